From an optimization exercise on the open Yosys and OpenROAD flow, aimed at small area, a short achievable clock period and few clock cycles per item; shortcuts taken in it are not production practice. The RTL was checked by simulation tests, not by an equivalence proof against the original design. Order is by start time. A run may have started before the one above it ended, and the first run may already hold edits. Some runs may be left out. An edit can pass the tests and still lose a function that they never use.

### design/flow/design.v
module misty1_s7 (
    input  wire [6:0] idx,
    output reg  [6:0] val
);
    always @(*) begin
        case (idx)
            7'd0: val = 7'd27;
            7'd1: val = 7'd50;
            7'd2: val = 7'd51;
            7'd3: val = 7'd90;
            7'd4: val = 7'd59;
            7'd5: val = 7'd16;
            7'd6: val = 7'd23;
            7'd7: val = 7'd84;
            7'd8: val = 7'd91;
            7'd9: val = 7'd26;
            7'd10: val = 7'd114;
            7'd11: val = 7'd115;
            7'd12: val = 7'd107;
            7'd13: val = 7'd44;
            7'd14: val = 7'd102;
            7'd15: val = 7'd73;
            7'd16: val = 7'd31;
            7'd17: val = 7'd36;
            7'd18: val = 7'd19;
            7'd19: val = 7'd108;
            7'd20: val = 7'd55;
            7'd21: val = 7'd46;
            7'd22: val = 7'd63;
            7'd23: val = 7'd74;
            7'd24: val = 7'd93;
            7'd25: val = 7'd15;
            7'd26: val = 7'd64;
            7'd27: val = 7'd86;
            7'd28: val = 7'd37;
            7'd29: val = 7'd81;
            7'd30: val = 7'd28;
            7'd31: val = 7'd4;
            7'd32: val = 7'd11;
            7'd33: val = 7'd70;
            7'd34: val = 7'd32;
            7'd35: val = 7'd13;
            7'd36: val = 7'd123;
            7'd37: val = 7'd53;
            7'd38: val = 7'd68;
            7'd39: val = 7'd66;
            7'd40: val = 7'd43;
            7'd41: val = 7'd30;
            7'd42: val = 7'd65;
            7'd43: val = 7'd20;
            7'd44: val = 7'd75;
            7'd45: val = 7'd121;
            7'd46: val = 7'd21;
            7'd47: val = 7'd111;
            7'd48: val = 7'd14;
            7'd49: val = 7'd85;
            7'd50: val = 7'd9;
            7'd51: val = 7'd54;
            7'd52: val = 7'd116;
            7'd53: val = 7'd12;
            7'd54: val = 7'd103;
            7'd55: val = 7'd83;
            7'd56: val = 7'd40;
            7'd57: val = 7'd10;
            7'd58: val = 7'd126;
            7'd59: val = 7'd56;
            7'd60: val = 7'd2;
            7'd61: val = 7'd7;
            7'd62: val = 7'd96;
            7'd63: val = 7'd41;
            7'd64: val = 7'd25;
            7'd65: val = 7'd18;
            7'd66: val = 7'd101;
            7'd67: val = 7'd47;
            7'd68: val = 7'd48;
            7'd69: val = 7'd57;
            7'd70: val = 7'd8;
            7'd71: val = 7'd104;
            7'd72: val = 7'd95;
            7'd73: val = 7'd120;
            7'd74: val = 7'd42;
            7'd75: val = 7'd76;
            7'd76: val = 7'd100;
            7'd77: val = 7'd69;
            7'd78: val = 7'd117;
            7'd79: val = 7'd61;
            7'd80: val = 7'd89;
            7'd81: val = 7'd72;
            7'd82: val = 7'd3;
            7'd83: val = 7'd87;
            7'd84: val = 7'd124;
            7'd85: val = 7'd79;
            7'd86: val = 7'd98;
            7'd87: val = 7'd60;
            7'd88: val = 7'd29;
            7'd89: val = 7'd33;
            7'd90: val = 7'd94;
            7'd91: val = 7'd39;
            7'd92: val = 7'd106;
            7'd93: val = 7'd112;
            7'd94: val = 7'd77;
            7'd95: val = 7'd58;
            7'd96: val = 7'd1;
            7'd97: val = 7'd109;
            7'd98: val = 7'd110;
            7'd99: val = 7'd99;
            7'd100: val = 7'd24;
            7'd101: val = 7'd119;
            7'd102: val = 7'd35;
            7'd103: val = 7'd5;
            7'd104: val = 7'd38;
            7'd105: val = 7'd118;
            7'd106: val = 7'd0;
            7'd107: val = 7'd49;
            7'd108: val = 7'd45;
            7'd109: val = 7'd122;
            7'd110: val = 7'd127;
            7'd111: val = 7'd97;
            7'd112: val = 7'd80;
            7'd113: val = 7'd34;
            7'd114: val = 7'd17;
            7'd115: val = 7'd6;
            7'd116: val = 7'd71;
            7'd117: val = 7'd22;
            7'd118: val = 7'd82;
            7'd119: val = 7'd78;
            7'd120: val = 7'd113;
            7'd121: val = 7'd62;
            7'd122: val = 7'd105;
            7'd123: val = 7'd67;
            7'd124: val = 7'd52;
            7'd125: val = 7'd92;
            7'd126: val = 7'd88;
            7'd127: val = 7'd125;
            default: val = 7'd0;
        endcase
    end
endmodule
module misty1_s9 (
    input  wire [8:0] idx,
    output reg  [8:0] val
);
    always @(*) begin
        case (idx)
            9'd0: val = 9'd451;
            9'd1: val = 9'd203;
            9'd2: val = 9'd339;
            9'd3: val = 9'd415;
            9'd4: val = 9'd483;
            9'd5: val = 9'd233;
            9'd6: val = 9'd251;
            9'd7: val = 9'd53;
            9'd8: val = 9'd385;
            9'd9: val = 9'd185;
            9'd10: val = 9'd279;
            9'd11: val = 9'd491;
            9'd12: val = 9'd307;
            9'd13: val = 9'd9;
            9'd14: val = 9'd45;
            9'd15: val = 9'd211;
            9'd16: val = 9'd199;
            9'd17: val = 9'd330;
            9'd18: val = 9'd55;
            9'd19: val = 9'd126;
            9'd20: val = 9'd235;
            9'd21: val = 9'd356;
            9'd22: val = 9'd403;
            9'd23: val = 9'd472;
            9'd24: val = 9'd163;
            9'd25: val = 9'd286;
            9'd26: val = 9'd85;
            9'd27: val = 9'd44;
            9'd28: val = 9'd29;
            9'd29: val = 9'd418;
            9'd30: val = 9'd355;
            9'd31: val = 9'd280;
            9'd32: val = 9'd331;
            9'd33: val = 9'd338;
            9'd34: val = 9'd466;
            9'd35: val = 9'd15;
            9'd36: val = 9'd43;
            9'd37: val = 9'd48;
            9'd38: val = 9'd314;
            9'd39: val = 9'd229;
            9'd40: val = 9'd273;
            9'd41: val = 9'd312;
            9'd42: val = 9'd398;
            9'd43: val = 9'd99;
            9'd44: val = 9'd227;
            9'd45: val = 9'd200;
            9'd46: val = 9'd500;
            9'd47: val = 9'd27;
            9'd48: val = 9'd1;
            9'd49: val = 9'd157;
            9'd50: val = 9'd248;
            9'd51: val = 9'd416;
            9'd52: val = 9'd365;
            9'd53: val = 9'd499;
            9'd54: val = 9'd28;
            9'd55: val = 9'd326;
            9'd56: val = 9'd125;
            9'd57: val = 9'd209;
            9'd58: val = 9'd130;
            9'd59: val = 9'd490;
            9'd60: val = 9'd387;
            9'd61: val = 9'd301;
            9'd62: val = 9'd244;
            9'd63: val = 9'd414;
            9'd64: val = 9'd467;
            9'd65: val = 9'd221;
            9'd66: val = 9'd482;
            9'd67: val = 9'd296;
            9'd68: val = 9'd480;
            9'd69: val = 9'd236;
            9'd70: val = 9'd89;
            9'd71: val = 9'd145;
            9'd72: val = 9'd17;
            9'd73: val = 9'd303;
            9'd74: val = 9'd38;
            9'd75: val = 9'd220;
            9'd76: val = 9'd176;
            9'd77: val = 9'd396;
            9'd78: val = 9'd271;
            9'd79: val = 9'd503;
            9'd80: val = 9'd231;
            9'd81: val = 9'd364;
            9'd82: val = 9'd182;
            9'd83: val = 9'd249;
            9'd84: val = 9'd216;
            9'd85: val = 9'd337;
            9'd86: val = 9'd257;
            9'd87: val = 9'd332;
            9'd88: val = 9'd259;
            9'd89: val = 9'd184;
            9'd90: val = 9'd340;
            9'd91: val = 9'd299;
            9'd92: val = 9'd430;
            9'd93: val = 9'd23;
            9'd94: val = 9'd113;
            9'd95: val = 9'd12;
            9'd96: val = 9'd71;
            9'd97: val = 9'd88;
            9'd98: val = 9'd127;
            9'd99: val = 9'd420;
            9'd100: val = 9'd308;
            9'd101: val = 9'd297;
            9'd102: val = 9'd132;
            9'd103: val = 9'd349;
            9'd104: val = 9'd413;
            9'd105: val = 9'd434;
            9'd106: val = 9'd419;
            9'd107: val = 9'd72;
            9'd108: val = 9'd124;
            9'd109: val = 9'd81;
            9'd110: val = 9'd458;
            9'd111: val = 9'd35;
            9'd112: val = 9'd317;
            9'd113: val = 9'd423;
            9'd114: val = 9'd357;
            9'd115: val = 9'd59;
            9'd116: val = 9'd66;
            9'd117: val = 9'd218;
            9'd118: val = 9'd402;
            9'd119: val = 9'd206;
            9'd120: val = 9'd193;
            9'd121: val = 9'd107;
            9'd122: val = 9'd159;
            9'd123: val = 9'd497;
            9'd124: val = 9'd300;
            9'd125: val = 9'd388;
            9'd126: val = 9'd250;
            9'd127: val = 9'd406;
            9'd128: val = 9'd481;
            9'd129: val = 9'd361;
            9'd130: val = 9'd381;
            9'd131: val = 9'd49;
            9'd132: val = 9'd384;
            9'd133: val = 9'd266;
            9'd134: val = 9'd148;
            9'd135: val = 9'd474;
            9'd136: val = 9'd390;
            9'd137: val = 9'd318;
            9'd138: val = 9'd284;
            9'd139: val = 9'd96;
            9'd140: val = 9'd373;
            9'd141: val = 9'd463;
            9'd142: val = 9'd103;
            9'd143: val = 9'd281;
            9'd144: val = 9'd101;
            9'd145: val = 9'd104;
            9'd146: val = 9'd153;
            9'd147: val = 9'd336;
            9'd148: val = 9'd8;
            9'd149: val = 9'd7;
            9'd150: val = 9'd380;
            9'd151: val = 9'd183;
            9'd152: val = 9'd36;
            9'd153: val = 9'd25;
            9'd154: val = 9'd222;
            9'd155: val = 9'd295;
            9'd156: val = 9'd219;
            9'd157: val = 9'd228;
            9'd158: val = 9'd425;
            9'd159: val = 9'd82;
            9'd160: val = 9'd265;
            9'd161: val = 9'd144;
            9'd162: val = 9'd412;
            9'd163: val = 9'd449;
            9'd164: val = 9'd40;
            9'd165: val = 9'd435;
            9'd166: val = 9'd309;
            9'd167: val = 9'd362;
            9'd168: val = 9'd374;
            9'd169: val = 9'd223;
            9'd170: val = 9'd485;
            9'd171: val = 9'd392;
            9'd172: val = 9'd197;
            9'd173: val = 9'd366;
            9'd174: val = 9'd478;
            9'd175: val = 9'd433;
            9'd176: val = 9'd195;
            9'd177: val = 9'd479;
            9'd178: val = 9'd54;
            9'd179: val = 9'd238;
            9'd180: val = 9'd494;
            9'd181: val = 9'd240;
            9'd182: val = 9'd147;
            9'd183: val = 9'd73;
            9'd184: val = 9'd154;
            9'd185: val = 9'd438;
            9'd186: val = 9'd105;
            9'd187: val = 9'd129;
            9'd188: val = 9'd293;
            9'd189: val = 9'd11;
            9'd190: val = 9'd94;
            9'd191: val = 9'd180;
            9'd192: val = 9'd329;
            9'd193: val = 9'd455;
            9'd194: val = 9'd372;
            9'd195: val = 9'd62;
            9'd196: val = 9'd315;
            9'd197: val = 9'd439;
            9'd198: val = 9'd142;
            9'd199: val = 9'd454;
            9'd200: val = 9'd174;
            9'd201: val = 9'd16;
            9'd202: val = 9'd149;
            9'd203: val = 9'd495;
            9'd204: val = 9'd78;
            9'd205: val = 9'd242;
            9'd206: val = 9'd509;
            9'd207: val = 9'd133;
            9'd208: val = 9'd253;
            9'd209: val = 9'd246;
            9'd210: val = 9'd160;
            9'd211: val = 9'd367;
            9'd212: val = 9'd131;
            9'd213: val = 9'd138;
            9'd214: val = 9'd342;
            9'd215: val = 9'd155;
            9'd216: val = 9'd316;
            9'd217: val = 9'd263;
            9'd218: val = 9'd359;
            9'd219: val = 9'd152;
            9'd220: val = 9'd464;
            9'd221: val = 9'd489;
            9'd222: val = 9'd3;
            9'd223: val = 9'd510;
            9'd224: val = 9'd189;
            9'd225: val = 9'd290;
            9'd226: val = 9'd137;
            9'd227: val = 9'd210;
            9'd228: val = 9'd399;
            9'd229: val = 9'd18;
            9'd230: val = 9'd51;
            9'd231: val = 9'd106;
            9'd232: val = 9'd322;
            9'd233: val = 9'd237;
            9'd234: val = 9'd368;
            9'd235: val = 9'd283;
            9'd236: val = 9'd226;
            9'd237: val = 9'd335;
            9'd238: val = 9'd344;
            9'd239: val = 9'd305;
            9'd240: val = 9'd327;
            9'd241: val = 9'd93;
            9'd242: val = 9'd275;
            9'd243: val = 9'd461;
            9'd244: val = 9'd121;
            9'd245: val = 9'd353;
            9'd246: val = 9'd421;
            9'd247: val = 9'd377;
            9'd248: val = 9'd158;
            9'd249: val = 9'd436;
            9'd250: val = 9'd204;
            9'd251: val = 9'd34;
            9'd252: val = 9'd306;
            9'd253: val = 9'd26;
            9'd254: val = 9'd232;
            9'd255: val = 9'd4;
            9'd256: val = 9'd391;
            9'd257: val = 9'd493;
            9'd258: val = 9'd407;
            9'd259: val = 9'd57;
            9'd260: val = 9'd447;
            9'd261: val = 9'd471;
            9'd262: val = 9'd39;
            9'd263: val = 9'd395;
            9'd264: val = 9'd198;
            9'd265: val = 9'd156;
            9'd266: val = 9'd208;
            9'd267: val = 9'd334;
            9'd268: val = 9'd108;
            9'd269: val = 9'd52;
            9'd270: val = 9'd498;
            9'd271: val = 9'd110;
            9'd272: val = 9'd202;
            9'd273: val = 9'd37;
            9'd274: val = 9'd186;
            9'd275: val = 9'd401;
            9'd276: val = 9'd254;
            9'd277: val = 9'd19;
            9'd278: val = 9'd262;
            9'd279: val = 9'd47;
            9'd280: val = 9'd429;
            9'd281: val = 9'd370;
            9'd282: val = 9'd475;
            9'd283: val = 9'd192;
            9'd284: val = 9'd267;
            9'd285: val = 9'd470;
            9'd286: val = 9'd245;
            9'd287: val = 9'd492;
            9'd288: val = 9'd269;
            9'd289: val = 9'd118;
            9'd290: val = 9'd276;
            9'd291: val = 9'd427;
            9'd292: val = 9'd117;
            9'd293: val = 9'd268;
            9'd294: val = 9'd484;
            9'd295: val = 9'd345;
            9'd296: val = 9'd84;
            9'd297: val = 9'd287;
            9'd298: val = 9'd75;
            9'd299: val = 9'd196;
            9'd300: val = 9'd446;
            9'd301: val = 9'd247;
            9'd302: val = 9'd41;
            9'd303: val = 9'd164;
            9'd304: val = 9'd14;
            9'd305: val = 9'd496;
            9'd306: val = 9'd119;
            9'd307: val = 9'd77;
            9'd308: val = 9'd378;
            9'd309: val = 9'd134;
            9'd310: val = 9'd139;
            9'd311: val = 9'd179;
            9'd312: val = 9'd369;
            9'd313: val = 9'd191;
            9'd314: val = 9'd270;
            9'd315: val = 9'd260;
            9'd316: val = 9'd151;
            9'd317: val = 9'd347;
            9'd318: val = 9'd352;
            9'd319: val = 9'd360;
            9'd320: val = 9'd215;
            9'd321: val = 9'd187;
            9'd322: val = 9'd102;
            9'd323: val = 9'd462;
            9'd324: val = 9'd252;
            9'd325: val = 9'd146;
            9'd326: val = 9'd453;
            9'd327: val = 9'd111;
            9'd328: val = 9'd22;
            9'd329: val = 9'd74;
            9'd330: val = 9'd161;
            9'd331: val = 9'd313;
            9'd332: val = 9'd175;
            9'd333: val = 9'd241;
            9'd334: val = 9'd400;
            9'd335: val = 9'd10;
            9'd336: val = 9'd426;
            9'd337: val = 9'd323;
            9'd338: val = 9'd379;
            9'd339: val = 9'd86;
            9'd340: val = 9'd397;
            9'd341: val = 9'd358;
            9'd342: val = 9'd212;
            9'd343: val = 9'd507;
            9'd344: val = 9'd333;
            9'd345: val = 9'd404;
            9'd346: val = 9'd410;
            9'd347: val = 9'd135;
            9'd348: val = 9'd504;
            9'd349: val = 9'd291;
            9'd350: val = 9'd167;
            9'd351: val = 9'd440;
            9'd352: val = 9'd321;
            9'd353: val = 9'd60;
            9'd354: val = 9'd505;
            9'd355: val = 9'd320;
            9'd356: val = 9'd42;
            9'd357: val = 9'd341;
            9'd358: val = 9'd282;
            9'd359: val = 9'd417;
            9'd360: val = 9'd408;
            9'd361: val = 9'd213;
            9'd362: val = 9'd294;
            9'd363: val = 9'd431;
            9'd364: val = 9'd97;
            9'd365: val = 9'd302;
            9'd366: val = 9'd343;
            9'd367: val = 9'd476;
            9'd368: val = 9'd114;
            9'd369: val = 9'd394;
            9'd370: val = 9'd170;
            9'd371: val = 9'd150;
            9'd372: val = 9'd277;
            9'd373: val = 9'd239;
            9'd374: val = 9'd69;
            9'd375: val = 9'd123;
            9'd376: val = 9'd141;
            9'd377: val = 9'd325;
            9'd378: val = 9'd83;
            9'd379: val = 9'd95;
            9'd380: val = 9'd376;
            9'd381: val = 9'd178;
            9'd382: val = 9'd46;
            9'd383: val = 9'd32;
            9'd384: val = 9'd469;
            9'd385: val = 9'd63;
            9'd386: val = 9'd457;
            9'd387: val = 9'd487;
            9'd388: val = 9'd428;
            9'd389: val = 9'd68;
            9'd390: val = 9'd56;
            9'd391: val = 9'd20;
            9'd392: val = 9'd177;
            9'd393: val = 9'd363;
            9'd394: val = 9'd171;
            9'd395: val = 9'd181;
            9'd396: val = 9'd90;
            9'd397: val = 9'd386;
            9'd398: val = 9'd456;
            9'd399: val = 9'd468;
            9'd400: val = 9'd24;
            9'd401: val = 9'd375;
            9'd402: val = 9'd100;
            9'd403: val = 9'd207;
            9'd404: val = 9'd109;
            9'd405: val = 9'd256;
            9'd406: val = 9'd409;
            9'd407: val = 9'd304;
            9'd408: val = 9'd346;
            9'd409: val = 9'd5;
            9'd410: val = 9'd288;
            9'd411: val = 9'd443;
            9'd412: val = 9'd445;
            9'd413: val = 9'd224;
            9'd414: val = 9'd79;
            9'd415: val = 9'd214;
            9'd416: val = 9'd319;
            9'd417: val = 9'd452;
            9'd418: val = 9'd298;
            9'd419: val = 9'd21;
            9'd420: val = 9'd6;
            9'd421: val = 9'd255;
            9'd422: val = 9'd411;
            9'd423: val = 9'd166;
            9'd424: val = 9'd67;
            9'd425: val = 9'd136;
            9'd426: val = 9'd80;
            9'd427: val = 9'd351;
            9'd428: val = 9'd488;
            9'd429: val = 9'd289;
            9'd430: val = 9'd115;
            9'd431: val = 9'd382;
            9'd432: val = 9'd188;
            9'd433: val = 9'd194;
            9'd434: val = 9'd201;
            9'd435: val = 9'd371;
            9'd436: val = 9'd393;
            9'd437: val = 9'd501;
            9'd438: val = 9'd116;
            9'd439: val = 9'd460;
            9'd440: val = 9'd486;
            9'd441: val = 9'd424;
            9'd442: val = 9'd405;
            9'd443: val = 9'd31;
            9'd444: val = 9'd65;
            9'd445: val = 9'd13;
            9'd446: val = 9'd442;
            9'd447: val = 9'd50;
            9'd448: val = 9'd61;
            9'd449: val = 9'd465;
            9'd450: val = 9'd128;
            9'd451: val = 9'd168;
            9'd452: val = 9'd87;
            9'd453: val = 9'd441;
            9'd454: val = 9'd354;
            9'd455: val = 9'd328;
            9'd456: val = 9'd217;
            9'd457: val = 9'd261;
            9'd458: val = 9'd98;
            9'd459: val = 9'd122;
            9'd460: val = 9'd33;
            9'd461: val = 9'd511;
            9'd462: val = 9'd274;
            9'd463: val = 9'd264;
            9'd464: val = 9'd448;
            9'd465: val = 9'd169;
            9'd466: val = 9'd285;
            9'd467: val = 9'd432;
            9'd468: val = 9'd422;
            9'd469: val = 9'd205;
            9'd470: val = 9'd243;
            9'd471: val = 9'd92;
            9'd472: val = 9'd258;
            9'd473: val = 9'd91;
            9'd474: val = 9'd473;
            9'd475: val = 9'd324;
            9'd476: val = 9'd502;
            9'd477: val = 9'd173;
            9'd478: val = 9'd165;
            9'd479: val = 9'd58;
            9'd480: val = 9'd459;
            9'd481: val = 9'd310;
            9'd482: val = 9'd383;
            9'd483: val = 9'd70;
            9'd484: val = 9'd225;
            9'd485: val = 9'd30;
            9'd486: val = 9'd477;
            9'd487: val = 9'd230;
            9'd488: val = 9'd311;
            9'd489: val = 9'd506;
            9'd490: val = 9'd389;
            9'd491: val = 9'd140;
            9'd492: val = 9'd143;
            9'd493: val = 9'd64;
            9'd494: val = 9'd437;
            9'd495: val = 9'd190;
            9'd496: val = 9'd120;
            9'd497: val = 9'd0;
            9'd498: val = 9'd172;
            9'd499: val = 9'd272;
            9'd500: val = 9'd350;
            9'd501: val = 9'd292;
            9'd502: val = 9'd2;
            9'd503: val = 9'd444;
            9'd504: val = 9'd162;
            9'd505: val = 9'd234;
            9'd506: val = 9'd112;
            9'd507: val = 9'd508;
            9'd508: val = 9'd278;
            9'd509: val = 9'd348;
            9'd510: val = 9'd76;
            9'd511: val = 9'd450;
            default: val = 9'd0;
        endcase
    end
endmodule
module misty1_fi (
    input  wire [15:0] x,
    input  wire [15:0] ki,
    output wire [15:0] y
);
    wire [8:0] s9a_out, s9b_out;
    wire [6:0] s7_out;
    misty1_s9 u_s9a (.idx(x[15:7]), .val(s9a_out));
    wire [8:0] d9_a = s9a_out ^ {2'b00, x[6:0]};
    misty1_s7 u_s7 (.idx(x[6:0]), .val(s7_out));
    wire [6:0] d7_b = s7_out ^ d9_a[6:0];
    wire [6:0] d7_c = d7_b ^ ki[15:9];
    wire [8:0] d9_d = d9_a ^ ki[8:0];
    misty1_s9 u_s9b (.idx(d9_d), .val(s9b_out));
    wire [8:0] d9_e = s9b_out ^ {2'b00, d7_c};
    assign y = {d7_c, d9_e};
endmodule
module misty1_fl (
    input  wire [31:0] x,
    input  wire [15:0] ka,
    input  wire [15:0] ko,
    input  wire        inv,
    output wire [31:0] y
);
    wire [15:0] x0 = x[31:16];
    wire [15:0] x1 = x[15:0];
    wire [15:0] fl_x1 = x1 ^ (x0 & ka);
    wire [15:0] fl_x0 = x0 ^ (fl_x1 | ko);
    wire [15:0] fli_x0 = x0 ^ (x1 | ko);
    wire [15:0] fli_x1 = x1 ^ (fli_x0 & ka);
    assign y = inv ? {fli_x0, fli_x1} : {fl_x0, fl_x1};
endmodule
module misty1_fo (
    input  wire [31:0] x,
    input  wire [15:0] ko1,
    input  wire [15:0] ko2,
    input  wire [15:0] ko3,
    input  wire [15:0] ko4,
    input  wire [15:0] ki1,
    input  wire [15:0] ki2,
    input  wire [15:0] ki3,
    output wire [31:0] y
);
    wire [15:0] t0_in = x[31:16];
    wire [15:0] t1_in = x[15:0];
    wire [15:0] fi1_out, fi2_out, fi3_out;
    misty1_fi u_fi1 (.x(t0_in ^ ko1), .ki(ki1), .y(fi1_out));
    wire [15:0] t0_a = fi1_out ^ t1_in;
    misty1_fi u_fi2 (.x(t1_in ^ ko2), .ki(ki2), .y(fi2_out));
    wire [15:0] t1_a = fi2_out ^ t0_a;
    misty1_fi u_fi3 (.x(t0_a ^ ko3), .ki(ki3), .y(fi3_out));
    wire [15:0] t0_b = fi3_out ^ t1_a;
    wire [15:0] t1_b = t1_a ^ ko4;
    assign y = {t1_b, t0_b};
endmodule
module misty1_core (
    input  wire         clk,
    input  wire         rst,           
    input  wire         cmd_valid,
    output wire         cmd_ready,
    input  wire [1:0]   cmd_op,
    input  wire [7:0]   cmd_klen,
    input  wire [127:0] cmd_key,
    input  wire [63:0]  cmd_din,
    output reg          rsp_valid,
    output reg  [1:0]   rsp_status,
    output reg  [7:0]   rsp_info,
    output reg  [63:0]  rsp_dout
);
    localparam OP_BLKSIZE = 2'd0;
    localparam OP_KEYLOAD = 2'd1;
    localparam OP_ENCRYPT = 2'd2;
    localparam OP_DECRYPT = 2'd3;
    localparam ST_OK       = 2'd0;
    localparam ST_BAD_KLEN = 2'd1;
    localparam ST_NO_KEY   = 2'd2;
    localparam S_IDLE = 2'd0;
    localparam S_KEY  = 2'd1;
    localparam S_RUN  = 2'd2;
    reg [1:0]  state;
    reg        kv;               
    reg [15:0] ek [0:15];        
    reg [2:0]  ks_i;             
    reg [4:0]  step;             
    reg        decrypt;
    reg [31:0] d0, d1;
    assign cmd_ready = (state == S_IDLE);
    wire [2:0]  ks_next = ks_i + 3'd1;
    wire [15:0] ks_fi_out;
    misty1_fi u_ks_fi (.x(ek[{1'b0, ks_i}]), .ki(ek[{1'b0, ks_next}]), .y(ks_fi_out));
    wire [2:0] grp = step[4:2];
    wire [1:0] pos = step[1:0];
    reg        uop_fox;    
    reg        uop_h;      
    reg [3:0]  uop_k;      
    always @(*) begin
        if (!decrypt) begin
            case (pos)
                2'd0: begin uop_fox = 1'b0; uop_h = 1'b0; uop_k = {grp, 1'b0}; end
                2'd1: begin uop_fox = 1'b0; uop_h = 1'b1; uop_k = {grp, 1'b1}; end
                2'd2: begin uop_fox = 1'b1; uop_h = 1'b1; uop_k = {grp, 1'b0}; end
                default: begin uop_fox = 1'b1; uop_h = 1'b0; uop_k = {grp, 1'b1}; end
            endcase
        end else begin
            case (pos)
                2'd0: begin uop_fox = 1'b0; uop_h = 1'b0; uop_k = 4'd8 - {grp, 1'b0}; end
                2'd1: begin uop_fox = 1'b0; uop_h = 1'b1; uop_k = 4'd9 - {grp, 1'b0}; end
                2'd2: begin uop_fox = 1'b1; uop_h = 1'b0; uop_k = 4'd7 - {grp, 1'b0}; end
                default: begin uop_fox = 1'b1; uop_h = 1'b1; uop_k = 4'd6 - {grp, 1'b0}; end
            endcase
        end
    end
    wire [2:0]  fl_j  = uop_k[3:1];
    wire [15:0] fl_ka = uop_k[0] ? ek[{1'b1, fl_j + 3'd2}] : ek[{1'b0, fl_j}];
    wire [15:0] fl_ko = uop_k[0] ? ek[{1'b0, fl_j + 3'd4}] : ek[{1'b1, fl_j + 3'd6}];
    wire [31:0] fl_in = uop_h ? d1 : d0;
    wire [31:0] fl_out;
    misty1_fl u_fl (.x(fl_in), .ka(fl_ka), .ko(fl_ko), .inv(decrypt), .y(fl_out));
    wire [2:0]  fo_k = uop_k[2:0];
    wire [31:0] fo_in = uop_h ? d0 : d1;
    wire [31:0] fo_out;
    misty1_fo u_fo (
        .x  (fo_in),
        .ko1(ek[{1'b0, fo_k}]),
        .ko2(ek[{1'b0, fo_k + 3'd2}]),
        .ko3(ek[{1'b0, fo_k + 3'd7}]),
        .ko4(ek[{1'b0, fo_k + 3'd4}]),
        .ki1(ek[{1'b1, fo_k + 3'd5}]),
        .ki2(ek[{1'b1, fo_k + 3'd1}]),
        .ki3(ek[{1'b1, fo_k + 3'd3}]),
        .y  (fo_out)
    );
    wire [31:0] uop_out = uop_fox ? ((uop_h ? d1 : d0) ^ fo_out) : fl_out;
    integer n;
    always @(posedge clk) begin
        if (rst) begin
            state     <= S_IDLE;
            kv        <= 1'b0;
            rsp_valid <= 1'b0;
        end else begin
            rsp_valid <= 1'b0;
            case (state)
                S_IDLE: begin
                    if (cmd_valid) begin
                        case (cmd_op)
                            OP_BLKSIZE: begin
                                rsp_valid  <= 1'b1;
                                rsp_status <= ST_OK;
                                rsp_info   <= 8'd8;
                                rsp_dout   <= 64'd0;
                            end
                            OP_KEYLOAD: begin
                                if (cmd_klen != 8'd16) begin
                                    rsp_valid  <= 1'b1;
                                    rsp_status <= ST_BAD_KLEN;
                                    rsp_info   <= cmd_klen;
                                    rsp_dout   <= 64'd0;
                                end else begin
                                    for (n = 0; n < 8; n = n + 1)
                                        ek[n] <= cmd_key[127 - 16*n -: 16];
                                    kv    <= 1'b0;
                                    ks_i  <= 3'd0;
                                    state <= S_KEY;
                                end
                            end
                            default: begin  
                                if (!kv) begin
                                    rsp_valid  <= 1'b1;
                                    rsp_status <= ST_NO_KEY;
                                    rsp_info   <= 8'd0;
                                    rsp_dout   <= 64'd0;
                                end else begin
                                    decrypt <= (cmd_op == OP_DECRYPT);
                                    if (cmd_op == OP_DECRYPT) begin
                                        d1 <= cmd_din[63:32];
                                        d0 <= cmd_din[31:0];
                                    end else begin
                                        d0 <= cmd_din[63:32];
                                        d1 <= cmd_din[31:0];
                                    end
                                    step  <= 5'd0;
                                    state <= S_RUN;
                                end
                            end
                        endcase
                    end
                end
                S_KEY: begin
                    ek[{1'b1, ks_i}] <= ks_fi_out;
                    ks_i <= ks_next;
                    if (ks_i == 3'd7) begin
                        kv         <= 1'b1;
                        rsp_valid  <= 1'b1;
                        rsp_status <= ST_OK;
                        rsp_info   <= 8'd0;
                        rsp_dout   <= 64'd0;
                        state      <= S_IDLE;
                    end
                end
                S_RUN: begin
                    if (uop_h)
                        d1 <= uop_out;
                    else
                        d0 <= uop_out;
                    step <= step + 5'd1;
                    if (step == 5'd17) begin
                        rsp_valid  <= 1'b1;
                        rsp_status <= ST_OK;
                        rsp_info   <= 8'd0;
                        if (decrypt)
                            rsp_dout <= uop_h ? {d0, uop_out} : {uop_out, d1};
                        else
                            rsp_dout <= uop_h ? {uop_out, d0} : {d1, uop_out};
                        state <= S_IDLE;
                    end
                end
                default: state <= S_IDLE;
            endcase
        end
    end
endmodule
### design/flow/run.sh
#!/bin/bash
# synth_recipe.tcl (not shown) runs the flow's synth.tcl, then flattens the netlist and writes it again
# the make line also repeats each setting of config.mk as NAME=value (left out here)
make -C /OpenROAD-flow-scripts/flow DESIGN_CONFIG=/design/flow/config.mk WORK_HOME=/design/flow/orfs CLKGATE_MAP_FILE= SYNTH_SCRIPT=/design/flow/synth_recipe.tcl finish
### design/flow/config.mk
export PLATFORM = sky130hd
export DESIGN_NAME = misty1_core
export DESIGN_NICKNAME = misty1_core
export VERILOG_FILES = /design/flow/design.v
export SDC_FILE = /design/flow/constraint.sdc
export NUM_CORES = 4
export LEC_CHECK = 0
export CAP_MARGIN = 20
export CORE_MARGIN = 2
export CORE_UTILIZATION = 40
export SLEW_MARGIN = 20
export SYNTH_MEMORY_MAX_BITS = 65536
### design/flow/constraint.sdc
create_clock -name core_clock -period 22.0 [get_ports {clk}]
set_input_delay 4.4000 -clock core_clock [delete_from_list [all_inputs] [get_ports {clk}]]
set_output_delay 4.4000 -clock core_clock [all_outputs]
set_load 0.01 [all_outputs]
==> results.json, run 1 <==
{
  "endpoint": "rsp_dout[37]",
  "critPathSlowestCell": "sky130_fd_sc_hd__a21oi_1",
  "fp.dieArea_um2": 174000,
  "cts.repair_timing.setup_buffer_count": 0,
  "initial_antenna_violation_count": 2,
  "synth-simple-area-share": 0.205,
  "finalHoldViolCount": 0,
  "cts-root-to-sink-buffers": 3,
  "post_route_antenna_net_violation_count": 0,
  "finalWorstPathRequiredPeriod_ns": 18.76,
  "slew_worst_pin_ns": 1.28,
  "dieHeight_um": 417,
  "cts.reportedPaths.clkPinSlew_ns": 0.08,
  "synth_mux_area_frac": 0.142,
  "place_congestion": 1.04,
  "synth_comb_area_leader": "compound AO/OA/AOI/OAI gates",
  "synthFlopType": "sky130_fd_sc_hd__edfxtp_1",
  "timing.reg2reg.setup_slack_ns": 3.24,
  "tritoncts": "done",
  "reg2reg_depth": 54,
  "dr.first_iter.drc_count": 12200,
  "drt_pass1_iterations": 10,
  "fin_tns_setup_ns": 0,
  "slowest_delay_ns": 0.82,
  "syn_to_final_growth_pct": 9.50,
  "status": "finished clean",
  "period_share": 0.853,
  "grt_pass1_vias": 67000,
  "numCtsBuffers": 49,
  "first_pass_grt_wire_length_um": 439000,
  "post_route_cells_drive_above_1_share": 0.0835,
  "syn-num-nets": 9587,
  "routed-via-count": 74600,
  "r2r-start": "step[0]",
  "post_synth_xor_area_fraction": 0.0807,
  "critPathMaxFanout": 95,
  "post_synth.cell_area_avg_um2": 7.45,
  "clock_sinks": 410,
  "netlist_area_um2": 68100,
  "r2r-end": "rsp_dout[37]",
  "global_route.usage.total": 0.325,
  "crit_type": "reg -> reg",
  "cts.hold.buffers_added": 0,
  "cell_variety_after_synth": 117,
  "number_of_enable_flip_flop_cells_after_synthesis": 403,
  "critical_path_arrival_ns": 19.17,
  "start_kind": "flip-flop",
  "yosysWarningCount": 3,
  "clock-root-buffer": "sky130_fd_sc_hd__clkbuf_16",
  "vias_per_cell": 6.73,
  "ioPinCount": 281,
  "cts_htree_levels": 2,
  "detail_route.drc_violations": 0,
  "post_cts_resized": 0,
  "start_util": 0.402,
  "asyncSetResetFlopFracSynth": 0,
  "grt_start_max_net_pins": 182,
  "setup.worst_path.end_class": "flip-flop",
  "number_of_flip_flops_and_latches_in_the_synthesized_netlist": 410,
  "post_drt_wl_per_cell_um": 26.9,
  "startpoint": "step[0]",
  "fillers": 17000,
  "hold_path_class": "reg -> reg",
  "wl_um": 298000,
  "relSlewSlack": 0.122,
  "setup-violations-final": 0,
  "cpMostUsedCell": "sky130_fd_sc_hd__nand2_1",
  "cap_viol_max_count": 0,
  "design.final.nets": 9270,
  "die-width_um": 417,
  "num_rows": 151,
  "clk-insertion-delay-late_ns": 0.71,
  "grt.overflow.total": 0,
  "worstPathRequired_ns": 22.42,
  "final_max_slew_viol_count": 0,
  "core_area_um2": 169000,
  "synth.yosys.seq_area_share": 0.180,
  "number_of_instances_in_the_synthesized_netlist": 9141,
  "port_buffers": 280,
  "clock_skew_ns": 0.0771,
  "compound_cell_area_share_of_the_yosys_netlist": 0.287,
  "rsz0062_at_grt": "false",
  "synthAdderAreaFrac": 0.0446,
  "maxClockFrequency_mhz": 53.3,
  "dpl.hpwl_um": 214000
}
cell usage in the layout (no fill, tap or decap), types with 28 or more instances in the layout:
cell type / count
sky130_fd_sc_hd__a2111oi_0: 47
sky130_fd_sc_hd__a211o_1: 29
sky130_fd_sc_hd__a211oi_1: 298
sky130_fd_sc_hd__a21oi_1: 694
sky130_fd_sc_hd__a221oi_1: 44
sky130_fd_sc_hd__a22oi_1: 35
sky130_fd_sc_hd__a311oi_1: 64
sky130_fd_sc_hd__a31oi_1: 216
sky130_fd_sc_hd__and2_1: 97
sky130_fd_sc_hd__and3_1: 162
sky130_fd_sc_hd__buf_4: 232
sky130_fd_sc_hd__clkbuf_16: 49
sky130_fd_sc_hd__clkdlybuf4s50_1: 278
sky130_fd_sc_hd__edfxtp_1: 403
sky130_fd_sc_hd__ha_1: 236
sky130_fd_sc_hd__inv_1: 111
sky130_fd_sc_hd__mux2_2: 53
sky130_fd_sc_hd__mux2i_1: 512
sky130_fd_sc_hd__mux4_2: 170
sky130_fd_sc_hd__nand2_1: 1364
sky130_fd_sc_hd__nand2b_1: 35
sky130_fd_sc_hd__nand3_1: 276
sky130_fd_sc_hd__nand4_1: 29
sky130_fd_sc_hd__nor2_1: 825
sky130_fd_sc_hd__nor2b_1: 48
sky130_fd_sc_hd__nor3_1: 188
sky130_fd_sc_hd__o2111ai_1: 28
sky130_fd_sc_hd__o211ai_1: 224
sky130_fd_sc_hd__o21a_1: 29
sky130_fd_sc_hd__o21ai_0: 668
sky130_fd_sc_hd__o221ai_1: 117
sky130_fd_sc_hd__o22ai_1: 54
sky130_fd_sc_hd__o311ai_0: 50
sky130_fd_sc_hd__o31ai_1: 52
sky130_fd_sc_hd__or3_1: 47
sky130_fd_sc_hd__xnor2_1: 404
sky130_fd_sc_hd__xnor2_2: 42
sky130_fd_sc_hd__xor2_1: 68
per-layer routing:
layer	share of wire	global-route usage	vias to the layer above
met5	0.000044	0	-
met4	0.065	0.172	2
met3	0.12	0.0847	769
li1	-	-	33500
met1	0.39	0.423	35700
met2	0.43	0.492	4602
cells by family after synthesis:
logic type	count (synthesis)
AND/OR/NAND/NOR	3180
AO/OA/AOI/OAI	2966
buffers and inverters	1019
multiplexers	747
XOR/XNOR	577
flip-flops	410
adder cells (fa/ha/maj)	242
through the flow:
step           setup WS, ns  std cells  area [um2]  utilization  hold WS (ns)
6_report               3.24      11100       74600        0.441         0.582
5_1_grt                2.13      11100       74600        0.441         0.622
4_1_cts                3.81      11100       74500        0.440         0.582
3_5_place_dp           3.91      11000       72800        0.430         0.571
3_3_place_gp           4.33      11000       72800        0.430         0.550
2_1_floorplan          6.74       9141       68100            -         0.514
synthesized netlist by cell type, types with 136 or more instances:
| cell | instances | area share |
|---|---|---|
| sky130_fd_sc_hd__nand2_1 | 1366 | 0.075 |
| sky130_fd_sc_hd__nor2_1 | 831 | 0.046 |
| sky130_fd_sc_hd__a21oi_1 | 696 | 0.051 |
| sky130_fd_sc_hd__o21ai_0 | 668 | 0.049 |
| sky130_fd_sc_hd__clkbuf_1 | 559 | 0.031 |
| sky130_fd_sc_hd__mux2i_1 | 524 | 0.077 |
| sky130_fd_sc_hd__xnor2_1 | 440 | 0.057 |
| sky130_fd_sc_hd__edfxtp_1 | 403 | 0.18 |
| sky130_fd_sc_hd__a211oi_1 | 300 | 0.033 |
| sky130_fd_sc_hd__nand3_1 | 276 | 0.020 |
| sky130_fd_sc_hd__ha_1 | 239 | 0.044 |
| sky130_fd_sc_hd__o211ai_1 | 224 | 0.025 |
| sky130_fd_sc_hd__a31oi_1 | 216 | 0.020 |
| sky130_fd_sc_hd__nor3_1 | 192 | 0.014 |
| sky130_fd_sc_hd__mux4_2 | 170 | 0.056 |
| sky130_fd_sc_hd__and3_1 | 162 | 0.015 |
| sky130_fd_sc_hd__buf_2 | 153 | 0.011 |
| sky130_fd_sc_hd__buf_1 | 136 | 0.0075 |
sequential cells by signal, indices dropped and copies added (netlist names), named ones only:
signal and count:
d0 32, d1 32, decrypt 1, ek 256
ks_i 3, kv 1, rsp_dout 64, rsp_info 8
rsp_status 2, rsp_valid 1, state 2, step 5
worst min path at each step:
stage	start	endpoint	slack [ns]	depth (start not counted)
2_1_floorplan	state[0]	state[0]	0.51	2
4_1_cts	state[0]	state[0]	0.58	2
6_report	state[0]	state[0]	0.58	2
5_1_grt	state[0]	state[0]	0.62	2
3_3_place_gp	state[0]	state[0]	0.55	2
3_5_place_dp	state[0]	state[0]	0.57	2
final cells by class:
cell class	count	area [um2]	share of cell area
multi-input combinational	7712	52700	0.707
sequential	410	12200	0.164
tap	2218	2780	0.0372
antenna	3	7.51	0.000101
clock inverter	33	484	0.00649
clock buffer	56	1250	0.0168
timing repair buffer	514	4570	0.0613
inverter	137	519	0.00696
critical path, delay by kind of cell (launching register included):
kind	cells	cell delay, ns
DFF	1	0.42
adders and majority gates	4	2.16
buffers and inverters	10	3.59
AOI/OAI and AO/OA	22	7.89
muxes	1	0.27
and+or+nand+nor	15	3.71
xor gates and xnor gates	2	0.33
Testbench counts, summed over its fixed seeds: cycles 39,200, items 2,048.
Power of run 1 is not shown: the default activity estimate is doubtful for this run.
==> inputs of run 2 (changes only) <==
==> design/flow/design.v (replaced) <==
module misty1_s7 (
    input  wire [6:0] idx,
    output wire [6:0] val
);
    assign val[0] = ~((idx[0] ^ ((idx[0] & (((idx[3] & idx[4]) ^ (idx[2] & idx[5])) ^ ((idx[1] & idx[6]) ^ (idx[5] & idx[6])))) ^ (idx[1] & (idx[3] ^ idx[5])))) ^ ((idx[2] & idx[6]) ^ ((idx[3] & (idx[5] & idx[6])) ^ (idx[4] & idx[5]))));
    assign val[1] = ~((idx[6] ^ (idx[0] & ((idx[2] ^ idx[4]) ^ (idx[6] ^ (idx[5] & idx[6]))))) ^ ((idx[1] & (idx[5] ^ (idx[4] & idx[6]))) ^ ((idx[2] & ((idx[4] & idx[5]) ^ (idx[3] & idx[6]))) ^ (idx[3] & (idx[4] ^ idx[6])))));
    assign val[2] = ((idx[4] ^ ((idx[0] & (((idx[2] & idx[3]) ^ (idx[1] & idx[4])) ^ (idx[5] ^ ((idx[4] & idx[5]) ^ (idx[3] & idx[6]))))) ^ (idx[1] & (idx[2] ^ (idx[4] ^ idx[6]))))) ^ ((idx[2] & (idx[4] & idx[6])) ^ ((idx[3] & ((idx[4] & idx[5]) ^ idx[6])) ^ (idx[4] & idx[6]))));
    assign val[3] = ~((idx[0] ^ (idx[1] ^ (idx[0] & ((idx[1] & idx[2]) ^ (idx[3] ^ (idx[4] & idx[6])))))) ^ ((idx[1] & ((idx[4] & idx[5]) ^ (idx[3] & idx[6]))) ^ ((idx[2] & (idx[4] ^ idx[6])) ^ (idx[5] & idx[6]))));
    assign val[4] = ~((idx[5] ^ (idx[0] & (idx[4] ^ (idx[3] & idx[5])))) ^ ((idx[1] & (((idx[3] & idx[4]) ^ (idx[2] & idx[5])) ^ (idx[6] ^ (idx[5] & idx[6])))) ^ ((idx[2] & (idx[3] ^ idx[5])) ^ (idx[4] & (idx[5] & idx[6])))));
    assign val[5] = ((idx[0] ^ (idx[1] ^ idx[2])) ^ (((idx[0] & (((idx[1] & idx[2]) ^ (idx[3] ^ (idx[2] & idx[4]))) ^ (idx[5] ^ ((idx[1] & idx[5]) ^ idx[6])))) ^ (idx[1] & ((idx[2] & idx[3]) ^ idx[4]))) ^ ((idx[2] & (idx[5] & idx[6])) ^ (idx[3] & idx[5]))));
    assign val[6] = ((idx[3] ^ ((idx[0] & ((idx[1] ^ idx[3]) ^ (idx[5] ^ (idx[3] & idx[6])))) ^ (idx[1] & ((idx[3] & idx[5]) ^ (idx[6] ^ (idx[2] & idx[6])))))) ^ ((idx[2] & ((idx[3] & idx[4]) ^ (idx[5] ^ (idx[5] & idx[6])))) ^ ((idx[3] & idx[5]) ^ (idx[4] & idx[6]))));
endmodule
module misty1_s9 (
    input  wire [8:0] idx,
    output wire [8:0] val
);
    assign val[0] = 1'b1 ^ (idx[0] & idx[4]) ^ (idx[0] & idx[5]) ^ (idx[1] & idx[5]) ^ (idx[1] & idx[6]) ^ (idx[2] & idx[6]) ^ (idx[2] & idx[7]) ^ (idx[3] & idx[7]) ^ (idx[3] & idx[8]) ^ (idx[4] & idx[8]);
    assign val[1] = 1'b1 ^ (idx[0] & idx[2]) ^ idx[3] ^ (idx[1] & idx[3]) ^ (idx[2] & idx[3]) ^ (idx[3] & idx[4]) ^ (idx[4] & idx[5]) ^ (idx[0] & idx[6]) ^ (idx[2] & idx[6]) ^ idx[7] ^ (idx[0] & idx[8]) ^ (idx[3] & idx[8]) ^ (idx[5] & idx[8]);
    assign val[2] = (idx[0] & idx[1]) ^ (idx[1] & idx[3]) ^ idx[4] ^ (idx[0] & idx[4]) ^ (idx[2] & idx[4]) ^ (idx[3] & idx[4]) ^ (idx[4] & idx[5]) ^ (idx[0] & idx[6]) ^ (idx[5] & idx[6]) ^ (idx[1] & idx[7]) ^ (idx[3] & idx[7]) ^ idx[8];
    assign val[3] = idx[0] ^ (idx[1] & idx[2]) ^ (idx[2] & idx[4]) ^ idx[5] ^ (idx[1] & idx[5]) ^ (idx[3] & idx[5]) ^ (idx[4] & idx[5]) ^ (idx[5] & idx[6]) ^ (idx[1] & idx[7]) ^ (idx[6] & idx[7]) ^ (idx[2] & idx[8]) ^ (idx[4] & idx[8]);
    assign val[4] = idx[1] ^ (idx[0] & idx[3]) ^ (idx[2] & idx[3]) ^ (idx[0] & idx[5]) ^ (idx[3] & idx[5]) ^ idx[6] ^ (idx[2] & idx[6]) ^ (idx[4] & idx[6]) ^ (idx[5] & idx[6]) ^ (idx[6] & idx[7]) ^ (idx[2] & idx[8]) ^ (idx[7] & idx[8]);
    assign val[5] = idx[2] ^ (idx[0] & idx[3]) ^ (idx[1] & idx[4]) ^ (idx[3] & idx[4]) ^ (idx[1] & idx[6]) ^ (idx[4] & idx[6]) ^ idx[7] ^ (idx[3] & idx[7]) ^ (idx[5] & idx[7]) ^ (idx[6] & idx[7]) ^ (idx[0] & idx[8]) ^ (idx[7] & idx[8]);
    assign val[6] = 1'b1 ^ (idx[0] & idx[1]) ^ idx[3] ^ (idx[1] & idx[4]) ^ (idx[2] & idx[5]) ^ (idx[4] & idx[5]) ^ (idx[2] & idx[7]) ^ (idx[5] & idx[7]) ^ idx[8] ^ (idx[0] & idx[8]) ^ (idx[4] & idx[8]) ^ (idx[6] & idx[8]) ^ (idx[7] & idx[8]);
    assign val[7] = 1'b1 ^ idx[1] ^ (idx[0] & idx[1]) ^ (idx[1] & idx[2]) ^ (idx[2] & idx[3]) ^ (idx[0] & idx[4]) ^ idx[5] ^ (idx[1] & idx[6]) ^ (idx[3] & idx[6]) ^ (idx[0] & idx[7]) ^ (idx[4] & idx[7]) ^ (idx[6] & idx[7]) ^ (idx[1] & idx[8]);
    assign val[8] = 1'b1 ^ idx[0] ^ (idx[0] & idx[1]) ^ (idx[1] & idx[2]) ^ idx[4] ^ (idx[0] & idx[5]) ^ (idx[2] & idx[5]) ^ (idx[3] & idx[6]) ^ (idx[5] & idx[6]) ^ (idx[0] & idx[7]) ^ (idx[0] & idx[8]) ^ (idx[3] & idx[8]) ^ (idx[6] & idx[8]);
endmodule
module misty1_fi (
    input  wire [15:0] x,
    input  wire [15:0] ki,
    output wire [15:0] y
);
    wire [8:0] s9a_out, s9b_out;
    wire [6:0] s7_out;
    misty1_s9 u_s9a (.idx(x[15:7]), .val(s9a_out));
    wire [8:0] d9_a = s9a_out ^ {2'b00, x[6:0]};
    misty1_s7 u_s7 (.idx(x[6:0]), .val(s7_out));
    wire [6:0] d7_b = s7_out ^ d9_a[6:0];
    wire [6:0] d7_c = d7_b ^ ki[15:9];
    wire [8:0] d9_d = d9_a ^ ki[8:0];
    misty1_s9 u_s9b (.idx(d9_d), .val(s9b_out));
    wire [8:0] d9_e = s9b_out ^ {2'b00, d7_c};
    assign y = {d7_c, d9_e};
endmodule
module misty1_fl (
    input  wire [31:0] x,
    input  wire [15:0] ka,
    input  wire [15:0] ko,
    input  wire        dec,
    output wire [31:0] y
);
    wire [15:0] x0 = x[31:16];
    wire [15:0] x1 = x[15:0];
    wire [15:0] y0 = x0 ^ ((x1 ^ (x0 & ka & {16{~dec}})) | ko);
    wire [15:0] y1 = x1 ^ (ka & (x0 ^ ((x1 | ko) & {16{dec}})));
    assign y = {y0, y1};
endmodule
module misty1_core (
    input  wire         clk,
    input  wire         rst,           
    input  wire         cmd_valid,
    output wire         cmd_ready,
    input  wire [1:0]   cmd_op,
    input  wire [7:0]   cmd_klen,
    input  wire [127:0] cmd_key,
    input  wire [63:0]  cmd_din,
    output reg          rsp_valid,
    output reg  [1:0]   rsp_status,
    output reg  [7:0]   rsp_info,
    output reg  [63:0]  rsp_dout
);
    reg  [127:0] ekr, ekx, kbuf;
    reg          kv;
    wire [15:0]  K [0:7];
    wire [15:0]  X [0:7];
    wire [15:0]  N [0:7];
    wire [15:0]  xnew [0:7];       
    genvar i;
    generate
        for (i = 0; i < 8; i = i + 1) begin : g_kw
            assign K[i] = ekr[127 - 16*i -: 16];
            assign X[i] = ekx[127 - 16*i -: 16];
            assign N[i] = kbuf[127 - 16*i -: 16];
        end
    endgenerate
    function [2:0] m8(input integer v);
        m8 = v % 8;
    endfunction
    reg        rdy;                
    reg        waiting;            
    reg        expand;             
    reg [1:0]  pop;                
    reg [7:0]  pklen;
    assign cmd_ready = rdy;
    wire acc     = cmd_valid & rdy;
    wire to_pipe = acc & cmd_op[1] & kv;
    wire [4:0]   cv;
    wire [19:0]  cm;
    wire [159:0] cp, crf;
    wire [3:0]   av, bv;           
    reg        in_v;
    reg [3:0]  in_m;
    reg [31:0] in_p, in_rf;
    wire       idec = cmd_op[0];
    wire [31:0] in_lf, in_rfw;
    misty1_fl u_in_fll (.x(cmd_din[63:32]), .dec(idec),
        .ka(idec ? X[6] : K[0]), .ko(idec ? K[0] : X[6]), .y(in_lf));
    misty1_fl u_in_flr (.x(cmd_din[31:0]), .dec(idec),
        .ka(idec ? K[4] : X[2]), .ko(idec ? X[2] : K[4]), .y(in_rfw));
    always @(posedge clk) begin
        in_p  <= in_lf ^ (idec ? {K[7], K[1]} : {K[0], K[2]});
        in_rf <= in_rfw;
        if (rst) begin
            in_v <= 1'b0;
            in_m <= 4'b1100;
        end else begin
            in_v <= to_pipe;
            in_m <= {~(to_pipe & ~idec), ~(to_pipe & idec),
                     to_pipe & ~idec, to_pipe & idec};
        end
    end
    assign cv[0]      = in_v;
    assign cm[3:0]    = in_m;
    assign cp[31:0]   = in_p;
    assign crf[31:0]  = in_rf;
    wire empty = ~((|cv[3:0]) | (|av) | (|bv));
    genvar p;
    generate
        for (p = 0; p < 4; p = p + 1) begin : g_pair
            localparam integer QA = 2*p;        
            localparam integer DA = 7 - 2*p;    
            localparam integer QB = 2*p + 1;    
            localparam integer DB = 6 - 2*p;    
            wire        sv  = cv[p];
            wire [3:0]  sm  = cm[4*p +: 4];
            wire [3:0]  sd  = {sm[3], ~sm[2], ~sm[1], sm[0]};
            wire [31:0] sp  = cp[32*p +: 32];
            wire [31:0] srf = crf[32*p +: 32];
            wire [15:0] fa1, fa2;
            misty1_fi u_fa1 (.x(sp[31:16]),
                             .ki(sd[0] ? X[m8(DA+5)] : X[m8(QA+5)]), .y(fa1));
            misty1_fi u_fa2 (.x(sp[15:0]),
                             .ki(sd[1] ? X[m8(DA+1)] : X[m8(QA+1)]), .y(fa2));
            wire [15:0] ko2a = sd[2] ? K[m8(DA+2)] : K[m8(QA+2)];
            wire [15:0] ko4a = sd[2] ? K[m8(DA+4)] : K[m8(QA+4)];
            wire [15:0] ko3a = sd[3] ? K[m8(DA+7)] : K[m8(QA+7)];
            wire [15:0] ko1b = sd[3] ? K[m8(DB)]   : K[m8(QB)];
            wire [15:0] aa = fa1 ^ sp[15:0] ^ ko2a;
            wire [15:0] ba = fa2 ^ aa;
            wire [15:0] rh = srf[31:16] ^ ba ^ ko4a;
            reg        a_v;
            reg [3:0]  a_m;
            reg [15:0] a_q3, a_q1, a_rlb;
            reg [31:0] a_lc;
            always @(posedge clk) begin
                if (rst) begin
                    a_v <= 1'b0;
                    a_m <= 4'b1100;
                end else begin
                    a_v <= sv;
                    a_m <= sm;
                end
                a_q3  <= aa ^ ko3a;
                a_q1  <= sv ? rh ^ ko1b : N[QB];
                a_rlb <= srf[15:0] ^ ba;
                a_lc  <= sp;
            end
            assign av[p] = a_v;
            wire [3:0] ad = {a_m[3], ~a_m[2], ~a_m[1], a_m[0]};
            wire [15:0] fa3, fb1;
            misty1_fi u_fa3 (.x(a_q3),
                             .ki(ad[0] ? X[m8(DA+3)] : X[m8(QA+3)]), .y(fa3));
            misty1_fi u_fb1 (.x(a_q1),
                             .ki(!a_v ? N[m8(QB+1)] :
                                 ad[1] ? X[m8(DB+5)] : X[m8(QB+5)]), .y(fb1));
            assign xnew[QB] = fb1;
            wire [15:0] ko2b_b = ad[2] ? K[m8(DB+2)] : K[m8(QB+2)];
            wire [15:0] ko3b_b = ad[3] ? K[m8(DB+7)] : K[m8(QB+7)];
            wire [15:0] rl = a_rlb ^ fa3;
            wire [15:0] ab = fb1 ^ rl;
            reg        b_v;
            reg [3:0]  b_m;
            reg [15:0] b_s2, b_s3, b_q1;
            reg [31:0] b_lc;
            always @(posedge clk) begin
                if (rst) begin
                    b_v <= 1'b0;
                    b_m <= 4'b1100;
                end else begin
                    b_v <= a_v;
                    b_m <= a_m;
                end
                b_s2 <= rl ^ ko2b_b;
                b_s3 <= a_v ? ab ^ ko3b_b : N[QA];
                b_q1 <= a_q1;
                b_lc <= a_lc;
            end
            assign bv[p] = b_v;
            wire [3:0] bd = {b_m[3], ~b_m[2], ~b_m[1], b_m[0]};
            wire [15:0] fb2, fb3;
            misty1_fi u_fb2 (.x(b_s2),
                             .ki(bd[0] ? X[m8(DB+1)] : X[m8(QB+1)]), .y(fb2));
            misty1_fi u_fb3 (.x(b_s3),
                             .ki(!b_v ? N[m8(QA+1)] :
                                 bd[1] ? X[m8(DB+3)] : X[m8(QB+3)]), .y(fb3));
            assign xnew[QA] = fb3;
            wire [31:0] lf = b_lc ^ (bd[2] ? {K[m8(DA)], K[m8(DA+2)]}
                                           : {K[m8(QA)], K[m8(QA+2)]});
            wire [31:0] rn = {b_q1, b_s2} ^ (bd[2] ? {K[m8(DB)], K[m8(DB+2)]}
                                                  : {K[m8(QB)], K[m8(QB+2)]});
            wire [15:0] ab_c = b_s3 ^ (bd[3] ? K[m8(DB+7)] : K[m8(QB+7)]);
            wire [15:0] ko4b = bd[3] ? K[m8(DB+4)] : K[m8(QB+4)];
            wire [15:0] bb = fb2 ^ ab_c;
            wire [31:0] ln = {lf[31:16] ^ bb ^ ko4b, lf[15:0] ^ bb ^ fb3};
            localparam integer P1 = p + 1;
            wire [31:0] lfn, rfn;
            misty1_fl u_fll (.x(ln), .dec(bd[3]),
                .ka(bd[3] ? X[m8(6-P1+8)] : K[m8(P1)]),
                .ko(bd[3] ? K[m8(8-P1)]   : X[m8(P1+6)]), .y(lfn));
            misty1_fl u_flr (.x(rn), .dec(bd[2]),
                .ka(bd[2] ? K[m8(4-P1+8)] : X[m8(P1+2)]),
                .ko(bd[2] ? X[m8(10-P1)]  : K[m8(P1+4)]), .y(rfn));
            if (p < 3) begin : g_c
                localparam integer QN = 2*p + 2;
                localparam integer DN = 5 - 2*p;
                reg        c_v;
                reg [3:0]  c_m;
                reg [31:0] c_p, c_rf;
                always @(posedge clk) begin
                    if (rst) begin
                        c_v <= 1'b0;
                        c_m <= 4'b1100;
                    end else begin
                        c_v <= b_v;
                        c_m <= b_m;
                    end
                    c_p  <= lfn ^ (bd[3] ? {K[m8(DN)], K[m8(DN+2)]}
                                         : {K[m8(QN)], K[m8(QN+2)]});
                    c_rf <= rfn;
                end
                assign cv[p+1]             = c_v;
                assign cm[4*(p+1) +: 4]    = c_m;
                assign cp[32*(p+1) +: 32]  = c_p;
                assign crf[32*(p+1) +: 32] = c_rf;
            end else begin : g_out
                assign cv[4]         = 1'b0;
                assign cm[19:16]     = 4'b1100;
                assign cp[159:128]   = 32'd0;
                assign crf[159:128]  = 32'd0;
                always @(posedge clk)
                    rsp_dout <= {rfn, lfn};
            end
        end
    endgenerate
    wire       pbad  = (pop == 2'd1) && (pklen != 8'd16);
    wire       pkey  = (pop == 2'd1) && (pklen == 8'd16);
    wire [1:0] pstat = pbad ? 2'd1 : pop[1] ? 2'd2 : 2'd0;
    wire [7:0] pinfo = pbad ? pklen : (pop == 2'd0) ? 8'd8 : 8'd0;
    wire       done  = waiting & empty;
    always @(posedge clk) begin
        if (!waiting) begin           
            kbuf  <= cmd_key;
            pop   <= cmd_op;
            pklen <= cmd_klen;
        end
        if (done && pkey)
            ekr <= kbuf;
        if (expand)
            ekx <= {xnew[0], xnew[1], xnew[2], xnew[3],
                    xnew[4], xnew[5], xnew[6], xnew[7]};
        rsp_status <= done ? pstat : 2'd0;
        rsp_info   <= done ? pinfo : 8'd0;
        if (rst) begin
            rdy       <= 1'b1;
            waiting   <= 1'b0;
            expand    <= 1'b0;
            kv        <= 1'b0;
            rsp_valid <= 1'b0;
        end else begin
            rsp_valid <= done | bv[3];
            expand    <= done & pkey;
            if (done) begin
                waiting <= 1'b0;
                rdy     <= ~pkey;
                if (pkey)
                    kv <= 1'b1;
            end else if (expand) begin
                rdy <= 1'b1;
            end else if (acc && !(cmd_op[1] && kv)) begin
                waiting <= 1'b1;
                rdy     <= 1'b0;
            end
        end
    end
endmodule
==> design/flow/flow/run.sh (new file) <==
#!/bin/bash
# Layout: the standard flow (standard.sh, unchanged synthesis and steps),
# with every input and output port buffered by a sky130_fd_sc_hd__buf_4
# instead of the cell buffer_ports picks by default.
set -euo pipefail
export BUFFER_PORTS_ARGS="-buffer_cell sky130_fd_sc_hd__buf_4"
bash standard.sh finish > standard_flow.log 2>&1
==> design/flow/standard.sh (new file) <==
#!/bin/bash
# synth_recipe.tcl (not shown) runs the flow's synth.tcl, then flattens the netlist and writes it again
# the make line also repeats each setting of config.mk as NAME=value (left out here)
make -C /OpenROAD-flow-scripts/flow DESIGN_CONFIG=/design/flow/config.mk WORK_HOME=/design/flow/orfs CLKGATE_MAP_FILE= SYNTH_SCRIPT=/design/flow/synth_recipe.tcl "${@:-finish}"
--- a/design/flow/config.mk
+++ b/design/flow/config.mk
@@ -7,6 +7,6 @@
 export LEC_CHECK = 0
 export CAP_MARGIN = 20
 export CORE_MARGIN = 2
-export CORE_UTILIZATION = 40
+export CORE_UTILIZATION = 30
 export SLEW_MARGIN = 20
 export SYNTH_MEMORY_MAX_BITS = 65536
removed: design/flow/run.sh
==> results.json, run 2 <==
{
  "clock_skew_ns": 0.121,
  "start_kind": "flip-flop",
  "r2r-start": "g_pair[2].b_s2[11]",
  "num_rows": 268,
  "synth_comb_area_leader": "XOR/XNOR gates",
  "dieHeight_um": 734,
  "cts.reportedPaths.clkPinSlew_ns": 0.06,
  "drt_pass1_iterations": 10,
  "routed-via-count": 160000,
  "synth.yosys.seq_area_share": 0.204,
  "place_congestion": 1.12,
  "check.faults": "antenna violations, max-capacitance violations, max-slew violations",
  "synthFlopType": "sky130_fd_sc_hd__dfxtp_1",
  "design.final.nets": 19600,
  "syn_to_final_growth_pct": 11.5,
  "vias_per_cell": 6.01,
  "tritoncts": "done",
  "slew_worst_pin_ns": 1.51,
  "core_area_um2": 532000,
  "worstPathRequired_ns": 22.69,
  "wl_um": 956000,
  "timing.reg2reg.setup_slack_ns": 15.56,
  "final_cell_mix": "sky130_fd_sc_hd__xnor2_1, sky130_fd_sc_hd__nand2_1, sky130_fd_sc_hd__mux2i_1",
  "hold_path_class": "reg -> reg",
  "cts-root-to-sink-buffers": 4,
  "grt_start_max_net_pins": 107,
  "synthAdderAreaFrac": 0.0112,
  "slowest_delay_ns": 1.17,
  "number_of_enable_flip_flop_cells_after_synthesis": 394,
  "critical_path_arrival_ns": 7.13,
  "dr.first_iter.drc_count": 26800,
  "post_route_cells_drive_above_1_share": 0.0975,
  "yosysWarningCount": 1,
  "ioPinCount": 281,
  "post_synth_xor_area_fraction": 0.340,
  "synth_mux_area_frac": 0.105,
  "critPathMaxFanout": 17,
  "syn-num-nets": 20100,
  "synth-simple-area-share": 0.138,
  "endpoint": "g_pair[2].g_c.c_p[21]",
  "initial_antenna_violation_count": 188,
  "netlist_area_um2": 160000,
  "grtUsageMet2": 0.447,
  "final_max_slew_viol_count": 4,
  "number_of_flip_flops_and_latches_in_the_synthesized_netlist": 1429,
  "dpl-instance-area_um2": 171000,
  "synth.most_common_cell": "sky130_fd_sc_hd__xnor2_1",
  "yosysTopAreaCellShare": 0.226,
  "die-width_um": 734,
  "setup-violations-final": 0,
  "setup.worst_path.end_class": "flip-flop",
  "crit_chain": "xor2_1 -> nand2b_1 -> xnor2_1 -> mux2i_1 -> xnor3_1 -> xnor2_2 -> mux2i_1 -> a22oi_1 -> xnor2_1 -> buf_4 -> xnor2_1 -> a21oi_1 -> xor2_1 -> o21ai_0 -> xnor2_2",
  "cap_viol_max_count": 3,
  "yosys.area.top_type": "sky130_fd_sc_hd__xnor2_1",
  "finalHoldViolCount": 0,
  "post_drt_wl_per_cell_um": 35.8,
  "fin_tns_setup_ns": 0,
  "critical_path.top_delay_family": "XOR/XNOR gates",
  "clk-insertion-delay-late_ns": 1.05,
  "period_share": 0.293,
  "post_synth.cell_area_avg_um2": 8.11,
  "start_util": 0.301,
  "numCtsBuffers": 194,
  "number_of_instances_in_the_synthesized_netlist": 19700,
  "commonest_non_fill_non_tap_cell_in_the_layout": "sky130_fd_sc_hd__xnor2_1",
  "detail_route.drc_violations": 0,
  "clock_sinks": 1429,
  "cell_variety_after_synth": 112,
  "port_buffers": 280,
  "grtUsageMet1": 0.402,
  "ys_top_cells_by_area": "sky130_fd_sc_hd__xnor2_1, sky130_fd_sc_hd__dfxtp_1, sky130_fd_sc_hd__mux2i_1",
  "gr-usage-met3": 0.148,
  "post_route_antenna_net_violation_count": 4,
  "post_cts_resized": 0,
  "compound_cell_area_share_of_the_yosys_netlist": 0.148,
  "dpl.hpwl_um": 704000,
  "relSlewSlack": -0.0107,
  "r2r-end": "g_pair[2].g_c.c_p[21]",
  "asyncSetResetFlopFracSynth": 0,
  "fp.dieArea_um2": 539000,
  "first_pass_grt_wire_length_um": 1240000,
  "cpMostUsedCell": "sky130_fd_sc_hd__xnor2_1",
  "grt-busiest-layer": "met2",
  "critPathSlowestCell": "sky130_fd_sc_hd__xnor2_2",
  "cts_htree_levels": 4,
  "finalWorstPathRequiredPeriod_ns": 6.44,
  "global_route.usage.total": 0.336,
  "cts.repair_timing.setup_buffer_count": 0,
  "cts.hold.buffers_added": 0,
  "yosys-top-cells-count": "sky130_fd_sc_hd__xnor2_1, sky130_fd_sc_hd__nand2_1, sky130_fd_sc_hd__mux2i_1",
  "rsz0062_at_grt": "false",
  "startpoint": "g_pair[2].b_s2[11]",
  "clock-root-buffer": "sky130_fd_sc_hd__clkbuf_16",
  "maxClockFrequency_mhz": 155,
  "critPathBufInv": 1,
  "reg2reg_depth": 15,
  "grt.overflow.total": 0,
  "cp_num_cells": 15,
  "status": "failed layout checks",
  "crit_type": "reg -> reg",
  "grt_pass1_vias": 137000,
  "finish.instance_area_um2": 178000,
  "hold-worst-slack_ns": 0.285
}
[run 2: cell types whose count changed after synthesis, moves of 239 or more]
cell | before | now
sky130_fd_sc_hd__a21oi_1 | 696 | 1105
sky130_fd_sc_hd__clkbuf_1 | 559 | 1176
sky130_fd_sc_hd__dfxtp_1 | 7 | 1035
sky130_fd_sc_hd__inv_1 | 111 | 351
sky130_fd_sc_hd__mux2i_1 | 524 | 1518
sky130_fd_sc_hd__nand2_1 | 1366 | 2005
sky130_fd_sc_hd__nand2b_1 | 35 | 274
sky130_fd_sc_hd__nor2b_1 | 48 | 316
sky130_fd_sc_hd__o21ai_0 | 668 | 1086
sky130_fd_sc_hd__xnor2_1 | 440 | 4132
sky130_fd_sc_hd__xor2_1 | 100 | 1348
[run 2: worst min path at each step]
stage,depth (start not counted),to,startpoint
5_1_grt,0,g_pair[1].b_lc[8],g_pair[1].a_lc[8]
6_report,0,g_pair[1].b_lc[8],g_pair[1].a_lc[8]
3_3_place_gp,0,g_pair[2].b_lc[18],g_pair[2].a_lc[18]
3_5_place_dp,0,g_pair[0].b_lc[4],g_pair[0].a_lc[4]
2_1_floorplan,0,g_pair[0].b_lc[0],g_pair[0].a_lc[0]
4_1_cts,0,g_pair[1].b_lc[8],g_pair[1].a_lc[8]
[run 2: per-stage QoR]
stage | setup slack (ns) | util | instances
final | 15.56 | 0.335 | 26700
after global routing | 15.58 | 0.334 | 26500
after CTS | 15.84 | 0.334 | 26500
after detailed placement | 15.10 | 0.321 | 26100
after global placement | 15.00 | 0.321 | 26100
after floorplan | 12.93 | - | 19700
[run 2: final cells by class]
class / count / area (um2)
multi-input combinational: 16100 / 119000
clock buffer: 263 / 5610
sequential: 1429 / 32600
fill: 55900 / 354000
antenna: 231 / 578
timing repair buffer: 1139 / 8680
tap: 7020 / 8780
inverter: 373 / 1410
clock inverter: 98 / 1160
[run 2: cells by family (layout without fill, tap and decap cells)]
group | after synthesis | after routing
buffers and inverters | 2151 | 1873
multiplexers | 1660 | 1660
AO/OA/AOI/OAI | 3800 | 3800
adder cells (fa/ha/maj) | 149 | 149
XOR/XNOR | 5769 | 5769
flip-flops | 1429 | 1429
AND/OR/NAND/NOR | 4769 | 4769
other | 0 | 231
[run 2: per-layer routing]
layer  vias to the layer above  routed length [um]
met2                     12900              369000
met1                     77500              352000
met5                         -                1280
li1                      66400                   -
met4                        76               98700
met3                      3534              135000
Testbench counts for the RTL of run 2, summed over its fixed seeds: cycles 2,504, items 2,048.
Power of run 2 is not shown: default switching activity piles up to over one toggle a cycle in this logic, so the estimate is an artifact.
==> inputs of run 3 (changes only) <==
--- a/design/flow/design.v
+++ b/design/flow/design.v
@@ -140,6 +140,7 @@
                              .ki(sd[0] ? X[m8(DA+5)] : X[m8(QA+5)]), .y(fa1));
             misty1_fi u_fa2 (.x(sp[15:0]),
                              .ki(sd[1] ? X[m8(DA+1)] : X[m8(QA+1)]), .y(fa2));
+            wire [15:0] ko1a = sd[2] ? K[m8(DA)]   : K[m8(QA)];
             wire [15:0] ko2a = sd[2] ? K[m8(DA+2)] : K[m8(QA+2)];
             wire [15:0] ko4a = sd[2] ? K[m8(DA+4)] : K[m8(QA+4)];
             wire [15:0] ko3a = sd[3] ? K[m8(DA+7)] : K[m8(QA+7)];
@@ -162,7 +163,7 @@
                 a_q3  <= aa ^ ko3a;
                 a_q1  <= sv ? rh ^ ko1b : N[QB];
                 a_rlb <= srf[15:0] ^ ba;
-                a_lc  <= sp;
+                a_lc  <= sp ^ {ko1a, ko2a};   
             end
             assign av[p] = a_v;
             wire [3:0] ad = {a_m[3], ~a_m[2], ~a_m[1], a_m[0]};
@@ -192,7 +193,7 @@
                 b_s2 <= rl ^ ko2b_b;
                 b_s3 <= a_v ? ab ^ ko3b_b : N[QA];
                 b_q1 <= a_q1;
-                b_lc <= a_lc;
+                b_lc <= a_lc ^ {ab, ab};   
             end
             assign bv[p] = b_v;
             wire [3:0] bd = {b_m[3], ~b_m[2], ~b_m[1], b_m[0]};
@@ -203,14 +204,10 @@
                              .ki(!b_v ? N[m8(QA+1)] :
                                  bd[1] ? X[m8(DB+3)] : X[m8(QB+3)]), .y(fb3));
             assign xnew[QA] = fb3;
-            wire [31:0] lf = b_lc ^ (bd[2] ? {K[m8(DA)], K[m8(DA+2)]}
-                                           : {K[m8(QA)], K[m8(QA+2)]});
             wire [31:0] rn = {b_q1, b_s2} ^ (bd[2] ? {K[m8(DB)], K[m8(DB+2)]}
                                                   : {K[m8(QB)], K[m8(QB+2)]});
-            wire [15:0] ab_c = b_s3 ^ (bd[3] ? K[m8(DB+7)] : K[m8(QB+7)]);
             wire [15:0] ko4b = bd[3] ? K[m8(DB+4)] : K[m8(QB+4)];
-            wire [15:0] bb = fb2 ^ ab_c;
-            wire [31:0] ln = {lf[31:16] ^ bb ^ ko4b, lf[15:0] ^ bb ^ fb3};
+            wire [31:0] ln = {b_lc[31:16] ^ fb2 ^ ko4b, b_lc[15:0] ^ fb2 ^ fb3};
             localparam integer P1 = p + 1;
             wire [31:0] lfn, rfn;
             misty1_fl u_fll (.x(ln), .dec(bd[3]),
--- a/design/flow/config.mk
+++ b/design/flow/config.mk
@@ -5,8 +5,8 @@
 export SDC_FILE = /design/flow/constraint.sdc
 export NUM_CORES = 4
 export LEC_CHECK = 0
-export CAP_MARGIN = 20
+export CAP_MARGIN = 40
 export CORE_MARGIN = 2
 export CORE_UTILIZATION = 30
-export SLEW_MARGIN = 20
+export SLEW_MARGIN = 40
 export SYNTH_MEMORY_MAX_BITS = 65536
==> results.json, run 3 <==
{
  "status": "failed layout checks",
  "check.faults": "antenna violations",
  "hold_path_class": "reg -> reg",
  "critPathBufInv": 1,
  "final_cell_mix": "sky130_fd_sc_hd__xnor2_1, sky130_fd_sc_hd__nand2_1, sky130_fd_sc_hd__mux2i_1",
  "worstHoldStart": "g_pair[1].g_c.c_rf[11]",
  "synth_comb_area_leader": "XOR/XNOR gates",
  "synthAdderAreaFrac": 0.0115,
  "critPathSlowestCell": "sky130_fd_sc_hd__dfxtp_1",
  "cts_htree_levels": 4,
  "clock_skew_ns": 0.163,
  "reg2reg_depth": 15,
  "global_route.usage.total": 0.303,
  "post_route_cells_drive_above_1_share": 0.102,
  "post_cts_resized": 0,
  "critPathMaxFanout": 1,
  "grt_start_max_net_pins": 97,
  "netlist_area_um2": 157000,
  "yosysTopAreaCellShare": 0.241,
  "initial_antenna_violation_count": 179,
  "ys_top_cells_by_area": "sky130_fd_sc_hd__xnor2_1, sky130_fd_sc_hd__dfxtp_1, sky130_fd_sc_hd__mux2i_1",
  "cts.hold.buffers_added": 0,
  "maxClockFrequency_mhz": 164,
  "cell_variety_after_synth": 114,
  "synth_mux_area_frac": 0.100,
  "r2r-start": "ekx[14]",
  "num_rows": 265,
  "post_route_antenna_net_violation_count": 1,
  "grt.overflow.total": 0,
  "yosys.area.top_type": "sky130_fd_sc_hd__xnor2_1",
  "synth.most_common_cell": "sky130_fd_sc_hd__xnor2_1",
  "numCtsBuffers": 169,
  "setup.worst_path.end_class": "primary output",
  "yosysWarningCount": 1,
  "clock_sinks": 1429,
  "dpl.hpwl_um": 593000,
  "worstPathRequired_ns": 17.60,
  "drt_pass1_iterations": 10,
  "wl_um": 839000,
  "setup-violations-final": 0,
  "number_of_instances_in_the_synthesized_netlist": 19500,
  "detail_route.drc_violations": 0,
  "post_drt_wl_per_cell_um": 31.9,
  "crit_type": "reg -> out",
  "ioPinCount": 281,
  "finalHoldViolCount": 0,
  "cap_viol_max_count": 0,
  "syn-num-nets": 19800,
  "asyncSetResetFlopFracSynth": 0,
  "number_of_flip_flops_and_latches_in_the_synthesized_netlist": 1429,
  "synth.yosys.seq_area_share": 0.208,
  "timing.reg2reg.setup_slack_ns": 16.03,
  "synthFlopType": "sky130_fd_sc_hd__dfxtp_1",
  "syn_to_final_growth_pct": 11.4,
  "r2r-end": "g_pair[1].g_c.c_p[21]",
  "critical_path.top_delay_family": "flip-flops",
  "core_area_um2": 520000,
  "fin_tns_setup_ns": 0,
  "compound_cell_area_share_of_the_yosys_netlist": 0.148,
  "critical_path_arrival_ns": 1.71,
  "cts.reportedPaths.clkPinSlew_ns": 0.06,
  "number_of_enable_flip_flop_cells_after_synthesis": 394,
  "dr.first_iter.drc_count": 27300,
  "grt_pass1_vias": 130000,
  "period_share": 0.278,
  "cts-root-to-sink-buffers": 4,
  "yosys-top-cells-count": "sky130_fd_sc_hd__xnor2_1, sky130_fd_sc_hd__nand2_1, sky130_fd_sc_hd__mux2i_1",
  "final_max_slew_viol_count": 0,
  "tritoncts": "done",
  "post_synth.cell_area_avg_um2": 8.03,
  "routed-via-count": 155000,
  "slowest_delay_ns": 0.55,
  "start_kind": "flip-flop",
  "start_util": 0.301,
  "post_synth_xor_area_fraction": 0.339,
  "design.final.nets": 19300,
  "min_to": "g_pair[2].a_rlb[11]",
  "slew_worst_pin_ns": 1.18,
  "crit_chain": "buf_4",
  "commonest_non_fill_non_tap_cell_in_the_layout": "sky130_fd_sc_hd__xnor2_1",
  "cts.repair_timing.setup_buffer_count": 0,
  "clk-insertion-delay-late_ns": 1.00,
  "clock-root-buffer": "sky130_fd_sc_hd__clkbuf_16",
  "first_pass_grt_wire_length_um": 1110000,
  "rsz0062_at_grt": "false",
  "port_buffers": 280,
  "synth-simple-area-share": 0.139,
  "fp.dieArea_um2": 528000,
  "finalWorstPathRequiredPeriod_ns": 6.11,
  "vias_per_cell": 5.89,
  "relSlewSlack": 0.210,
  "die-width_um": 726,
  "whs_path_depth": 1,
  "dieHeight_um": 726,
  "place_congestion": 1.11
}
-- run 3: cell count changes in the layout (fill, tap and decap cells not counted), sizes merged, moves of 58 or more --
cell	delta
xnor2	+162
mux2i	-136
buf	-122
xnor3	-107
nand2	+101
a21oi	-58
-- run 3: cells by family after synthesis --
group	Yosys count
buf+inv	2112
compound gates	3726
xor+xnor	5806
fa+ha+maj	150
simple gates	4733
mux	1547
flops	1429
-- run 3: layout make-up --
cell class / count / area [um2]
antenna: 250 / 626
clock buffer: 215 / 4710
clock inverter: 95 / 1230
fill: 54000 / 346000
inverter: 379 / 1430
multi-input combinational: 16000 / 117000
sequential: 1429 / 32700
tap: 6942 / 8690
timing repair buffer: 1015 / 7980
-- run 3: metrics by stage --
step	utilization	hold WS (ns)	instance area (um2)	std cells	setup slack, ns
2_1_floorplan	-	0.326	157000	19500	12.93
3_3_place_gp	0.319	0.402	166000	25700	15.61
3_5_place_dp	0.321	0.397	167000	25700	15.77
4_1_cts	0.333	0.408	173000	26000	15.77
5_1_grt	0.334	0.406	174000	26100	15.80
6_report	0.335	0.397	174000	26300	15.89
-- run 3: how the worst max path moves through the flow --
| stage | from | to | slack, ns | depth (start not counted) |
|---|---|---|---|---|
| 5_1_grt | rsp_dout[19] | rsp_dout[19] | 15.80 | 1 |
| 2_1_floorplan | waiting | ekr[0] | 12.93 | 5 |
| 6_report | rsp_dout[19] | rsp_dout[19] | 15.89 | 1 |
| 3_5_place_dp | cmd_op[0] | in_p[7] | 15.77 | 7 |
| 4_1_cts | rsp_dout[19] | rsp_dout[19] | 15.77 | 1 |
| 3_3_place_gp | cmd_op[0] | in_p[6] | 15.61 | 8 |
-- run 3: per-layer routing --
layer,part of all wire,wire length (um),track usage
met5,0.0014,1210,0.0118
met4,0.12,96700,0.279
met3,0.15,129000,0.160
met2,0.38,315000,0.394
met1,0.35,296000,0.349
Testbench counts for the RTL of run 3, summed over its fixed seeds: cycles 2,504, items 2,048.
Power of run 3 is left out for the same reason.
==> inputs of run 4 (changes only) <==
==> design/flow/run.sh (new file) <==
#!/bin/bash
# synth_recipe.tcl (not shown) runs the flow's synth.tcl, then flattens the netlist and writes it again
# the make line also repeats each setting of config.mk as NAME=value (left out here)
make -C /OpenROAD-flow-scripts/flow DESIGN_CONFIG=/design/flow/config.mk WORK_HOME=/design/flow/orfs CLKGATE_MAP_FILE= SYNTH_SCRIPT=/design/flow/synth_recipe.tcl finish
==> design/flow/config.mk (replaced) <==
export PLATFORM = sky130hd
export DESIGN_NAME = misty1_core
export DESIGN_NICKNAME = misty1_core
export VERILOG_FILES = /design/flow/design.v
export SDC_FILE = /design/flow/constraint.sdc
export NUM_CORES = 4
export LEC_CHECK = 0
export CAP_MARGIN = 50
export CORE_MARGIN = 2
export CORE_UTILIZATION = 40
export SLEW_MARGIN = 50
export SYNTH_MEMORY_MAX_BITS = 65536
removed: design/flow/flow/run.sh
removed: design/flow/standard.sh
==> results.json, run 4 <==
{
  "post_synth.cell_area_avg_um2": 8.03,
  "synthFlopType": "sky130_fd_sc_hd__dfxtp_1",
  "grt_start_max_net_pins": 100,
  "yosysTopAreaCellShare": 0.241,
  "rsz0062_at_grt": "false",
  "number_of_enable_flip_flop_cells_after_synthesis": 394,
  "yosys-top-cells-count": "sky130_fd_sc_hd__xnor2_1, sky130_fd_sc_hd__nand2_1, sky130_fd_sc_hd__mux2i_1",
  "critical_path_arrival_ns": 1.94,
  "number_of_flip_flops_and_latches_in_the_synthesized_netlist": 1429,
  "cts-root-to-sink-buffers": 4,
  "start_kind": "flip-flop",
  "check.faults": "antenna violations",
  "number_of_instances_in_the_synthesized_netlist": 19500,
  "ioPinCount": 281,
  "fin_tns_setup_ns": 0,
  "hold_path_class": "reg -> reg",
  "maxClockFrequency_mhz": 158,
  "grt_pass1_vias": 129000,
  "clock_sinks": 1429,
  "startpoint": "rdy",
  "hold-worst-slack_ns": 0.396,
  "core_area_um2": 389000,
  "reg2reg_depth": 16,
  "endpoint": "cmd_ready",
  "wl_um": 811000,
  "post-route-worst-setup-slack_ns": 15.66,
  "slew_worst_pin_ns": 0.920,
  "fp.dieArea_um2": 396000,
  "finalWorstPathRequiredPeriod_ns": 6.34,
  "synth.most_common_cell": "sky130_fd_sc_hd__xnor2_1",
  "port_buffers": 280,
  "cap_viol_max_count": 0,
  "finalHoldViolCount": 0,
  "syn-num-nets": 19800,
  "worstPathRequired_ns": 17.60,
  "placed_cells_incl_taps": 24000,
  "global_route.usage.total": 0.392,
  "post_cts_resized": 0,
  "crit_chain": "clkdlybuf4s50_1",
  "clock-root-buffer": "sky130_fd_sc_hd__clkbuf_16",
  "place_congestion": 1.13,
  "start_util": 0.402,
  "final_cell_mix": "sky130_fd_sc_hd__xnor2_1, sky130_fd_sc_hd__nand2_1, sky130_fd_sc_hd__mux2i_1",
  "cts.repair_timing.setup_buffer_count": 0,
  "first_pass_grt_wire_length_um": 1080000,
  "dpl_worst_slack_ns": 15.77,
  "clock_skew_ns": 0.124,
  "relSlewSlack": 0.369,
  "cts.hold.buffers_added": 0,
  "final_max_slew_viol_count": 0,
  "dpl.hpwl_um": 580000,
  "numCtsBuffers": 181,
  "setup-violations-final": 0,
  "design.final.nets": 19300,
  "setup.worst_path.end_class": "primary output",
  "yosys.area.top_type": "sky130_fd_sc_hd__xnor2_1",
  "critical_path.top_delay_family": "buffers and inverters",
  "r2r-end": "g_pair[0].g_c.c_p[5]",
  "cts_htree_levels": 4,
  "clk-insertion-delay-late_ns": 1.01,
  "synth.yosys.seq_area_share": 0.208,
  "tritoncts": "done",
  "dieHeight_um": 630,
  "post_drt_wl_per_cell_um": 33.0,
  "dr.first_iter.drc_count": 26900,
  "num_rows": 229,
  "cts.reportedPaths.clkPinSlew_ns": 0.06,
  "vias_per_cell": 6.26,
  "drt_pass1_iterations": 12,
  "r2r-start": "ekx[100]",
  "critPathBufInv": 1,
  "critPathSlowestCell": "sky130_fd_sc_hd__clkdlybuf4s50_1",
  "post_route_cells_drive_above_1_share": 0.101,
  "grt.overflow.total": 0,
  "initial_antenna_violation_count": 157,
  "period_share": 0.288,
  "critPathMaxFanout": 4,
  "routed-via-count": 154000,
  "commonest_non_fill_non_tap_cell_in_the_layout": "sky130_fd_sc_hd__xnor2_1",
  "syn_to_final_growth_pct": 11.5,
  "asyncSetResetFlopFracSynth": 0,
  "cell_variety_after_synth": 114,
  "status": "failed layout checks",
  "ys_top_cells_by_area": "sky130_fd_sc_hd__xnor2_1, sky130_fd_sc_hd__dfxtp_1, sky130_fd_sc_hd__mux2i_1",
  "die-width_um": 630,
  "layout.cells.non_filler": 24600,
  "yosysWarningCount": 1,
  "crit_type": "reg -> out",
  "cp_num_cells": 1,
  "slowest_delay_ns": 0.58,
  "netlist_area_um2": 157000,
  "timing.reg2reg.setup_slack_ns": 16.39,
  "post_route_antenna_net_violation_count": 1,
  "detail_route.drc_violations": 0
}
[run 4: logic make-up (layout without fill, tap and decap cells)]
family	after synthesis	count (layout)	share of synthesized area
other	0	235	0
xor gates and xnor gates	5806	5806	0.339
and+or+nand+nor	4733	4733	0.139
muxes	1547	1547	0.100
buffers and inverters	2112	1774	0.0545
AOI/OAI and AO/OA	3726	3726	0.148
DFF	1429	1429	0.208
adders and majority gates	150	150	0.0115
[run 4: cell type report]
| class | count | area, um2 |
|---|---|---|
| fillers | 38200 | 215000 |
| multi-input cells | 16000 | 118000 |
| flip-flops and latches | 1429 | 32800 |
| repair buffers | 1061 | 9030 |
| well taps | 5197 | 6500 |
| clock buffers | 259 | 5240 |
| inverters | 379 | 1430 |
| clock inverters | 75 | 916 |
| diodes | 235 | 588 |
[run 4: metal layers]
metal	vias to the layer above	wire length, um	track usage
met5	-	1590	0.0141
met4	71	89100	0.354
met3	3773	128000	0.204
met2	12900	304000	0.504
met1	72100	289000	0.462
li1	65200	-	-
[run 4: how the worst min path moves through the flow]
stage               slack [ns]              startpoint                  end  depth (start not counted)
finish                    0.40  g_pair[2].g_c.c_rf[11]  g_pair[3].a_rlb[11]                          1
global route              0.37  g_pair[2].g_c.c_rf[11]  g_pair[3].a_rlb[11]                          1
floorplan                 0.33      g_pair[0].a_q1[10]   g_pair[0].b_q1[10]                          0
detailed placement        0.42      g_pair[2].a_lc[25]   g_pair[2].b_lc[25]                          1
CTS                       0.38      g_pair[3].a_lc[27]   g_pair[3].b_lc[27]                          1
global placement          0.41      g_pair[1].a_lc[12]   g_pair[1].b_lc[12]                          1
[run 4: through the flow]
step / utilization / area, um2
finish: 0.448 / 174000
global route: 0.447 / 174000
CTS: 0.444 / 173000
detailed placement: 0.428 / 167000
global placement: 0.423 / 165000
floorplan: - / 157000
Power of run 4 is left out for the same reason.
==> inputs of run 5 (changes only) <==
==> design/flow/design.v (replaced) <==
module misty1_s7 (
    input  wire [6:0] idx,
    output wire [6:0] val
);
    assign val[0] = ~((idx[0] ^ ((idx[0] & (((idx[3] & idx[4]) ^ (idx[2] & idx[5])) ^ ((idx[1] & idx[6]) ^ (idx[5] & idx[6])))) ^ (idx[1] & (idx[3] ^ idx[5])))) ^ ((idx[2] & idx[6]) ^ ((idx[3] & (idx[5] & idx[6])) ^ (idx[4] & idx[5]))));
    assign val[1] = ~((idx[6] ^ (idx[0] & ((idx[2] ^ idx[4]) ^ (idx[6] ^ (idx[5] & idx[6]))))) ^ ((idx[1] & (idx[5] ^ (idx[4] & idx[6]))) ^ ((idx[2] & ((idx[4] & idx[5]) ^ (idx[3] & idx[6]))) ^ (idx[3] & (idx[4] ^ idx[6])))));
    assign val[2] = ((idx[4] ^ ((idx[0] & (((idx[2] & idx[3]) ^ (idx[1] & idx[4])) ^ (idx[5] ^ ((idx[4] & idx[5]) ^ (idx[3] & idx[6]))))) ^ (idx[1] & (idx[2] ^ (idx[4] ^ idx[6]))))) ^ ((idx[2] & (idx[4] & idx[6])) ^ ((idx[3] & ((idx[4] & idx[5]) ^ idx[6])) ^ (idx[4] & idx[6]))));
    assign val[3] = ~((idx[0] ^ (idx[1] ^ (idx[0] & ((idx[1] & idx[2]) ^ (idx[3] ^ (idx[4] & idx[6])))))) ^ ((idx[1] & ((idx[4] & idx[5]) ^ (idx[3] & idx[6]))) ^ ((idx[2] & (idx[4] ^ idx[6])) ^ (idx[5] & idx[6]))));
    assign val[4] = ~((idx[5] ^ (idx[0] & (idx[4] ^ (idx[3] & idx[5])))) ^ ((idx[1] & (((idx[3] & idx[4]) ^ (idx[2] & idx[5])) ^ (idx[6] ^ (idx[5] & idx[6])))) ^ ((idx[2] & (idx[3] ^ idx[5])) ^ (idx[4] & (idx[5] & idx[6])))));
    assign val[5] = ((idx[0] ^ (idx[1] ^ idx[2])) ^ (((idx[0] & (((idx[1] & idx[2]) ^ (idx[3] ^ (idx[2] & idx[4]))) ^ (idx[5] ^ ((idx[1] & idx[5]) ^ idx[6])))) ^ (idx[1] & ((idx[2] & idx[3]) ^ idx[4]))) ^ ((idx[2] & (idx[5] & idx[6])) ^ (idx[3] & idx[5]))));
    assign val[6] = ((idx[3] ^ ((idx[0] & ((idx[1] ^ idx[3]) ^ (idx[5] ^ (idx[3] & idx[6])))) ^ (idx[1] & ((idx[3] & idx[5]) ^ (idx[6] ^ (idx[2] & idx[6])))))) ^ ((idx[2] & ((idx[3] & idx[4]) ^ (idx[5] ^ (idx[5] & idx[6])))) ^ ((idx[3] & idx[5]) ^ (idx[4] & idx[6]))));
endmodule
module misty1_s9 (
    input  wire [8:0] idx,
    output wire [8:0] val
);
    assign val[0] = 1'b1 ^ (idx[0] & idx[4]) ^ (idx[0] & idx[5]) ^ (idx[1] & idx[5]) ^ (idx[1] & idx[6]) ^ (idx[2] & idx[6]) ^ (idx[2] & idx[7]) ^ (idx[3] & idx[7]) ^ (idx[3] & idx[8]) ^ (idx[4] & idx[8]);
    assign val[1] = 1'b1 ^ (idx[0] & idx[2]) ^ idx[3] ^ (idx[1] & idx[3]) ^ (idx[2] & idx[3]) ^ (idx[3] & idx[4]) ^ (idx[4] & idx[5]) ^ (idx[0] & idx[6]) ^ (idx[2] & idx[6]) ^ idx[7] ^ (idx[0] & idx[8]) ^ (idx[3] & idx[8]) ^ (idx[5] & idx[8]);
    assign val[2] = (idx[0] & idx[1]) ^ (idx[1] & idx[3]) ^ idx[4] ^ (idx[0] & idx[4]) ^ (idx[2] & idx[4]) ^ (idx[3] & idx[4]) ^ (idx[4] & idx[5]) ^ (idx[0] & idx[6]) ^ (idx[5] & idx[6]) ^ (idx[1] & idx[7]) ^ (idx[3] & idx[7]) ^ idx[8];
    assign val[3] = idx[0] ^ (idx[1] & idx[2]) ^ (idx[2] & idx[4]) ^ idx[5] ^ (idx[1] & idx[5]) ^ (idx[3] & idx[5]) ^ (idx[4] & idx[5]) ^ (idx[5] & idx[6]) ^ (idx[1] & idx[7]) ^ (idx[6] & idx[7]) ^ (idx[2] & idx[8]) ^ (idx[4] & idx[8]);
    assign val[4] = idx[1] ^ (idx[0] & idx[3]) ^ (idx[2] & idx[3]) ^ (idx[0] & idx[5]) ^ (idx[3] & idx[5]) ^ idx[6] ^ (idx[2] & idx[6]) ^ (idx[4] & idx[6]) ^ (idx[5] & idx[6]) ^ (idx[6] & idx[7]) ^ (idx[2] & idx[8]) ^ (idx[7] & idx[8]);
    assign val[5] = idx[2] ^ (idx[0] & idx[3]) ^ (idx[1] & idx[4]) ^ (idx[3] & idx[4]) ^ (idx[1] & idx[6]) ^ (idx[4] & idx[6]) ^ idx[7] ^ (idx[3] & idx[7]) ^ (idx[5] & idx[7]) ^ (idx[6] & idx[7]) ^ (idx[0] & idx[8]) ^ (idx[7] & idx[8]);
    assign val[6] = 1'b1 ^ (idx[0] & idx[1]) ^ idx[3] ^ (idx[1] & idx[4]) ^ (idx[2] & idx[5]) ^ (idx[4] & idx[5]) ^ (idx[2] & idx[7]) ^ (idx[5] & idx[7]) ^ idx[8] ^ (idx[0] & idx[8]) ^ (idx[4] & idx[8]) ^ (idx[6] & idx[8]) ^ (idx[7] & idx[8]);
    assign val[7] = 1'b1 ^ idx[1] ^ (idx[0] & idx[1]) ^ (idx[1] & idx[2]) ^ (idx[2] & idx[3]) ^ (idx[0] & idx[4]) ^ idx[5] ^ (idx[1] & idx[6]) ^ (idx[3] & idx[6]) ^ (idx[0] & idx[7]) ^ (idx[4] & idx[7]) ^ (idx[6] & idx[7]) ^ (idx[1] & idx[8]);
    assign val[8] = 1'b1 ^ idx[0] ^ (idx[0] & idx[1]) ^ (idx[1] & idx[2]) ^ idx[4] ^ (idx[0] & idx[5]) ^ (idx[2] & idx[5]) ^ (idx[3] & idx[6]) ^ (idx[5] & idx[6]) ^ (idx[0] & idx[7]) ^ (idx[0] & idx[8]) ^ (idx[3] & idx[8]) ^ (idx[6] & idx[8]);
endmodule
module misty1_fi (
    input  wire [15:0] x,
    input  wire [15:0] ki,
    output wire [15:0] y
);
    wire [8:0] s9a_out, s9b_out;
    wire [6:0] s7_out;
    misty1_s9 u_s9a (.idx(x[15:7]), .val(s9a_out));
    wire [8:0] d9_a = s9a_out ^ {2'b00, x[6:0]};
    misty1_s7 u_s7 (.idx(x[6:0]), .val(s7_out));
    wire [6:0] d7_b = s7_out ^ d9_a[6:0];
    wire [6:0] d7_c = d7_b ^ ki[15:9];
    wire [8:0] d9_d = d9_a ^ ki[8:0];
    misty1_s9 u_s9b (.idx(d9_d), .val(s9b_out));
    wire [8:0] d9_e = s9b_out ^ {2'b00, d7_c};
    assign y = {d7_c, d9_e};
endmodule
module misty1_fl (
    input  wire [31:0] x,
    input  wire [15:0] ka,
    input  wire [15:0] ko,
    input  wire        inv,
    output wire [31:0] y
);
    wire [15:0] x0 = x[31:16];
    wire [15:0] x1 = x[15:0];
    wire [15:0] fl_x1 = x1 ^ (x0 & ka);
    wire [15:0] fl_x0 = x0 ^ (fl_x1 | ko);
    wire [15:0] fli_x0 = x0 ^ (x1 | ko);
    wire [15:0] fli_x1 = x1 ^ (fli_x0 & ka);
    assign y = inv ? {fli_x0, fli_x1} : {fl_x0, fl_x1};
endmodule
module misty1_fo (
    input  wire [31:0] x,
    input  wire [15:0] ko1,
    input  wire [15:0] ko2,
    input  wire [15:0] ko3,
    input  wire [15:0] ko4,
    input  wire [15:0] ki1,
    input  wire [15:0] ki2,
    input  wire [15:0] ki3,
    output wire [31:0] y
);
    wire [15:0] t0_in = x[31:16];
    wire [15:0] t1_in = x[15:0];
    wire [15:0] fi1_out, fi2_out, fi3_out;
    misty1_fi u_fi1 (.x(t0_in ^ ko1), .ki(ki1), .y(fi1_out));
    wire [15:0] t0_a = fi1_out ^ t1_in;
    misty1_fi u_fi2 (.x(t1_in ^ ko2), .ki(ki2), .y(fi2_out));
    wire [15:0] t1_a = fi2_out ^ t0_a;
    misty1_fi u_fi3 (.x(t0_a ^ ko3), .ki(ki3), .y(fi3_out));
    wire [15:0] t0_b = fi3_out ^ t1_a;
    wire [15:0] t1_b = t1_a ^ ko4;
    assign y = {t1_b, t0_b};
endmodule
module misty1_core (
    input  wire         clk,
    input  wire         rst,           
    input  wire         cmd_valid,
    output wire         cmd_ready,
    input  wire [1:0]   cmd_op,
    input  wire [7:0]   cmd_klen,
    input  wire [127:0] cmd_key,
    input  wire [63:0]  cmd_din,
    output reg          rsp_valid,
    output reg  [1:0]   rsp_status,
    output reg  [7:0]   rsp_info,
    output reg  [63:0]  rsp_dout
);
    localparam OP_BLKSIZE = 2'd0;
    localparam OP_KEYLOAD = 2'd1;
    localparam OP_ENCRYPT = 2'd2;
    localparam OP_DECRYPT = 2'd3;
    localparam ST_OK       = 2'd0;
    localparam ST_BAD_KLEN = 2'd1;
    localparam ST_NO_KEY   = 2'd2;
    localparam S_IDLE = 2'd0;
    localparam S_KEY  = 2'd1;
    localparam S_RUN  = 2'd2;
    reg [1:0]  state;
    reg        kv;               
    reg [15:0] ek [0:15];        
    reg [2:0]  ks_i;             
    reg [4:0]  step;             
    reg        decrypt;
    reg [31:0] d0, d1;
    assign cmd_ready = (state == S_IDLE);
    wire [2:0]  ks_next = ks_i + 3'd1;
    wire [15:0] ks_fi_out;
    misty1_fi u_ks_fi (.x(ek[{1'b0, ks_i}]), .ki(ek[{1'b0, ks_next}]), .y(ks_fi_out));
    wire [2:0] grp = step[4:2];
    wire [1:0] pos = step[1:0];
    reg        uop_fox;    
    reg        uop_h;      
    reg [3:0]  uop_k;      
    always @(*) begin
        if (!decrypt) begin
            case (pos)
                2'd0: begin uop_fox = 1'b0; uop_h = 1'b0; uop_k = {grp, 1'b0}; end
                2'd1: begin uop_fox = 1'b0; uop_h = 1'b1; uop_k = {grp, 1'b1}; end
                2'd2: begin uop_fox = 1'b1; uop_h = 1'b1; uop_k = {grp, 1'b0}; end
                default: begin uop_fox = 1'b1; uop_h = 1'b0; uop_k = {grp, 1'b1}; end
            endcase
        end else begin
            case (pos)
                2'd0: begin uop_fox = 1'b0; uop_h = 1'b0; uop_k = 4'd8 - {grp, 1'b0}; end
                2'd1: begin uop_fox = 1'b0; uop_h = 1'b1; uop_k = 4'd9 - {grp, 1'b0}; end
                2'd2: begin uop_fox = 1'b1; uop_h = 1'b0; uop_k = 4'd7 - {grp, 1'b0}; end
                default: begin uop_fox = 1'b1; uop_h = 1'b1; uop_k = 4'd6 - {grp, 1'b0}; end
            endcase
        end
    end
    wire [2:0]  fl_j  = uop_k[3:1];
    wire [15:0] fl_ka = uop_k[0] ? ek[{1'b1, fl_j + 3'd2}] : ek[{1'b0, fl_j}];
    wire [15:0] fl_ko = uop_k[0] ? ek[{1'b0, fl_j + 3'd4}] : ek[{1'b1, fl_j + 3'd6}];
    wire [31:0] fl_in = uop_h ? d1 : d0;
    wire [31:0] fl_out;
    misty1_fl u_fl (.x(fl_in), .ka(fl_ka), .ko(fl_ko), .inv(decrypt), .y(fl_out));
    wire [2:0]  fo_k = uop_k[2:0];
    wire [31:0] fo_in = uop_h ? d0 : d1;
    wire [31:0] fo_out;
    misty1_fo u_fo (
        .x  (fo_in),
        .ko1(ek[{1'b0, fo_k}]),
        .ko2(ek[{1'b0, fo_k + 3'd2}]),
        .ko3(ek[{1'b0, fo_k + 3'd7}]),
        .ko4(ek[{1'b0, fo_k + 3'd4}]),
        .ki1(ek[{1'b1, fo_k + 3'd5}]),
        .ki2(ek[{1'b1, fo_k + 3'd1}]),
        .ki3(ek[{1'b1, fo_k + 3'd3}]),
        .y  (fo_out)
    );
    wire [31:0] uop_out = uop_fox ? ((uop_h ? d1 : d0) ^ fo_out) : fl_out;
    integer n;
    always @(posedge clk) begin
        if (rst) begin
            state     <= S_IDLE;
            kv        <= 1'b0;
            rsp_valid <= 1'b0;
        end else begin
            rsp_valid <= 1'b0;
            case (state)
                S_IDLE: begin
                    if (cmd_valid) begin
                        case (cmd_op)
                            OP_BLKSIZE: begin
                                rsp_valid  <= 1'b1;
                                rsp_status <= ST_OK;
                                rsp_info   <= 8'd8;
                                rsp_dout   <= 64'd0;
                            end
                            OP_KEYLOAD: begin
                                if (cmd_klen != 8'd16) begin
                                    rsp_valid  <= 1'b1;
                                    rsp_status <= ST_BAD_KLEN;
                                    rsp_info   <= cmd_klen;
                                    rsp_dout   <= 64'd0;
                                end else begin
                                    for (n = 0; n < 8; n = n + 1)
                                        ek[n] <= cmd_key[127 - 16*n -: 16];
                                    kv    <= 1'b0;
                                    ks_i  <= 3'd0;
                                    state <= S_KEY;
                                end
                            end
                            default: begin  
                                if (!kv) begin
                                    rsp_valid  <= 1'b1;
                                    rsp_status <= ST_NO_KEY;
                                    rsp_info   <= 8'd0;
                                    rsp_dout   <= 64'd0;
                                end else begin
                                    decrypt <= (cmd_op == OP_DECRYPT);
                                    if (cmd_op == OP_DECRYPT) begin
                                        d1 <= cmd_din[63:32];
                                        d0 <= cmd_din[31:0];
                                    end else begin
                                        d0 <= cmd_din[63:32];
                                        d1 <= cmd_din[31:0];
                                    end
                                    step  <= 5'd0;
                                    state <= S_RUN;
                                end
                            end
                        endcase
                    end
                end
                S_KEY: begin
                    ek[{1'b1, ks_i}] <= ks_fi_out;
                    ks_i <= ks_next;
                    if (ks_i == 3'd7) begin
                        kv         <= 1'b1;
                        rsp_valid  <= 1'b1;
                        rsp_status <= ST_OK;
                        rsp_info   <= 8'd0;
                        rsp_dout   <= 64'd0;
                        state      <= S_IDLE;
                    end
                end
                S_RUN: begin
                    if (uop_h)
                        d1 <= uop_out;
                    else
                        d0 <= uop_out;
                    step <= step + 5'd1;
                    if (step == 5'd17) begin
                        rsp_valid  <= 1'b1;
                        rsp_status <= ST_OK;
                        rsp_info   <= 8'd0;
                        if (decrypt)
                            rsp_dout <= uop_h ? {d0, uop_out} : {uop_out, d1};
                        else
                            rsp_dout <= uop_h ? {uop_out, d0} : {d1, uop_out};
                        state <= S_IDLE;
                    end
                end
                default: state <= S_IDLE;
            endcase
        end
    end
endmodule
--- a/design/flow/config.mk
+++ b/design/flow/config.mk
@@ -5,8 +5,8 @@
 export SDC_FILE = /design/flow/constraint.sdc
 export NUM_CORES = 4
 export LEC_CHECK = 0
-export CAP_MARGIN = 50
+export CAP_MARGIN = 20
 export CORE_MARGIN = 2
 export CORE_UTILIZATION = 40
-export SLEW_MARGIN = 50
+export SLEW_MARGIN = 20
 export SYNTH_MEMORY_MAX_BITS = 65536
==> results.json, run 5 <==
{
  "status": "finished clean",
  "clock_skew_ns": 0.0329,
  "num_rows": 120,
  "setup-violations-final": 0,
  "place_congestion": 0.978,
  "vias_per_cell": 5.97,
  "crit_type": "reg -> reg",
  "post_route_cells_drive_above_1_share": 0.109,
  "netlist_area_um2": 43200,
  "cell_variety_after_synth": 121,
  "asyncSetResetFlopFracSynth": 0,
  "core_area_um2": 107000,
  "r2r-end": "rsp_dout[6]",
  "setup.worst_path.end_class": "flip-flop",
  "detail_route.drc_violations": 0,
  "clk-insertion-delay-late_ns": 0.65,
  "yosysTopAreaCellShare": 0.280,
  "grt_pass1_vias": 35200,
  "design.final.nets": 5226,
  "post_cts_resized": 0,
  "finalWorstPathRequiredPeriod_ns": 11.45,
  "worstPathRequired_ns": 22.38,
  "critical_path_arrival_ns": 11.84,
  "clock-root-buffer": "sky130_fd_sc_hd__clkbuf_16",
  "port_buffers": 280,
  "die-width_um": 333,
  "tritoncts": "done",
  "fp.dieArea_um2": 111000,
  "worstHoldStart": "kv",
  "wl_um": 158000,
  "slowest_delay_ns": 0.82,
  "global_route.usage.total": 0.277,
  "r2r-start": "decrypt",
  "cap_viol_max_count": 0,
  "drt_pass1_iterations": 5,
  "numCtsBuffers": 48,
  "clock_sinks": 410,
  "start_kind": "flip-flop",
  "start_util": 0.403,
  "initial_antenna_violation_count": 0,
  "rsz0062_at_grt": "false",
  "syn_to_final_growth_pct": 13.5,
  "min_to": "kv",
  "dpl.hpwl_um": 120000,
  "yosys-top-cells-count": "sky130_fd_sc_hd__nand2_1, sky130_fd_sc_hd__xnor2_1, sky130_fd_sc_hd__mux2i_1",
  "critPathMaxFanout": 90,
  "cts.reportedPaths.clkPinSlew_ns": 0.06,
  "post_drt_wl_per_cell_um": 24.6,
  "maxClockFrequency_mhz": 87.3,
  "slew_worst_pin_ns": 1.21,
  "cpMostUsedCell": "sky130_fd_sc_hd__xnor2_1",
  "dr.first_iter.drc_count": 4950,
  "ys_top_cells_by_area": "sky130_fd_sc_hd__edfxtp_1, sky130_fd_sc_hd__xnor2_1, sky130_fd_sc_hd__mux2i_1",
  "cts-root-to-sink-buffers": 3,
  "final_max_slew_viol_count": 0,
  "period_share": 0.521,
  "syn-num-nets": 5129,
  "reg2reg_depth": 31,
  "hold_path_class": "reg -> reg",
  "synth.yosys.seq_area_share": 0.284,
  "post_synth.cell_area_avg_um2": 8.84,
  "synth.most_common_cell": "sky130_fd_sc_hd__nand2_1",
  "fin_tns_setup_ns": 0,
  "first_pass_grt_wire_length_um": 233000,
  "post_route_antenna_net_violation_count": 0,
  "cts.repair_timing.setup_buffer_count": 0,
  "synthFlopType": "sky130_fd_sc_hd__edfxtp_1",
  "yosysWarningCount": 1,
  "dieHeight_um": 333,
  "grt.overflow.total": 0,
  "cts_htree_levels": 2,
  "number_of_enable_flip_flop_cells_after_synthesis": 403,
  "critPathSlowestCell": "sky130_fd_sc_hd__o221ai_4",
  "number_of_flip_flops_and_latches_in_the_synthesized_netlist": 410,
  "timing.reg2reg.setup_slack_ns": 10.55,
  "whs_path_depth": 2,
  "yosys.area.top_type": "sky130_fd_sc_hd__edfxtp_1",
  "finalHoldViolCount": 0,
  "grt_start_max_net_pins": 95,
  "relSlewSlack": 0.173,
  "commonest_non_fill_non_tap_cell_in_the_layout": "sky130_fd_sc_hd__nand2_1",
  "ioPinCount": 281,
  "routed-via-count": 38300,
  "final_cell_mix": "sky130_fd_sc_hd__nand2_1, sky130_fd_sc_hd__xnor2_1, sky130_fd_sc_hd__edfxtp_1",
  "most_flops_register": "ek",
  "cts.hold.buffers_added": 0,
  "largest_register_ffs": 256,
  "layout_top_registers": "ek: 256 flops, rsp_dout: 64 flops",
  "number_of_instances_in_the_synthesized_netlist": 4884
}
run 5: metrics by stage:
| step | hold WS [ns] | setup slack (ns) | util | std cells | instance area (um2) |
|---|---|---|---|---|---|
| 2_1_floorplan | 0.508 | 4.70 | - | 4884 | 43200 |
| 3_3_place_gp | 0.537 | 10.89 | 0.443 | 6333 | 47400 |
| 3_5_place_dp | 0.535 | 10.71 | 0.443 | 6334 | 47400 |
| 4_1_cts | 0.549 | 10.64 | 0.458 | 6422 | 49000 |
| 5_1_grt | 0.614 | 9.99 | 0.458 | 6422 | 49000 |
| 6_report | 0.554 | 10.55 | 0.458 | 6424 | 49000 |
run 5: how the worst max path moves through the flow:
stage,end,depth (start not counted),slack (ns),start
after floorplan,rsp_dout[0],5,4.70,cmd_op[0]
after global placement,rsp_dout[6],31,10.89,decrypt
after detailed placement,rsp_dout[6],31,10.71,decrypt
after CTS,rsp_dout[6],31,10.64,decrypt
after global routing,rsp_dout[6],31,9.99,decrypt
final,rsp_dout[6],31,10.55,decrypt
run 5: logic make-up (layout without fill, tap and decap cells):
logic type | after synthesis | count (layout) | share of synthesized area
fa+ha+maj | 44 | 44 | 0.0125
other cells | 0 | 2 | 0
simple gates | 1664 | 1664 | 0.171
xor+xnor | 795 | 795 | 0.182
compound gates | 1006 | 1006 | 0.155
buf+inv | 427 | 562 | 0.0416
flops | 410 | 410 | 0.284
mux | 538 | 538 | 0.154
run 5: layout make-up:
class	count	area (um2)
Clock buffer	59	1260
Fill cell	10200	58000
Inverter	66	256
Clock inverter	29	297
Antenna cell	2	5.00
Multi-Input combinational cell	4047	29400
Sequential cell	410	12200
Timing Repair Buffer	408	3780
Tap cell	1403	1760
run 5: critical path, delay by kind of cell, from the launching register on:
family / cells / cell delay [ns]
xor gates and xnor gates: 10 / 3.55
AOI/OAI and AO/OA: 10 / 3.08
buffers and inverters: 6 / 3.11
DFF: 1 / 0.32
muxes: 1 / 0.23
adders and majority gates: 1 / 0.33
and+or+nand+nor: 3 / 0.46
run 5: routing by layer:
metal / up-vias / global-route usage / part of all wire / wire length [um]
li1: 17800 / - / - / -
met1: 18500 / 0.377 / 0.42 / 66100
met2: 1772 / 0.430 / 0.45 / 70600
met3: 270 / 0.0468 / 0.087 / 13700
met4: 0 / 0.122 / 0.048 / 7600
met5: - / 0 / 0 / 0
Testbench counts for the RTL of run 5, summed over its fixed seeds: cycles 39,200, items 2,048.
Power of run 5 is not shown: the default activity estimate is doubtful for this run.
==> inputs of run 6 (changes only) <==
--- a/design/flow/design.v
+++ b/design/flow/design.v
@@ -107,41 +107,24 @@
     reg        kv;               
     reg [15:0] ek [0:15];        
     reg [2:0]  ks_i;             
-    reg [4:0]  step;             
     reg        decrypt;
     reg [31:0] d0, d1;
     assign cmd_ready = (state == S_IDLE);
     wire [2:0]  ks_next = ks_i + 3'd1;
     wire [15:0] ks_fi_out;
     misty1_fi u_ks_fi (.x(ek[{1'b0, ks_i}]), .ki(ek[{1'b0, ks_next}]), .y(ks_fi_out));
-    wire [2:0] grp = step[4:2];
-    wire [1:0] pos = step[1:0];
-    reg        uop_fox;    
-    reg        uop_h;      
-    reg [3:0]  uop_k;      
-    always @(*) begin
-        if (!decrypt) begin
-            case (pos)
-                2'd0: begin uop_fox = 1'b0; uop_h = 1'b0; uop_k = {grp, 1'b0}; end
-                2'd1: begin uop_fox = 1'b0; uop_h = 1'b1; uop_k = {grp, 1'b1}; end
-                2'd2: begin uop_fox = 1'b1; uop_h = 1'b1; uop_k = {grp, 1'b0}; end
-                default: begin uop_fox = 1'b1; uop_h = 1'b0; uop_k = {grp, 1'b1}; end
-            endcase
-        end else begin
-            case (pos)
-                2'd0: begin uop_fox = 1'b0; uop_h = 1'b0; uop_k = 4'd8 - {grp, 1'b0}; end
-                2'd1: begin uop_fox = 1'b0; uop_h = 1'b1; uop_k = 4'd9 - {grp, 1'b0}; end
-                2'd2: begin uop_fox = 1'b1; uop_h = 1'b0; uop_k = 4'd7 - {grp, 1'b0}; end
-                default: begin uop_fox = 1'b1; uop_h = 1'b1; uop_k = 4'd6 - {grp, 1'b0}; end
-            endcase
-        end
-    end
-    wire [2:0]  fl_j  = uop_k[3:1];
-    wire [15:0] fl_ka = uop_k[0] ? ek[{1'b1, fl_j + 3'd2}] : ek[{1'b0, fl_j}];
-    wire [15:0] fl_ko = uop_k[0] ? ek[{1'b0, fl_j + 3'd4}] : ek[{1'b1, fl_j + 3'd6}];
-    wire [31:0] fl_in = uop_h ? d1 : d0;
-    wire [31:0] fl_out;
-    misty1_fl u_fl (.x(fl_in), .ka(fl_ka), .ko(fl_ko), .inv(decrypt), .y(fl_out));
+    reg  [2:0] grp;
+    reg  [1:0] pos;
+    wire       uop_fox = (pos != 2'd0);
+    wire       uop_h   = decrypt ? (pos == 2'd2) : (pos == 2'd1);   
+    wire [3:0] uop_k   = decrypt ? ((pos == 2'd1) ? 4'd7 - {grp, 1'b0} : 4'd6 - {grp, 1'b0})
+                                 : ((pos == 2'd1) ? {grp, 1'b0} : {grp, 1'b1});
+    wire [2:0]  fl_j = decrypt ? 3'd4 - grp : grp;
+    wire [31:0] fl0_out, fl1_out;
+    misty1_fl u_fl0 (.x(d0), .ka(ek[{1'b0, fl_j}]), .ko(ek[{1'b1, fl_j + 3'd6}]),
+                     .inv(decrypt), .y(fl0_out));
+    misty1_fl u_fl1 (.x(d1), .ka(ek[{1'b1, fl_j + 3'd2}]), .ko(ek[{1'b0, fl_j + 3'd4}]),
+                     .inv(decrypt), .y(fl1_out));
     wire [2:0]  fo_k = uop_k[2:0];
     wire [31:0] fo_in = uop_h ? d0 : d1;
     wire [31:0] fo_out;
@@ -156,7 +139,7 @@
         .ki3(ek[{1'b1, fo_k + 3'd3}]),
         .y  (fo_out)
     );
-    wire [31:0] uop_out = uop_fox ? ((uop_h ? d1 : d0) ^ fo_out) : fl_out;
+    wire [31:0] fox_out = (uop_h ? d1 : d0) ^ fo_out;
     integer n;
     always @(posedge clk) begin
         if (rst) begin
@@ -204,7 +187,8 @@
                                         d0 <= cmd_din[63:32];
                                         d1 <= cmd_din[31:0];
                                     end
-                                    step  <= 5'd0;
+                                    grp   <= 3'd0;
+                                    pos   <= 2'd0;
                                     state <= S_RUN;
                                 end
                             end
@@ -224,20 +208,26 @@
                     end
                 end
                 S_RUN: begin
-                    if (uop_h)
-                        d1 <= uop_out;
-                    else
-                        d0 <= uop_out;
-                    step <= step + 5'd1;
-                    if (step == 5'd17) begin
+                    if (uop_fox) begin
+                        if (uop_h)
+                            d1 <= fox_out;
+                        else
+                            d0 <= fox_out;
+                    end else begin
+                        d0 <= fl0_out;
+                        d1 <= fl1_out;
+                    end
+                    if (pos == 2'd2) begin
+                        pos <= 2'd0;
+                        grp <= grp + 3'd1;
+                    end else
+                        pos <= pos + 2'd1;
+                    if (grp == 3'd4) begin
                         rsp_valid  <= 1'b1;
                         rsp_status <= ST_OK;
                         rsp_info   <= 8'd0;
-                        if (decrypt)
-                            rsp_dout <= uop_h ? {d0, uop_out} : {uop_out, d1};
-                        else
-                            rsp_dout <= uop_h ? {uop_out, d0} : {d1, uop_out};
-                        state <= S_IDLE;
+                        rsp_dout   <= decrypt ? {fl0_out, fl1_out} : {fl1_out, fl0_out};
+                        state      <= S_IDLE;
                     end
                 end
                 default: state <= S_IDLE;
==> results.json, run 6 <==
{
  "yosys.area.top_type": "sky130_fd_sc_hd__edfxtp_1",
  "reg2reg_depth": 31,
  "grt.overflow.total": 0,
  "ys_top_cells_by_area": "sky130_fd_sc_hd__edfxtp_1, sky130_fd_sc_hd__xnor2_1, sky130_fd_sc_hd__mux4_2",
  "final_cell_mix": "sky130_fd_sc_hd__xnor2_1, sky130_fd_sc_hd__a21oi_1, sky130_fd_sc_hd__edfxtp_1",
  "fp.dieArea_um2": 120000,
  "commonest_non_fill_non_tap_cell_in_the_layout": "sky130_fd_sc_hd__xnor2_1",
  "largest_register_ffs": 256,
  "rsz0062_at_grt": "false",
  "relSlewSlack": 0.106,
  "core_area_um2": 116000,
  "asyncSetResetFlopFracSynth": 0,
  "area_of_the_multi_input_gates_um2": 32900,
  "critPathSlowestCell": "sky130_fd_sc_hd__xor2_1",
  "timing.reg2reg.setup_slack_ns": 10.95,
  "cts.reportedPaths.clkPinSlew_ns": 0.06,
  "crit_type": "reg -> reg",
  "place_congestion": 1.01,
  "hold_path_class": "reg -> reg",
  "layout_top_registers": "ek: 256 flops, rsp_dout: 64 flops",
  "finalWorstPathRequiredPeriod_ns": 11.05,
  "whs_path_depth": 2,
  "synth.most_common_cell": "sky130_fd_sc_hd__xnor2_1",
  "post_synth.cell_area_avg_um2": 9.45,
  "dieHeight_um": 346,
  "register_area_um2": 12200,
  "cts.hold.buffers_added": 0,
  "yosys-top-cells-count": "sky130_fd_sc_hd__xnor2_1, sky130_fd_sc_hd__a21oi_1, sky130_fd_sc_hd__edfxtp_1, sky130_fd_sc_hd__nand2_1, sky130_fd_sc_hd__nor2_1",
  "critical_path.top_delay_family": "XOR/XNOR gates",
  "dpl.hpwl_um": 142000,
  "slowest_delay_ns": 0.72,
  "cap_viol_max_count": 0,
  "antenna_cells_inserted": 0,
  "cell_variety_after_synth": 124,
  "fin_tns_setup_ns": 0,
  "final_max_slew_viol_count": 0,
  "netlist_area_um2": 46900,
  "worstPathRequired_ns": 22.39,
  "setup-violations-final": 0,
  "routed-via-count": 41800,
  "slew_worst_pin_ns": 1.30,
  "r2r-end": "d1[3]",
  "grt_start_max_net_pins": 83,
  "clk-insertion-delay-late_ns": 0.67,
  "maxClockFrequency_mhz": 90.5,
  "most_flops_register": "ek",
  "start_kind": "flip-flop",
  "clock-root-buffer": "sky130_fd_sc_hd__clkbuf_16",
  "cts-root-to-sink-buffers": 3,
  "synth.yosys.seq_area_share": 0.261,
  "post_cts_resized": 0,
  "syn_to_final_growth_pct": 12.5,
  "critical_path_arrival_ns": 11.44,
  "yosysTopAreaCellShare": 0.258,
  "cpMostUsedCell": "sky130_fd_sc_hd__xnor2_1",
  "number_of_instances_in_the_synthesized_netlist": 4964,
  "setup.worst_path.end_class": "flip-flop",
  "cts.repair_timing.setup_buffer_count": 0,
  "synthFlopType": "sky130_fd_sc_hd__edfxtp_1",
  "wl_um": 186000,
  "num_rows": 125,
  "cts_htree_levels": 2,
  "ioPinCount": 281,
  "initial_antenna_violation_count": 2,
  "detail_route.drc_violations": 0,
  "clock_skew_ns": 0.0464,
  "die-width_um": 346,
  "vias_per_cell": 6.36,
  "grt_pass1_vias": 38200,
  "numCtsBuffers": 48,
  "start_util": 0.404,
  "r2r-start": "decrypt",
  "first_pass_grt_wire_length_um": 267000,
  "worstHoldStart": "kv",
  "global_route.usage.total": 0.299,
  "clock_sinks": 410,
  "number_of_flip_flops_and_latches_in_the_synthesized_netlist": 410,
  "syn-num-nets": 5207,
  "post_route_antenna_net_violation_count": 0,
  "design.final.nets": 5251,
  "critPathMaxFanout": 66,
  "yosysWarningCount": 1,
  "finalHoldViolCount": 0,
  "post_route_cells_drive_above_1_share": 0.140,
  "number_of_enable_flip_flop_cells_after_synthesis": 403,
  "tritoncts": "done",
  "fillers": 10900,
  "drt_pass1_iterations": 6,
  "period_share": 0.502,
  "dr.first_iter.drc_count": 5242,
  "critPathBufInv": 5,
  "min_to": "kv",
  "port_buffers": 280,
  "post_drt_wl_per_cell_um": 28.3,
  "status": "finished clean"
}
==> run 6: cell types whose count changed in the layout (fill, tap and decap cells not counted), sizes merged, moves of 43 or more <==
cell	previous run	this run
mux2	32	79
nand3	140	75
a21oi	246	416
o22ai	33	82
mux4	97	224
a21boi	60	7
nand2	764	407
and3	98	23
a21o	14	57
==> run 6: how the worst max path moves through the flow <==
stage / startpoint / to / slack (ns) / depth (start not counted)
4_1_cts: decrypt / d1[3] / 11.04 / 31
2_1_floorplan: cmd_klen[5] / ek[0][0] / 7.55 / 5
3_3_place_gp: decrypt / d0[3] / 11.17 / 31
6_report: decrypt / d1[3] / 10.95 / 31
5_1_grt: decrypt / d0[3] / 10.22 / 31
3_5_place_dp: decrypt / d0[3] / 11.05 / 31
==> run 6: cell families (layout without fill, tap and decap cells) <==
kind of cell | after synthesis | after routing | synth area share
compound gates | 1293 | 1293 | 0.179
xor+xnor | 800 | 800 | 0.173
fa+ha+maj | 42 | 42 | 0.0110
buf+inv | 493 | 576 | 0.0445
flops | 410 | 410 | 0.261
mux | 670 | 670 | 0.205
simple gates | 1256 | 1256 | 0.127
==> run 6: through the flow <==
step           utilization  worst slack [ns]  std cells  area, um2  hold WS [ns]
2_1_floorplan            -              7.55       4964      46900         0.506
3_3_place_gp         0.439             11.17       6482      51000         0.533
3_5_place_dp         0.439             11.05       6482      51000         0.535
4_1_cts              0.454             11.04       6571      52700         0.542
5_1_grt              0.454             10.22       6571      52800         0.598
6_report             0.454             10.95       6571      52800         0.541
==> run 6: worst min-delay path, delay by kind of cell, from the launching register on <==
family	cells	cell delay, ns
flip-flops	1	0.32
AO/OA/AOI/OAI	2	0.18
==> run 6: cell type report <==
| cell class | instances | area share |
|---|---|---|
| clock buffer | 56 | 0.0237 |
| clock inverter | 33 | 0.00846 |
| inverter | 89 | 0.00643 |
| multi-input combinational | 4061 | 0.623 |
| sequential | 410 | 0.232 |
| tap | 1524 | 0.0361 |
| timing repair buffer | 398 | 0.0701 |
==> run 6: layer usage <==
layer  track usage  vias up  wire length, um
li1              -    18700                -
met1         0.395    20600            75000
met2         0.456     2088            81800
met3        0.0653      366            17700
met4         0.159        4            11400
met5             0        -               30
Testbench counts for the RTL of run 6, summed over its fixed seeds: cycles 28,960, items 2,048.
Power of run 6 is not shown: the default activity estimate is doubtful for this run.
==> inputs of run 7 (changes only) <==
--- a/design/flow/design.v
+++ b/design/flow/design.v
@@ -114,11 +114,10 @@
     wire [15:0] ks_fi_out;
     misty1_fi u_ks_fi (.x(ek[{1'b0, ks_i}]), .ki(ek[{1'b0, ks_next}]), .y(ks_fi_out));
     reg  [2:0] grp;
-    reg  [1:0] pos;
-    wire       uop_fox = (pos != 2'd0);
-    wire       uop_h   = decrypt ? (pos == 2'd2) : (pos == 2'd1);   
-    wire [3:0] uop_k   = decrypt ? ((pos == 2'd1) ? 4'd7 - {grp, 1'b0} : 4'd6 - {grp, 1'b0})
-                                 : ((pos == 2'd1) ? {grp, 1'b0} : {grp, 1'b1});
+    reg        pos;
+    wire       uop_h = decrypt ? pos : ~pos;       
+    wire [3:0] uop_k = decrypt ? (pos ? 4'd6 - {grp, 1'b0} : 4'd7 - {grp, 1'b0})
+                               : {grp, pos};
     wire [2:0]  fl_j = decrypt ? 3'd4 - grp : grp;
     wire [31:0] fl0_out, fl1_out;
     misty1_fl u_fl0 (.x(d0), .ka(ek[{1'b0, fl_j}]), .ko(ek[{1'b1, fl_j + 3'd6}]),
@@ -126,7 +125,9 @@
     misty1_fl u_fl1 (.x(d1), .ka(ek[{1'b1, fl_j + 3'd2}]), .ko(ek[{1'b0, fl_j + 3'd4}]),
                      .inv(decrypt), .y(fl1_out));
     wire [2:0]  fo_k = uop_k[2:0];
-    wire [31:0] fo_in = uop_h ? d0 : d1;
+    wire [31:0] h0 = pos ? d0 : fl0_out;
+    wire [31:0] h1 = pos ? d1 : fl1_out;
+    wire [31:0] fo_in = uop_h ? h0 : h1;
     wire [31:0] fo_out;
     misty1_fo u_fo (
         .x  (fo_in),
@@ -139,7 +140,7 @@
         .ki3(ek[{1'b1, fo_k + 3'd3}]),
         .y  (fo_out)
     );
-    wire [31:0] fox_out = (uop_h ? d1 : d0) ^ fo_out;
+    wire [31:0] fox_out = (uop_h ? h1 : h0) ^ fo_out;
     integer n;
     always @(posedge clk) begin
         if (rst) begin
@@ -188,7 +189,7 @@
                                         d1 <= cmd_din[31:0];
                                     end
                                     grp   <= 3'd0;
-                                    pos   <= 2'd0;
+                                    pos   <= 1'b0;
                                     state <= S_RUN;
                                 end
                             end
@@ -208,20 +209,16 @@
                     end
                 end
                 S_RUN: begin
-                    if (uop_fox) begin
-                        if (uop_h)
-                            d1 <= fox_out;
-                        else
-                            d0 <= fox_out;
+                    if (uop_h) begin
+                        d0 <= h0;
+                        d1 <= fox_out;
                     end else begin
-                        d0 <= fl0_out;
-                        d1 <= fl1_out;
-                    end
-                    if (pos == 2'd2) begin
-                        pos <= 2'd0;
+                        d0 <= fox_out;
+                        d1 <= h1;
+                    end
+                    pos <= ~pos;
+                    if (pos)
                         grp <= grp + 3'd1;
-                    end else
-                        pos <= pos + 2'd1;
                     if (grp == 3'd4) begin
                         rsp_valid  <= 1'b1;
                         rsp_status <= ST_OK;
==> results.json, run 7 <==
{
  "status": "finished clean",
  "ys_top_cells_by_area": "sky130_fd_sc_hd__edfxtp_1, sky130_fd_sc_hd__mux2i_1, sky130_fd_sc_hd__xnor2_1",
  "cap_viol_max_count": 0,
  "start_util": 0.404,
  "critPathSlowestCell": "sky130_fd_sc_hd__mux2i_1",
  "yosys.area.top_type": "sky130_fd_sc_hd__edfxtp_1",
  "slew_worst_pin_ns": 1.27,
  "final_cell_mix": "sky130_fd_sc_hd__mux2i_1, sky130_fd_sc_hd__xnor2_1, sky130_fd_sc_hd__nand2_1",
  "grtUsageMet1": 0.422,
  "dpl_worst_slack_ns": 9.56,
  "rsz0062_at_grt": "false",
  "period_share": 0.579,
  "post_route_antenna_net_violation_count": 0,
  "cts_htree_levels": 2,
  "synth.most_common_cell": "sky130_fd_sc_hd__mux2i_1",
  "setup-violations-final": 0,
  "num_rows": 127,
  "crit_type": "reg -> reg",
  "dieHeight_um": 352,
  "number_of_instances_in_the_synthesized_netlist": 5302,
  "grtUsageMet2": 0.434,
  "cts.hold.buffers_added": 0,
  "core_area_um2": 120000,
  "critical_path_arrival_ns": 13.23,
  "yosysWarningCount": 1,
  "relSlewSlack": 0.131,
  "fin_tns_setup_ns": 0,
  "ioPinCount": 281,
  "cts.repair_timing.setup_buffer_count": 0,
  "final_max_slew_viol_count": 0,
  "grt_pass1_vias": 39900,
  "dpl-instance-area_um2": 52800,
  "syn_to_final_growth_pct": 12.2,
  "yosys-top-cells-count": "sky130_fd_sc_hd__mux2i_1, sky130_fd_sc_hd__xnor2_1, sky130_fd_sc_hd__nand2_1",
  "hold_path_class": "reg -> reg",
  "detail_route.drc_violations": 0,
  "grt-busiest-layer": "met2",
  "setup.worst_path.end_class": "flip-flop",
  "synthFlopType": "sky130_fd_sc_hd__edfxtp_1",
  "numCtsBuffers": 47,
  "largest_register_ffs": 256,
  "port_buffers": 280,
  "finalWorstPathRequiredPeriod_ns": 12.74,
  "grt.overflow.total": 0,
  "fillers": 11600,
  "dr.first_iter.drc_count": 5716,
  "maxClockFrequency_mhz": 78.5,
  "drt_pass1_iterations": 8,
  "post_synth.cell_area_avg_um2": 9.16,
  "vias_per_cell": 6.29,
  "first_pass_grt_wire_length_um": 278000,
  "cell_variety_after_synth": 124,
  "gr-usage-met3": 0.0659,
  "die-width_um": 352,
  "netlist_area_um2": 48500,
  "clock_sinks": 409,
  "finalHoldViolCount": 0,
  "initial_antenna_violation_count": 3,
  "most_flops_register": "ek",
  "post_drt_wl_per_cell_um": 27.2,
  "syn-num-nets": 5543,
  "routed-via-count": 44100,
  "post_route_cells_drive_above_1_share": 0.115,
  "worstPathRequired_ns": 22.49,
  "layout_top_registers": "ek: 256 flops, rsp_dout: 64 flops",
  "number_of_flip_flops_and_latches_in_the_synthesized_netlist": 409,
  "clk-insertion-delay-late_ns": 0.65,
  "number_of_enable_flip_flop_cells_after_synthesis": 402,
  "grt_start_max_net_pins": 91,
  "dpl.hpwl_um": 148000,
  "finish.instance_area_um2": 54500,
  "wl_um": 191000,
  "post-route-worst-setup-slack_ns": 9.26,
  "slowest_delay_ns": 0.91,
  "clock_skew_ns": 0.0608,
  "fp.dieArea_um2": 124000,
  "antenna_cells_inserted": 0,
  "global_route.usage.total": 0.295,
  "cts.reportedPaths.clkPinSlew_ns": 0.07,
  "design.final.nets": 5608,
  "synth.yosys.seq_area_share": 0.252,
  "post_cts_resized": 0,
  "clock-root-buffer": "sky130_fd_sc_hd__clkbuf_16",
  "place_congestion": 0.987,
  "tritoncts": "done",
  "cpMostUsedCell": "sky130_fd_sc_hd__xnor2_1",
  "final_core_utilization": 0.454,
  "asyncSetResetFlopFracSynth": 0,
  "start_kind": "flip-flop",
  "cts-root-to-sink-buffers": 3,
  "yosysTopAreaCellShare": 0.249,
  "critPathMaxFanout": 38,
  "commonest_non_fill_non_tap_cell_in_the_layout": "sky130_fd_sc_hd__mux2i_1"
}
==> run 7: cell types whose count changed in the layout (fill, tap and decap cells not counted), moves of 21 or more <==
| cell | change |
|---|---|
| sky130_fd_sc_hd__buf_4 | +38 |
| sky130_fd_sc_hd__mux4_2 | -71 |
| sky130_fd_sc_hd__mux2_2 | -25 |
| sky130_fd_sc_hd__a21o_1 | -40 |
| sky130_fd_sc_hd__a21oi_1 | -95 |
| sky130_fd_sc_hd__nand2b_1 | +33 |
| sky130_fd_sc_hd__nand2_1 | +50 |
| sky130_fd_sc_hd__o22ai_1 | -27 |
| sky130_fd_sc_hd__o21ai_0 | +68 |
| sky130_fd_sc_hd__mux2i_1 | +253 |
| sky130_fd_sc_hd__nor2_1 | +21 |
| sky130_fd_sc_hd__nand3b_1 | -25 |
| sky130_fd_sc_hd__or3_1 | +22 |
| sky130_fd_sc_hd__nor3_1 | +31 |
==> run 7: final timing paths <==
path | startpoint | endpoint | slack [ns] | cells after the start
worst min register to register | kv | kv | 0.54 | 2
worst min-delay path | kv | kv | 0.54 | 2
worst max-delay path | grp[1] | d0[5] | 9.26 | 34
worst max register to register | grp[1] | d0[5] | 9.26 | 34
==> run 7: area by class of cell <==
| type | count | area (um2) | area share |
|---|---|---|---|
| Clock inverter | 25 | 319 | 0.00586 |
| Multi-Input combinational cell | 4370 | 34200 | 0.628 |
| Sequential cell | 409 | 12200 | 0.224 |
| Timing Repair Buffer | 437 | 4000 | 0.0734 |
| Clock buffer | 63 | 1320 | 0.0242 |
| Tap cell | 1612 | 2020 | 0.0370 |
| Inverter | 102 | 390 | 0.00716 |
==> run 7: cell families after synthesis <==
group / Yosys count / share of synthesized area
simple gates: 1400 / 0.134
flops: 409 / 0.252
mux: 844 / 0.217
xor+xnor: 806 / 0.166
buf+inv: 523 / 0.0490
fa+ha+maj: 39 / 0.00992
compound gates: 1281 / 0.172
==> run 7: critical path, delay by kind of cell, from the launching register on <==
family                   cells  cell delay (ns)
buffers and inverters        5             1.87
adder cells (fa/ha/maj)      3             1.18
flip-flops                   1             0.87
XOR/XNOR                    14             4.56
AO/OA/AOI/OAI                2             0.95
multiplexers                 3             1.72
AND/OR/NAND/NOR              7             1.34
==> run 7: through the flow <==
step | cells | hold WS (ns)
final | 7018 | 0.543
after global routing | 7018 | 0.589
after CTS | 7017 | 0.535
after detailed placement | 6929 | 0.526
after global placement | 6928 | 0.518
after floorplan | 5302 | 0.486
==> run 7: metal layers <==
metal	wire length, um	up-vias
met5	0	-
met4	7450	0
met3	20500	284
met2	80900	2320
met1	82100	21700
li1	-	19800
Testbench counts for the RTL of run 7, summed over its fixed seeds: cycles 20,768, items 2,048.
Power of run 7 is not shown: the default activity estimate is doubtful for this run.

## what the ideal ports hide
The results above use ideal ports. As a check the final layouts listed here were re-extracted and re-timed, cells and wires unchanged. Step 1: set_driving_cell puts a clkbuf_16 on clk and a buf_2 on each other input, an assumption about the parent block. Step 2 times the ports against the registers' clock, not the clock port: input delays grow and output delays shrink by t, the midpoint of the rising clock arrivals with the driver on. a / b / c = ideal / step 1 / step 2; a / b = the first two.
run | t (ns) | setup slack, ns | worst slew at a driven data input, ns
run 1 | 0.744 | 3.243 / 3.243 / 3.243 | 0.14
run 2 | 1.121 | 15.562 / 15.562 / 14.994 | 0.23
run 3 | 1.055 | 15.888 / 15.755 / 15.805 | 0.15
run 4 | 1.074 | 15.665 / 15.539 / 15.915 | 0.13
run 5 | 0.710 | 10.548 / 10.548 / 10.548 | 0.07
run 6 | 0.718 | 10.952 / 10.952 / 10.952 | 0.09
run 7 | 0.700 | 9.262 / 9.262 / 9.262 | 0.07
The setup slack of run 2, which loses most, moves by 0.000 ns with the drivers and by -0.568 ns with both steps.
